This is an optimization exercise on Yosys and OpenROAD, whose aim is small area, a short achievable clock period and few clock cycles, not a production implementation. Function was checked by simulation only, so behaviour that the tests miss may differ from the original. The runs stand in the order in which they began. Some may have run side by side, so a run need not build on the results above it, and the first need not be the original design. Some runs may be left out. An edit can pass the tests and still lose a function that they never use. Power is estimated from default activity; no workload was simulated.

$ cat design/flow/design.v
module xpfe (
    input             clk,
    input             rst,
    input      [4:0]  cfg_nh,        
    input      [127:0] cfg_ids,      
    input             in_valid,
    output            in_ready,
    input             in_kind,       
    input      [31:0] in_data,
    output            tx_valid,
    input             tx_ready,
    output     [7:0]  tx_data,
    output            tx_last,
    input             tx_err,
    output            res_valid,
    input             res_ready,
    output reg [2:0]  res_code,
    output            ev_valid,
    input             ev_ready,
    output reg [2:0]  ev_kind,
    output reg [3:0]  ev_handle,
    output reg [3:0]  ev_reg,
    output reg [7:0]  ev_id,
    output reg [7:0]  ev_status,
    output reg [15:0] ev_a,
    output reg [15:0] ev_b
);
    localparam [2:0] R_OK = 3'd0, R_TXFAIL = 3'd1, R_ILLEGAL = 3'd2,
                     R_UNK_HANDLE = 3'd3, R_UNK_REG = 3'd4, R_INVALID_ID = 3'd5;
    localparam [2:0] E_ACK = 3'd0, E_DATA = 3'd1, E_MALFORMED = 3'd2,
                     E_CHECKSUM = 3'd3, E_UNKNOWN_ID = 3'd4;
    localparam [2:0] S_IDLE = 3'd0, S_TX = 3'd1, S_RES = 3'd2, S_PROC = 3'd3,
                     S_CRC = 3'd4, S_CHK = 3'd5, S_EV = 3'd6;
    localparam [3:0] REG_NONE = 4'd15;
    function [15:0] crc_table;
        input [7:0] idx;
        begin
            case (idx)
                8'h00: crc_table = 16'h0000;
                8'h01: crc_table = 16'h8005;
                8'h02: crc_table = 16'h800F;
                8'h03: crc_table = 16'h000A;
                8'h04: crc_table = 16'h801B;
                8'h05: crc_table = 16'h001E;
                8'h06: crc_table = 16'h0014;
                8'h07: crc_table = 16'h8011;
                8'h08: crc_table = 16'h8033;
                8'h09: crc_table = 16'h0036;
                8'h0A: crc_table = 16'h003C;
                8'h0B: crc_table = 16'h8039;
                8'h0C: crc_table = 16'h0028;
                8'h0D: crc_table = 16'h802D;
                8'h0E: crc_table = 16'h8027;
                8'h0F: crc_table = 16'h0022;
                8'h10: crc_table = 16'h8063;
                8'h11: crc_table = 16'h0066;
                8'h12: crc_table = 16'h006C;
                8'h13: crc_table = 16'h8069;
                8'h14: crc_table = 16'h0078;
                8'h15: crc_table = 16'h807D;
                8'h16: crc_table = 16'h8077;
                8'h17: crc_table = 16'h0072;
                8'h18: crc_table = 16'h0050;
                8'h19: crc_table = 16'h8055;
                8'h1A: crc_table = 16'h805F;
                8'h1B: crc_table = 16'h005A;
                8'h1C: crc_table = 16'h804B;
                8'h1D: crc_table = 16'h004E;
                8'h1E: crc_table = 16'h0044;
                8'h1F: crc_table = 16'h8041;
                8'h20: crc_table = 16'h80C3;
                8'h21: crc_table = 16'h00C6;
                8'h22: crc_table = 16'h00CC;
                8'h23: crc_table = 16'h80C9;
                8'h24: crc_table = 16'h00D8;
                8'h25: crc_table = 16'h80DD;
                8'h26: crc_table = 16'h80D7;
                8'h27: crc_table = 16'h00D2;
                8'h28: crc_table = 16'h00F0;
                8'h29: crc_table = 16'h80F5;
                8'h2A: crc_table = 16'h80FF;
                8'h2B: crc_table = 16'h00FA;
                8'h2C: crc_table = 16'h80EB;
                8'h2D: crc_table = 16'h00EE;
                8'h2E: crc_table = 16'h00E4;
                8'h2F: crc_table = 16'h80E1;
                8'h30: crc_table = 16'h00A0;
                8'h31: crc_table = 16'h80A5;
                8'h32: crc_table = 16'h80AF;
                8'h33: crc_table = 16'h00AA;
                8'h34: crc_table = 16'h80BB;
                8'h35: crc_table = 16'h00BE;
                8'h36: crc_table = 16'h00B4;
                8'h37: crc_table = 16'h80B1;
                8'h38: crc_table = 16'h8093;
                8'h39: crc_table = 16'h0096;
                8'h3A: crc_table = 16'h009C;
                8'h3B: crc_table = 16'h8099;
                8'h3C: crc_table = 16'h0088;
                8'h3D: crc_table = 16'h808D;
                8'h3E: crc_table = 16'h8087;
                8'h3F: crc_table = 16'h0082;
                8'h40: crc_table = 16'h8183;
                8'h41: crc_table = 16'h0186;
                8'h42: crc_table = 16'h018C;
                8'h43: crc_table = 16'h8189;
                8'h44: crc_table = 16'h0198;
                8'h45: crc_table = 16'h819D;
                8'h46: crc_table = 16'h8197;
                8'h47: crc_table = 16'h0192;
                8'h48: crc_table = 16'h01B0;
                8'h49: crc_table = 16'h81B5;
                8'h4A: crc_table = 16'h81BF;
                8'h4B: crc_table = 16'h01BA;
                8'h4C: crc_table = 16'h81AB;
                8'h4D: crc_table = 16'h01AE;
                8'h4E: crc_table = 16'h01A4;
                8'h4F: crc_table = 16'h81A1;
                8'h50: crc_table = 16'h01E0;
                8'h51: crc_table = 16'h81E5;
                8'h52: crc_table = 16'h81EF;
                8'h53: crc_table = 16'h01EA;
                8'h54: crc_table = 16'h81FB;
                8'h55: crc_table = 16'h01FE;
                8'h56: crc_table = 16'h01F4;
                8'h57: crc_table = 16'h81F1;
                8'h58: crc_table = 16'h81D3;
                8'h59: crc_table = 16'h01D6;
                8'h5A: crc_table = 16'h01DC;
                8'h5B: crc_table = 16'h81D9;
                8'h5C: crc_table = 16'h01C8;
                8'h5D: crc_table = 16'h81CD;
                8'h5E: crc_table = 16'h81C7;
                8'h5F: crc_table = 16'h01C2;
                8'h60: crc_table = 16'h0140;
                8'h61: crc_table = 16'h8145;
                8'h62: crc_table = 16'h814F;
                8'h63: crc_table = 16'h014A;
                8'h64: crc_table = 16'h815B;
                8'h65: crc_table = 16'h015E;
                8'h66: crc_table = 16'h0154;
                8'h67: crc_table = 16'h8151;
                8'h68: crc_table = 16'h8173;
                8'h69: crc_table = 16'h0176;
                8'h6A: crc_table = 16'h017C;
                8'h6B: crc_table = 16'h8179;
                8'h6C: crc_table = 16'h0168;
                8'h6D: crc_table = 16'h816D;
                8'h6E: crc_table = 16'h8167;
                8'h6F: crc_table = 16'h0162;
                8'h70: crc_table = 16'h8123;
                8'h71: crc_table = 16'h0126;
                8'h72: crc_table = 16'h012C;
                8'h73: crc_table = 16'h8129;
                8'h74: crc_table = 16'h0138;
                8'h75: crc_table = 16'h813D;
                8'h76: crc_table = 16'h8137;
                8'h77: crc_table = 16'h0132;
                8'h78: crc_table = 16'h0110;
                8'h79: crc_table = 16'h8115;
                8'h7A: crc_table = 16'h811F;
                8'h7B: crc_table = 16'h011A;
                8'h7C: crc_table = 16'h810B;
                8'h7D: crc_table = 16'h010E;
                8'h7E: crc_table = 16'h0104;
                8'h7F: crc_table = 16'h8101;
                8'h80: crc_table = 16'h8303;
                8'h81: crc_table = 16'h0306;
                8'h82: crc_table = 16'h030C;
                8'h83: crc_table = 16'h8309;
                8'h84: crc_table = 16'h0318;
                8'h85: crc_table = 16'h831D;
                8'h86: crc_table = 16'h8317;
                8'h87: crc_table = 16'h0312;
                8'h88: crc_table = 16'h0330;
                8'h89: crc_table = 16'h8335;
                8'h8A: crc_table = 16'h833F;
                8'h8B: crc_table = 16'h033A;
                8'h8C: crc_table = 16'h832B;
                8'h8D: crc_table = 16'h032E;
                8'h8E: crc_table = 16'h0324;
                8'h8F: crc_table = 16'h8321;
                8'h90: crc_table = 16'h0360;
                8'h91: crc_table = 16'h8365;
                8'h92: crc_table = 16'h836F;
                8'h93: crc_table = 16'h036A;
                8'h94: crc_table = 16'h837B;
                8'h95: crc_table = 16'h037E;
                8'h96: crc_table = 16'h0374;
                8'h97: crc_table = 16'h8371;
                8'h98: crc_table = 16'h8353;
                8'h99: crc_table = 16'h0356;
                8'h9A: crc_table = 16'h035C;
                8'h9B: crc_table = 16'h8359;
                8'h9C: crc_table = 16'h0348;
                8'h9D: crc_table = 16'h834D;
                8'h9E: crc_table = 16'h8347;
                8'h9F: crc_table = 16'h0342;
                8'hA0: crc_table = 16'h03C0;
                8'hA1: crc_table = 16'h83C5;
                8'hA2: crc_table = 16'h83CF;
                8'hA3: crc_table = 16'h03CA;
                8'hA4: crc_table = 16'h83DB;
                8'hA5: crc_table = 16'h03DE;
                8'hA6: crc_table = 16'h03D4;
                8'hA7: crc_table = 16'h83D1;
                8'hA8: crc_table = 16'h83F3;
                8'hA9: crc_table = 16'h03F6;
                8'hAA: crc_table = 16'h03FC;
                8'hAB: crc_table = 16'h83F9;
                8'hAC: crc_table = 16'h03E8;
                8'hAD: crc_table = 16'h83ED;
                8'hAE: crc_table = 16'h83E7;
                8'hAF: crc_table = 16'h03E2;
                8'hB0: crc_table = 16'h83A3;
                8'hB1: crc_table = 16'h03A6;
                8'hB2: crc_table = 16'h03AC;
                8'hB3: crc_table = 16'h83A9;
                8'hB4: crc_table = 16'h03B8;
                8'hB5: crc_table = 16'h83BD;
                8'hB6: crc_table = 16'h83B7;
                8'hB7: crc_table = 16'h03B2;
                8'hB8: crc_table = 16'h0390;
                8'hB9: crc_table = 16'h8395;
                8'hBA: crc_table = 16'h839F;
                8'hBB: crc_table = 16'h039A;
                8'hBC: crc_table = 16'h838B;
                8'hBD: crc_table = 16'h038E;
                8'hBE: crc_table = 16'h0384;
                8'hBF: crc_table = 16'h8381;
                8'hC0: crc_table = 16'h0280;
                8'hC1: crc_table = 16'h8285;
                8'hC2: crc_table = 16'h828F;
                8'hC3: crc_table = 16'h028A;
                8'hC4: crc_table = 16'h829B;
                8'hC5: crc_table = 16'h029E;
                8'hC6: crc_table = 16'h0294;
                8'hC7: crc_table = 16'h8291;
                8'hC8: crc_table = 16'h82B3;
                8'hC9: crc_table = 16'h02B6;
                8'hCA: crc_table = 16'h02BC;
                8'hCB: crc_table = 16'h82B9;
                8'hCC: crc_table = 16'h02A8;
                8'hCD: crc_table = 16'h82AD;
                8'hCE: crc_table = 16'h82A7;
                8'hCF: crc_table = 16'h02A2;
                8'hD0: crc_table = 16'h82E3;
                8'hD1: crc_table = 16'h02E6;
                8'hD2: crc_table = 16'h02EC;
                8'hD3: crc_table = 16'h82E9;
                8'hD4: crc_table = 16'h02F8;
                8'hD5: crc_table = 16'h82FD;
                8'hD6: crc_table = 16'h82F7;
                8'hD7: crc_table = 16'h02F2;
                8'hD8: crc_table = 16'h02D0;
                8'hD9: crc_table = 16'h82D5;
                8'hDA: crc_table = 16'h82DF;
                8'hDB: crc_table = 16'h02DA;
                8'hDC: crc_table = 16'h82CB;
                8'hDD: crc_table = 16'h02CE;
                8'hDE: crc_table = 16'h02C4;
                8'hDF: crc_table = 16'h82C1;
                8'hE0: crc_table = 16'h8243;
                8'hE1: crc_table = 16'h0246;
                8'hE2: crc_table = 16'h024C;
                8'hE3: crc_table = 16'h8249;
                8'hE4: crc_table = 16'h0258;
                8'hE5: crc_table = 16'h825D;
                8'hE6: crc_table = 16'h8257;
                8'hE7: crc_table = 16'h0252;
                8'hE8: crc_table = 16'h0270;
                8'hE9: crc_table = 16'h8275;
                8'hEA: crc_table = 16'h827F;
                8'hEB: crc_table = 16'h027A;
                8'hEC: crc_table = 16'h826B;
                8'hED: crc_table = 16'h026E;
                8'hEE: crc_table = 16'h0264;
                8'hEF: crc_table = 16'h8261;
                8'hF0: crc_table = 16'h0220;
                8'hF1: crc_table = 16'h8225;
                8'hF2: crc_table = 16'h822F;
                8'hF3: crc_table = 16'h022A;
                8'hF4: crc_table = 16'h823B;
                8'hF5: crc_table = 16'h023E;
                8'hF6: crc_table = 16'h0234;
                8'hF7: crc_table = 16'h8231;
                8'hF8: crc_table = 16'h8213;
                8'hF9: crc_table = 16'h0216;
                8'hFA: crc_table = 16'h021C;
                8'hFB: crc_table = 16'h8219;
                8'hFC: crc_table = 16'h0208;
                8'hFD: crc_table = 16'h820D;
                8'hFE: crc_table = 16'h8207;
                8'hFF: crc_table = 16'h0202;
            endcase
        end
    endfunction
    function [15:0] crc_step;
        input [15:0] acc;
        input [7:0]  b;
        begin
            crc_step = {acc[7:0], 8'h00} ^ crc_table(acc[15:8] ^ b);
        end
    endfunction
    function [7:0] reg_addr;
        input [3:0] r;
        begin
            case (r)
                4'd0:  reg_addr = 8'h19;
                4'd1:  reg_addr = 8'h1E;
                4'd2:  reg_addr = 8'h25;
                4'd3:  reg_addr = 8'h20;
                4'd4:  reg_addr = 8'h27;
                4'd5:  reg_addr = 8'h18;
                4'd6:  reg_addr = 8'h0B;
                4'd7:  reg_addr = 8'h29;
                4'd8:  reg_addr = 8'h2D;
                4'd9:  reg_addr = 8'h2E;
                4'd10: reg_addr = 8'h1D;
                4'd11: reg_addr = 8'h1C;
                4'd12: reg_addr = 8'h1B;
                default: reg_addr = 8'h00;
            endcase
        end
    endfunction
    function reg_wide;
        input [3:0] r;
        begin
            reg_wide = (r == 4'd1) || (r == 4'd2) || (r == 4'd3) ||
                       (r == 4'd4) || (r == 4'd7);
        end
    endfunction
    reg [2:0]  state;
    reg [7:0]  rxbuf [0:12];
    reg [3:0]  len;
    reg [3:0]  pend [0:15];
    reg [7:0]  f_id;
    reg [7:0]  f_instr;
    reg [7:0]  f_addr;
    reg [7:0]  f_p2;
    reg [7:0]  f_p3;
    reg [3:0]  f_len;         
    reg [3:0]  tx_idx;
    reg [15:0] crc;
    reg [3:0]  crc_idx;
    reg [3:0]  ev_drop;
    integer i;
    wire [7:0]  c_op    = in_data[31:24];
    wire [3:0]  c_h     = in_data[23:20];
    wire [3:0]  c_reg   = in_data[19:16];
    wire [15:0] c_val   = in_data[15:0];
    wire [7:0]  c_id    = cfg_ids[c_h*8 +: 8];
    wire        c_wide  = reg_wide(c_reg);
    wire [15:0] c_mval  = (c_reg == 4'd0) ? (c_val & 16'h0007) :
                          c_wide ? c_val : (c_val & 16'h00FF);
    reg [7:0] tx_byte;
    always @(*) begin
        case (tx_idx)
            4'd0:  tx_byte = 8'hFF;
            4'd1:  tx_byte = 8'hFF;
            4'd2:  tx_byte = 8'hFD;
            4'd3:  tx_byte = 8'h00;
            4'd4:  tx_byte = f_id;
            4'd5:  tx_byte = {4'h0, f_len};
            4'd6:  tx_byte = 8'h00;
            4'd7:  tx_byte = f_instr;
            4'd8:  tx_byte = f_addr;
            4'd9:  tx_byte = 8'h00;
            4'd10: tx_byte = f_p2;
            4'd11: tx_byte = (f_len == 4'd7) ? f_p3 : crc[7:0];
            4'd12: tx_byte = (f_len == 4'd7) ? crc[7:0] : crc[15:8];
            default: tx_byte = crc[15:8];
        endcase
    end
    wire tx_body = (tx_idx < f_len + 4'd5);
    wire tx_end  = (tx_idx == f_len + 4'd6);
    assign in_ready  = (state == S_IDLE);
    assign tx_valid  = (state == S_TX);
    assign tx_data   = tx_byte;
    assign tx_last   = tx_end;
    assign res_valid = (state == S_RES);
    assign ev_valid  = (state == S_EV);
    reg        pre_found;
    reg [3:0]  pre_pos;
    always @(*) begin
        pre_found = 1'b0;
        pre_pos   = 4'd0;
        for (i = 9; i >= 0; i = i - 1) begin
            if ((i + 4 <= len) && rxbuf[i] == 8'hFF && rxbuf[i+1] == 8'hFF &&
                rxbuf[i+2] == 8'hFD && rxbuf[i+3] == 8'h00) begin
                pre_found = 1'b1;
                pre_pos   = i[3:0];
            end
        end
    end
    wire [15:0] r_len   = {rxbuf[6], rxbuf[5]};
    wire        r_ok    = (r_len == 16'd4) || (r_len == 16'd5) || (r_len == 16'd6);
    wire [3:0]  r_total = r_len[3:0] + 4'd7;
    wire [7:0]  r_id    = rxbuf[4];
    wire [15:0] r_got   = {rxbuf[r_total - 4'd1], rxbuf[r_total - 4'd2]};
    reg        h_hit;
    reg [3:0]  h_idx;
    always @(*) begin
        h_hit = 1'b0;
        h_idx = 4'd0;
        for (i = 15; i >= 0; i = i - 1) begin
            if ((i < cfg_nh) && (cfg_ids[i*8 +: 8] == r_id) && (r_id != 8'd254)) begin
                h_hit = 1'b1;
                h_idx = i[3:0];
            end
        end
    end
    wire [15:0] crc_next = crc_step(crc, (state == S_TX) ? tx_byte : rxbuf[crc_idx]);
    reg        do_drop;
    reg [3:0]  drop_n;
    always @(*) begin
        do_drop = 1'b0;
        drop_n  = 4'd0;
        if (state == S_PROC && len >= 4'd11 && !pre_found) begin
            do_drop = 1'b1;
            drop_n  = len - 4'd3;
        end else if (state == S_PROC && len >= 4'd11 && pre_pos != 4'd0) begin
            do_drop = 1'b1;
            drop_n  = pre_pos;
        end else if (state == S_EV && ev_ready) begin
            do_drop = 1'b1;
            drop_n  = ev_drop;
        end
    end
    always @(posedge clk) begin
        if (do_drop) begin
            for (i = 0; i < 13; i = i + 1) begin
                if (i + {28'd0, drop_n} < 13)
                    rxbuf[i] <= rxbuf[i + {28'd0, drop_n}];
                else
                    rxbuf[i] <= 8'h00;
            end
        end else if (state == S_IDLE && in_valid && !in_kind && !rst) begin
            rxbuf[len] <= in_data[7:0];
        end
    end
    always @(posedge clk) begin
        if (rst) begin
            state <= S_IDLE;
            len   <= 4'd0;
            for (i = 0; i < 16; i = i + 1)
                pend[i] <= REG_NONE;
        end else begin
            case (state)
                S_IDLE: begin
                    if (in_valid) begin
                        if (!in_kind) begin
                            len   <= len + 4'd1;
                            state <= S_PROC;
                        end else if (c_op != 8'h02 && c_op != 8'h03) begin
                            res_code <= R_ILLEGAL;
                            state    <= S_RES;
                        end else if ({1'b0, c_h} >= cfg_nh) begin
                            res_code <= R_UNK_HANDLE;
                            state    <= S_RES;
                        end else if (c_reg > 4'd12) begin
                            res_code <= R_UNK_REG;
                            state    <= S_RES;
                        end else if (c_op == 8'h02 && c_id == 8'd254) begin
                            res_code <= R_INVALID_ID;
                            state    <= S_RES;
                        end else begin
                            if (c_op == 8'h02)
                                pend[c_h] <= c_reg;
                            f_id    <= c_id;
                            f_instr <= c_op;
                            f_addr  <= reg_addr(c_reg);
                            if (c_op == 8'h02) begin
                                f_len <= 4'd7;
                                f_p2  <= c_wide ? 8'd2 : 8'd1;
                                f_p3  <= 8'h00;
                            end else begin
                                f_len <= c_wide ? 4'd7 : 4'd6;
                                f_p2  <= c_mval[7:0];
                                f_p3  <= c_mval[15:8];
                            end
                            tx_idx <= 4'd0;
                            crc    <= 16'h0000;
                            state  <= S_TX;
                        end
                    end
                end
                S_TX: begin
                    if (tx_ready) begin
                        if (tx_body)
                            crc <= crc_next;
                        tx_idx <= tx_idx + 4'd1;
                        if (tx_end) begin
                            res_code <= tx_err ? R_TXFAIL : R_OK;
                            state    <= S_RES;
                        end
                    end
                end
                S_RES: begin
                    if (res_ready)
                        state <= S_IDLE;
                end
                S_PROC: begin
                    if (len < 4'd11) begin
                        state <= S_IDLE;
                    end else if (!pre_found) begin
                        len   <= 4'd3;
                        state <= S_IDLE;
                    end else if (pre_pos != 4'd0) begin
                        len   <= len - pre_pos;
                    end else if (!r_ok) begin
                        ev_kind <= E_MALFORMED;
                        ev_id   <= r_id;
                        ev_a    <= r_len;
                        ev_drop <= 4'd1;
                        state   <= S_EV;
                    end else if (len < r_total) begin
                        state <= S_IDLE;
                    end else begin
                        crc     <= 16'h0000;
                        crc_idx <= 4'd0;
                        state   <= S_CRC;
                    end
                end
                S_CRC: begin
                    crc     <= crc_next;
                    crc_idx <= crc_idx + 4'd1;
                    if (crc_idx == r_total - 4'd3)
                        state <= S_CHK;
                end
                S_CHK: begin
                    ev_id     <= r_id;
                    ev_handle <= h_idx;
                    ev_status <= rxbuf[8];
                    state     <= S_EV;
                    if (crc != r_got) begin
                        ev_kind <= E_CHECKSUM;
                        ev_a    <= crc;
                        ev_b    <= r_got;
                        ev_drop <= 4'd1;
                    end else if (!h_hit) begin
                        ev_kind <= E_UNKNOWN_ID;
                        ev_a    <= r_len;
                        ev_drop <= r_total;
                    end else if (r_len == 16'd4) begin
                        ev_kind <= E_ACK;
                        ev_drop <= r_total;
                    end else begin
                        ev_kind <= E_DATA;
                        ev_reg  <= pend[h_idx];
                        ev_a    <= (r_len == 16'd5) ? {8'h00, rxbuf[9]} : {rxbuf[10], rxbuf[9]};
                        ev_drop <= r_total;
                    end
                end
                S_EV: begin
                    if (ev_ready) begin
                        len   <= len - ev_drop;
                        state <= S_PROC;
                    end
                end
                default: state <= S_IDLE;
            endcase
        end
    end
endmodule
$ cat design/flow/run.sh
#!/bin/bash
# synth_recipe.tcl (not shown) runs the flow's synth.tcl, then flattens the netlist and writes it again
# the make line also repeats each setting of config.mk as NAME=value (left out here)
make -C /OpenROAD-flow-scripts/flow DESIGN_CONFIG=/design/flow/config.mk WORK_HOME=/design/flow/orfs CLKGATE_MAP_FILE= SYNTH_SCRIPT=/design/flow/synth_recipe.tcl finish
$ cat design/flow/config.mk
export PLATFORM = sky130hd
export DESIGN_NAME = xpfe
export DESIGN_NICKNAME = xpfe
export VERILOG_FILES = /design/flow/design.v
export SDC_FILE = /design/flow/constraint.sdc
export NUM_CORES = 4
export LEC_CHECK = 0
export CAP_MARGIN = 20
export CORE_MARGIN = 2
export CORE_UTILIZATION = 40
export SLEW_MARGIN = 20
$ cat design/flow/constraint.sdc
create_clock -name core_clock -period 8.0 [get_ports {clk}]
set_input_delay 1.6000 -clock core_clock [delete_from_list [all_inputs] [get_ports {clk}]]
set_output_delay 1.6000 -clock core_clock [all_outputs]
set_load 0.01 [all_outputs]
==> impl_results.md, run 1 <==
- Worst path slowest cell: nor4_1
- CTS sink cnt: about 330
- Synth Cell Area: 31020 um2
- Core Footprint: between 70000 and 80000 um2
- Nets@finish: approximately 3500
- CTS Buf Count: 44
- DR vias: about 32000
- Post-CTS sizing: 0
- Most frequent cells after synthesis: 352 x nand2_1, 321 x edfxtp_1, 306 x mux2i_1, 191 x nor2_1, 178 x mux4_2
- Slew margin rel.: 0.09762
- Clk pwr share: 0.401
- FILL cells: 7207
- Share of total power in combinational logic: 0.230
- Worst Reg-to-Reg Cells: 18
- Initial Utilization: 0.4025
- Syn Nets: 3314
- CTS tree: done
- Post-synth top area cell: edfxtp_1
- Largest register FFs: 128
- Ports: about 250
- Yosys warning count: 1
- Setup Skew: between 60 and 70 ps
- Setup crit end kind: flip-flop
- Die width: around 280 um
- Synth unique cells: ~100
- Most frequent CP cell: buf_4
- Setup bufs post-CTS: 0
- Number of global-route vias before repair: about 30000
- Min-Delay Path Class: flip-flop to flip-flop
- Antenna violations before repair: 24
- Largest registers: rxbuf (128), pend (64)
- Top cell type's share of synthesized area: 0.3107
- Worst EP arrival: around 7000 ps
- GRT Util Overall: 0.4451
- Sequential fraction of the synthesis area: 0.3178
- Final min period: 6787 ps
- Number of DRC markers in iteration 0: just over 5000
- Largest net degree at the start of global routing: between 100 and 150
- Fmax: around 150 MHz
- H-tree levels: 2
- Startpoint types: flip-flop
- Pleak: roughly 13 nW
- Final Max Tran Viols: 0
- Drt pass-1 iters: 8
- WHS: 614.8 ps
- Detailed Place HPWL: between 100000 and 150000 um
- Share of post-route cells with drive strength above 1: 0.1714
- Ys flop type: edfxtp_1
- Outcome: no timing/DRC/antenna violations
- Core Rows: 102
- Synth top area cells: edfxtp_1 31%, mux4_2 13%, mux2i_1 9.9%
- Area growth syn-to-layout: 18.02%
- Ratio of final minimum period to clock period: 0.8484
- Worst-Skew Late Latency: roughly 640 ps
- Sequential share of power: 0.368
- Root buffer cell: clkbuf_16
- Switching pwr: between 1.5 and 2 mW
- Int Pwr: just under 4 mW
- Post-synth EDFFs: between 300 and 400
- Post-route DRC violation count: 0
- Maximum VDD drop: ~0.16 mV
- Fin. Hold Viols: 0
- Worst-path clk slew: roughly 60 ps
- Clock Path Buffers: 3
- Routed vias/inst: 7.278
- Post-synth ARST share: 0
- Grt total ovfl: 0
- Crit path from: rxbuf[8][2]
- P per Cell Area: 155.8 nW/um2
- Most common cell in the netlist: nand2_1
- Switching portion of total power: 0.3146
- Setup tns final: 0 ps
- Crit Path Class: flip-flop to flip-flop
- Hold_sp: crc_idx[1]
- Least-Margin Pin Slew: approximately 1400 ps
- MaxCap Viol Count: 0
- Buffers on Ports: roughly 250
- Final Wtd Congestion: around 1.1
- Synth Area per Inst: around 10 um2
- RSZ-0062 raised after global routing: no
- Worst EP required: between 8000 and 9000 ps
- Syn Inst Count: slightly above 3000
- # hold bufs at CTS: 0
- Routed len/inst: between 40 and 50 um
- Hold depth: 1
- DRT Wirelength: approximately 180000 um
- Crit Path Max Fanout: 18
- RR Startpoint: rxbuf[8][2]
- Die extent in y: 282.5 um
- Flip-flop and latch count after synthesis: around 330
- Max incr delay on CP: 880 ps
- Final setup vio count: 0
- Biggest register: rxbuf
- Post-route ant nets: 0
- Die Area: 79810 um2
- First-pass GRT wire length: approximately 250000 um
- CP cell instances: buf_4 > or4_1 > nor4_1 > nand4_1 > a21oi_2 > nor3_1 > a32oi_1 > o21a_4 > clkinv_2 > ha_1 > o211ai_1 > buf_4 > xnor2_2 > buf_4 > o31ai_1 > a211oi_2 > buf_4 > a32o_1
==> path summary, 6_finish.rpt <==
kind	endpoint	slack, ps
worst min register to register	flip-flop	610
worst max-delay path	rxbuf[1][3]	1210
worst max register to register	rxbuf[1][3]	1210
worst min-delay path	flip-flop	610
==> area by class of cell <==
| type | count | area, um2 | share of cell area |
|---|---|---|---|
| antenna | 21 | 52.55 | 0.001435 |
| clock buffer | 47 | 1112 | 0.03038 |
| clock inverter | 35 | 520.5 | 0.01421 |
| inverter | 51 | 195.2 | 0.005331 |
| multi-input combinational | 2400 | 19830 | 0.5416 |
| sequential | 332 | 9861 | 0.2693 |
| tap | 1040 | 1301 | 0.03554 |
| timing repair buffer | 413 | 3744 | 0.1022 |
==> power by group through the flow <==
stage / Sequential [mW] / Combinational [mW] / Clock (mW)
final: 2.10 / 1.31 / 2.29
after floorplan: 2.06 / 0.795 / 0
after global placement: 2.13 / 1.27 / 0
after CTS: 2.10 / 1.28 / 2.30
after detailed placement: 2.13 / 1.27 / 0
after global routing: 2.10 / 1.39 / 2.35
==> metal layers <==
metal	vias to the layer above	GRT usage	part of all wire
met5	-	0	0.00033
met4	8	0.3252	0.089
met3	832	0.1623	0.13
met2	2881	0.6709	0.43
met1	15570	0.5214	0.34
li1	12290	-	-
==> worst max-delay path, delay by kind of cell (launching register included) <==
kind                     cells  cell delay (ps)
buffers and inverters        5             1440
flip-flops                   1              360
AND/OR/NAND/NOR              4             1990
XOR/XNOR                     1              160
AO/OA/AOI/OAI                7             2180
adder cells (fa/ha/maj)      1              420
==> cell families after synthesis <==
logic type / after synthesis / synth area share
xor+xnor: 191 / 0.05582
simple gates: 992 / 0.1566
mux: 512 / 0.2381
buf+inv: 351 / 0.04860
flops: 332 / 0.3178
fa+ha+maj: 58 / 0.02387
compound gates: 647 / 0.1592
==> cell usage in the layout (no fill, tap or decap), types with 84 or more instances in the layout <==
cell type        count
nand3_1            102
edfxtp_1           321
a22oi_1             84
mux4_2             178
nand2_1            352
nor2_1             185
a21oi_1             94
buf_4              161
clkdlybuf4s50_1    242
xnor2_1            112
mux2i_1            306
==> stage by stage <==
step | cells | power [mW] | setup WS (ps) | utilization | cell area (um2)
finish | 4339 | 5.704 | 1213 | 0.4750 | 36620
floorplan | 3083 | 2.860 | 1972 | - | 31020
CTS | 4315 | 5.676 | 1530 | 0.4739 | 36530
global placement | 4233 | 3.400 | 1496 | 0.4524 | 34870
global route | 4326 | 5.845 | 1201 | 0.4746 | 36580
detailed placement | 4233 | 3.406 | 1454 | 0.4527 | 34890
Testbench counts, summed over its fixed seeds: cycles 94,674.
==> run 2, diff against run 1 <==
==> design/flow/design.v (replaced) <==
module xpfe (
    input             clk,
    input             rst,
    input      [4:0]  cfg_nh,
    input      [127:0] cfg_ids,
    input             in_valid,
    output            in_ready,
    input             in_kind,
    input      [31:0] in_data,
    output reg        tx_valid,
    input             tx_ready,
    output reg [7:0]  tx_data,
    output reg        tx_last,
    input             tx_err,
    output reg        res_valid,
    input             res_ready,
    output reg [2:0]  res_code,
    output reg        ev_valid,
    input             ev_ready,
    output reg [2:0]  ev_kind,
    output     [3:0]  ev_handle,
    output reg [3:0]  ev_reg,
    output     [7:0]  ev_id,
    output     [7:0]  ev_status,
    output     [15:0] ev_a,
    output     [15:0] ev_b
);
    localparam [15:0] C4 = 16'h0E28;    
    localparam integer D  = 4;          
    localparam integer DW = 2;
    localparam integer R  = 8;          
    localparam integer RW = 3;
    function [15:0] crc_step;
        input [15:0] acc;
        input [7:0]  b;
        reg   [15:0] t;
        integer k;
        begin
            t = {acc[15:8] ^ b, 8'h00};
            for (k = 0; k < 8; k = k + 1)
                t = t[15] ? ((t << 1) ^ 16'h8005) : (t << 1);
            crc_step = {acc[7:0], 8'h00} ^ t;
        end
    endfunction
    function [1:0] kmp_next;
        input [1:0] s;
        input [7:0] b;
        begin
            case (s)
                2'd0: kmp_next = (b == 8'hFF) ? 2'd1 : 2'd0;
                2'd1: kmp_next = (b == 8'hFF) ? 2'd2 : 2'd0;
                2'd2: kmp_next = (b == 8'hFD) ? 2'd3 : (b == 8'hFF) ? 2'd2 : 2'd0;
                default: kmp_next = (b == 8'hFF) ? 2'd1 : 2'd0;
            endcase
        end
    endfunction
    function [7:0] reg_addr;
        input [3:0] r;
        begin
            case (r)
                4'd0:  reg_addr = 8'h19;
                4'd1:  reg_addr = 8'h1E;
                4'd2:  reg_addr = 8'h25;
                4'd3:  reg_addr = 8'h20;
                4'd4:  reg_addr = 8'h27;
                4'd5:  reg_addr = 8'h18;
                4'd6:  reg_addr = 8'h0B;
                4'd7:  reg_addr = 8'h29;
                4'd8:  reg_addr = 8'h2D;
                4'd9:  reg_addr = 8'h2E;
                4'd10: reg_addr = 8'h1D;
                4'd11: reg_addr = 8'h1C;
                4'd12: reg_addr = 8'h1B;
                default: reg_addr = 8'h00;
            endcase
        end
    endfunction
    function reg_wide;
        input [3:0] r;
        begin
            reg_wide = (r == 4'd1) || (r == 4'd2) || (r == 4'd3) ||
                       (r == 4'd4) || (r == 4'd7);
        end
    endfunction
    integer i;
    reg        al;             
    reg [3:0]  n;              
    reg [1:0]  kmp;            
    reg [1:0]  ikmp;           
    reg        iseen;          
    reg [15:0] rcrc;
    reg [7:0]  b4, b5, b6, b7, b8, b9, b10, b11, b12;
    reg        rep;            
    reg [3:0]  rp, rend;
    reg        hhit;
    reg [3:0]  hidx;
    reg [3:0]  pend [0:15];
    reg [24:0]   q [0:D-1];
    reg [DW-1:0] qw, qr;
    reg [DW:0]   qc;
    reg [2:0]    rq [0:R-1];
    reg [RW-1:0] rqw, rqr;
    reg [RW:0]   rqc;
    wire ev_hold = ev_valid && (al || kmp == 2'd3);
    assign in_ready = !rep && (qc != D) && (rqc != R) && !ev_hold;
    wire acc    = in_valid && in_ready && !rst;
    wire rx_in  = acc && !in_kind;
    wire cmd_in = acc && in_kind;
    wire        rstep = rep && !ev_valid;
    reg  [7:0]  rpb;
    always @(*) begin
        case (rp)
            4'd4:    rpb = b4;
            4'd5:    rpb = b5;
            4'd6:    rpb = b6;
            4'd7:    rpb = b7;
            4'd8:    rpb = b8;
            4'd9:    rpb = b9;
            4'd10:   rpb = b10;
            4'd11:   rpb = b11;
            default: rpb = b12;
        endcase
    end
    wire [7:0]  pb    = rep ? rpb : in_data[7:0];
    wire        pstep = rx_in || rstep;
    wire [15:0] rL    = {b6, b5};
    wire        Lok   = (rL == 16'd4) || (rL == 16'd5) || (rL == 16'd6);
    wire [3:0]  lastn = rL[3:0] + 4'd6;
    wire        inc   = (n <= 4'd8) || (n <= rL[3:0] + 4'd4);
    wire [7:0]  crcl  = (rL[3:0] == 4'd4) ? b9 : (rL[3:0] == 4'd5) ? b10 : b11;
    wire [15:0] got   = {pb, crcl};
    wire        malf  = al && (n == 4'd10) && !Lok;
    wire        chk   = al && Lok && (n == lastn);
    wire        crcok = (rcrc == got);
    wire        drop1 = malf || (chk && !crcok);
    wire        ifull = (ikmp == 2'd3) && (pb == 8'h00);
    wire [1:0]  iknx  = kmp_next(ikmp, pb);
    reg        lk_hit;
    reg [3:0]  lk_idx;
    always @(*) begin
        lk_hit = 1'b0;
        lk_idx = 4'd0;
        for (i = 0; i < 16; i = i + 1) begin
            if ((i < cfg_nh) && (cfg_ids[i*8 +: 8] == b4)) begin
                lk_hit = 1'b1;
                lk_idx = lk_idx | i[3:0];
            end
        end
        if (b4 == 8'd254)
            lk_hit = 1'b0;
    end
    always @(posedge clk) begin
        hhit <= lk_hit;
        hidx <= lk_idx;
        if (pstep && al) begin
            case (n)
                4'd4:    b4  <= pb;
                4'd5:    b5  <= pb;
                4'd6:    b6  <= pb;
                4'd7:    b7  <= pb;
                4'd8:    b8  <= pb;
                4'd9:    b9  <= pb;
                4'd10:   b10 <= pb;
                4'd11:   b11 <= pb;
                default: b12 <= pb;
            endcase
        end
    end
    always @(posedge clk) begin
        if (rst) begin
            al  <= 1'b0;
            kmp <= 2'd0;
            rep <= 1'b0;
        end else begin
            if (rstep) begin
                rp <= rp + 4'd1;
                if (rp == rend)
                    rep <= 1'b0;
            end
            if (pstep) begin
                if (!al) begin
                    if (kmp == 2'd3 && pb == 8'h00) begin
                        al    <= 1'b1;
                        n     <= 4'd4;
                        rcrc  <= C4;
                        ikmp  <= 2'd0;
                        iseen <= 1'b0;
                    end else begin
                        kmp <= kmp_next(kmp, pb);
                    end
                end else if (drop1) begin
                    al <= 1'b0;
                    if (iseen || ifull) begin
                        kmp  <= 2'd0;
                        rep  <= 1'b1;
                        rp   <= 4'd4;
                        rend <= n;
                    end else begin
                        kmp <= iknx;
                    end
                end else if (chk) begin
                    al  <= 1'b0;
                    kmp <= 2'd0;
                end else begin
                    n <= n + 4'd1;
                    if (inc)
                        rcrc <= crc_step(rcrc, pb);
                    if (!iseen) begin
                        if (ifull)
                            iseen <= 1'b1;
                        else
                            ikmp <= iknx;
                    end
                end
            end
        end
    end
    always @(posedge clk) begin
        if (rst) begin
            ev_valid <= 1'b0;
        end else begin
            if (ev_valid && ev_ready)
                ev_valid <= 1'b0;
            if (pstep && (malf || chk)) begin
                ev_valid <= 1'b1;
                ev_reg   <= pend[hidx];
                if (malf)                  ev_kind <= 3'd2;
                else if (!crcok)           ev_kind <= 3'd3;
                else if (!hhit)            ev_kind <= 3'd4;
                else if (rL[3:0] == 4'd4)  ev_kind <= 3'd0;
                else                       ev_kind <= 3'd1;
            end
        end
    end
    wire [7:0] rlast = (rL[3:0] == 4'd4) ? b10 : (rL[3:0] == 4'd5) ? b11 : b12;
    assign ev_id     = b4;
    assign ev_status = b8;
    assign ev_handle = hidx;
    assign ev_b      = {rlast, crcl};
    assign ev_a      = (ev_kind[1:0] == 2'd3) ? rcrc :
                       (ev_kind[1:0] == 2'd1) ? {(rL[3:0] == 4'd5) ? 8'h00 : b10, b9} :
                       rL;
    wire [7:0]  c_op  = in_data[31:24];
    wire [3:0]  c_h   = in_data[23:20];
    wire [3:0]  c_reg = in_data[19:16];
    wire [7:0]  c_id  = cfg_ids[c_h*8 +: 8];
    wire        c_rd  = (c_op == 8'h02);
    reg  [2:0]  c_code;
    always @(*) begin
        if (c_op != 8'h02 && c_op != 8'h03)   c_code = 3'd2;
        else if ({1'b0, c_h} >= cfg_nh)       c_code = 3'd3;
        else if (c_reg > 4'd12)               c_code = 3'd4;
        else if (c_rd && c_id == 8'd254)      c_code = 3'd5;
        else                                  c_code = 3'd0;
    end
    wire        c_frame = (c_code == 3'd0);
    always @(posedge clk) begin
        if (rst) begin
            for (i = 0; i < 16; i = i + 1)
                pend[i] <= 4'd15;
        end else if (cmd_in && c_frame && c_rd) begin
            pend[c_h] <= c_reg;
        end
    end
    wire [24:0] hd     = q[qr];
    wire        h_rd   = hd[24];
    wire [3:0]  h_reg  = hd[23:20];
    wire [3:0]  h_h    = hd[19:16];
    wire [15:0] h_val  = hd[15:0];
    wire        h_wide = reg_wide(h_reg);
    wire        h_l7   = h_rd || h_wide;
    wire [3:0]  h_last = h_l7 ? 4'd13 : 4'd12;
    wire [7:0]  h_id   = cfg_ids[h_h*8 +: 8];
    wire [7:0]  h_p2   = h_rd ? (h_wide ? 8'd2 : 8'd1) :
                         (h_reg == 4'd0) ? {5'd0, h_val[2:0]} : h_val[7:0];
    wire [7:0]  h_p3   = h_rd ? 8'h00 : h_val[15:8];
    reg        busy;
    reg [3:0]  tidx;
    reg [15:0] tcrc;
    reg        fdone, ferr;    
    wire        t_ld   = !tx_valid || tx_ready;
    wire        t_acc  = tx_valid && tx_ready;
    wire [15:0] t_cnx  = crc_step(tcrc, tx_data);
    wire [3:0]  t_nx   = tidx + 4'd1;
    wire        t_fin  = (t_nx == h_last);
    wire        t_go   = t_ld && busy && !tx_last && !(t_fin && fdone);
    wire        t_new  = t_ld && (!busy || tx_last) && (qc != 0);
    wire        q_pop  = t_go && t_fin;
    reg [7:0] t_byte;
    always @(*) begin
        case (t_nx)
            4'd4:  t_byte = h_id;
            4'd5:  t_byte = h_l7 ? 8'd7 : 8'd6;
            4'd7:  t_byte = {7'd1, !h_rd};
            4'd8:  t_byte = reg_addr(h_reg);
            4'd10: t_byte = h_p2;
            4'd11: t_byte = h_l7 ? h_p3 : t_cnx[7:0];
            4'd12: t_byte = h_l7 ? t_cnx[7:0] : tcrc[15:8];
            4'd13: t_byte = tcrc[15:8];
            4'd1:  t_byte = 8'hFF;
            4'd2:  t_byte = 8'hFD;
            default: t_byte = 8'h00;
        endcase
    end
    always @(posedge clk) begin
        if (rst) begin
            tx_valid <= 1'b0;
            busy     <= 1'b0;
        end else begin
            if (t_acc && tidx >= 4'd4 && tidx <= h_last - 4'd2)
                tcrc <= t_cnx;
            if (t_new) begin
                tx_valid <= 1'b1;
                tx_data  <= 8'hFF;
                tx_last  <= 1'b0;
                tidx     <= 4'd0;
                busy     <= 1'b1;
                tcrc     <= C4;
            end else if (t_go) begin
                tx_valid <= 1'b1;
                tx_data  <= t_byte;
                tx_last  <= t_fin;
                tidx     <= t_nx;
            end else if (t_acc) begin
                tx_valid <= 1'b0;
                if (tx_last)
                    busy <= 1'b0;
            end
        end
    end
    wire [2:0] rh    = rq[rqr];
    wire       r_pop = (rqc != 0) && (!res_valid || res_ready) && (rh != 3'd0 || fdone);
    always @(posedge clk) begin
        if (rst) begin
            res_valid <= 1'b0;
            fdone     <= 1'b0;
        end else begin
            if (r_pop) begin
                res_valid <= 1'b1;
                res_code  <= (rh != 3'd0) ? rh : {2'b00, ferr};
                if (rh == 3'd0)
                    fdone <= 1'b0;
            end else if (res_ready) begin
                res_valid <= 1'b0;
            end
            if (t_acc && tx_last) begin
                fdone <= 1'b1;
                ferr  <= tx_err;
            end
        end
    end
    always @(posedge clk) begin
        if (rst) begin
            qw  <= 0;
            qr  <= 0;
            qc  <= 0;
            rqw <= 0;
            rqr <= 0;
            rqc <= 0;
        end else begin
            if (cmd_in && c_frame) begin
                q[qw] <= {c_rd, c_reg, c_h, in_data[15:0]};
                qw    <= (qw == D - 1) ? 0 : qw + 1'b1;
            end
            if (q_pop)
                qr <= (qr == D - 1) ? 0 : qr + 1'b1;
            qc <= qc + ((cmd_in && c_frame) ? 1'b1 : 1'b0) - (q_pop ? 1'b1 : 1'b0);
            if (cmd_in) begin
                rq[rqw] <= c_code;
                rqw     <= (rqw == R - 1) ? 0 : rqw + 1'b1;
            end
            if (r_pop)
                rqr <= (rqr == R - 1) ? 0 : rqr + 1'b1;
            rqc <= rqc + (cmd_in ? 1'b1 : 1'b0) - (r_pop ? 1'b1 : 1'b0);
        end
    end
endmodule
==> impl_results.md, run 2 <==
- Share of total power in combinational logic: 0.113 (-0.117)
- Routed vias/inst: 5.950 (-18%)
- Outcome: no timing/DRC/antenna violations
- Antenna violations before repair: 6 (-75%)
- Worst-Skew Late Latency: 580 ps (-60 ps)
- Initial Utilization: 0.4056 (+0.003078)
- Syn Inst Count: 1715 (-44%)
- R2r endpoint: qc[2]
- Final setup vio count: 0 (unchanged)
- Nets@finish: 2165 (-38%)
- Post-CTS sizing: 0 (unchanged)
- Min-Delay Endpoint: busy
- Crit Path Class: flip-flop to flip-flop
- Switching portion of total power: 0.2384 (-0.07619)
- Startpoint types: flip-flop
- Commonest cells after routing, fill and taps aside: 331 x edfxtp_1, 245 x clkdlybuf4s50_1, 136 x nand2_1
- Core Rows: 83 (-19%)
- Largest net degree at the start of global routing: 49 (-56%)
- GRT Util Overall: 0.2622 (-0.1829)
- Global routing met1 resource utilization: 0.3726 (-0.1488)
- Hold depth: 2 (+1)
- Root buffer cell: clkbuf_16
- DR vias: 15750 (-50%)
- Share of post-route cells with drive strength above 1: 0.1147 (-0.05671)
- Post-route ant nets: 0 (unchanged)
- Most common cell after layout, fill and taps aside: edfxtp_1
- Met2 usage: 0.4049 (-0.2659)
- Ports: 248 (unchanged)
- Ys flop type: edfxtp_1
- Pleak: 8.435 nW (-35%)
- Hold_sp: busy
- RSZ-0062 raised after global routing: no
- Syn Nets: 1948 (-41%)
- Flip-flop and latch count after synthesis: 367 (+11%)
- Worst EP required: 8430 ps (about the same)
- Largest register FFs: 100 (-22%)
- Largest registers: q (100), pend (64), rq (24)
- CTS tree: done
- DRT Wirelength: 70800 um (-61%)
- Number of DRC markers in iteration 0: 1684 (-67%)
- Grt total ovfl: 0 (unchanged)
- Crit Path Max Fanout: 25 (+7)
- Clock Path Buffers: 3 (unchanged)
- Number of global-route vias before repair: 15660 (-48%)
- Detailed Place HPWL: 54420 um (-57%)
- Top cell type's share of synthesized area: 0.4758 (+0.1651)
- Post-synth EDFFs: 331 (+3.1%)
- Min-Delay Path Class: flip-flop to flip-flop
- Die width: 232.5 um (-18%)
- Final Wtd Congestion: 0.9491 (-15%)
- Setup tns final: 0 ps (unchanged)
- Synth Cell Area: 20890 um2 (-33%)
- Post-synth ARST share: 0 (unchanged)
- Slew margin rel.: 0.2731 (+0.1755)
- Post-route DRC violation count: 0 (unchanged)
- Biggest register: q
- Worst EP arrival: 6220 ps (-980 ps)
- Finished Cell Area: 25370 um2 (-31%)
- Core Footprint: 51510 um2 (-33%)
- First-pass GRT wire length: 104100 um (-58%)
- Maximum VDD drop: 0.1282 mV (-19%)
- MaxCap Viol Count: 0 (unchanged)
- P per Cell Area: 179.6 nW/um2 (+15%)
- Global route hottest layer: met2
- Synth top area cells: edfxtp_1 48%, mux4_2 9.2%, xnor2_1 5.2%
- Routed len/inst: 26.75 um (-36%)
- Least-Margin Pin Slew: 1090 ps (-263.2 ps)
- Ratio of final minimum period to clock period: 0.7235 (-0.1249)
- Worst Reg-to-Reg Cells: 16 (-2)
- Final min period: 5788 ps (-999.2 ps)
- Sequential share of power: 0.469 (+0.101)
- Worst-path clk slew: 60 ps (about the same)
- Die extent in y: 232.5 um (-18%)
- Setup Skew: 25.91 ps (-37.32 ps)
- CTS sink cnt: 367 (+11%)
- Setup bufs post-CTS: 0 (unchanged)
- # hold bufs at CTS: 0 (unchanged)
- Synth unique cells: 81 (-22%)
- Int Pwr: 3.470 mW (-11%)
- Yosys warning count: 1 (unchanged)
- Sequential fraction of the synthesis area: 0.5103 (+0.1925)
- Final Max Tran Viols: 0 (unchanged)
- Most frequent cells after synthesis: 331 x edfxtp_1, 136 x nand2_1, 124 x xnor2_1, 103 x nor2_1, 85 x mux4_2
- H-tree levels: 2 (unchanged)
- Setup crit end kind: flip-flop
- Synth Area per Inst: 12.18 um2 (+21%)
- Die Area: 54070 um2 (-32%)
- Placement Cell Area: 24000 um2 (-31%)
- Post-synth top area cell: edfxtp_1
- Drt pass-1 iters: 7 (-1)
- Switching pwr: 1.086 mW (-39%)
- Met3 Use GR: 0.05282 (-0.1095)
- Area growth syn-to-layout: 21.46%
- R2r setup slk: 2210 ps (+1000 ps)
- Fin. Hold Viols: 0 (unchanged)
- Fmax: 172.8 MHz (+17%)
- Clk pwr share: 0.418 (+0.017)
- CTS Buf Count: 41 (-6.8%)
- Most common cell in the netlist: edfxtp_1
- Buffers on Ports: 247 (unchanged)
-- run 2: cell count changes in the layout (fill, tap and decap cells not counted), moves of 39 or more --
cell	previous run	this run
nor2_1	185	102
nand2_1	352	136
buf_4	161	31
a22oi_1	84	19
mux2i_1	306	47
mux4_2	178	85
nand3_1	102	40
a21oi_1	94	55
-- run 2: power by group through the flow --
stage               clock, mW  sequential, mW  combinational (mW)
floorplan                   0            2.17               0.262
global placement            0            2.18               0.498
finish                   1.91            2.14               0.513
CTS                      1.93            2.14               0.508
detailed placement          0            2.18               0.504
global route             2.01            2.14               0.552
-- run 2: worst max-delay path by stage --
stage	startpoint	to	slack, ps	cells after the start
after floorplan	in_data[20]	q[3][0]	3410	11
after global placement	in_data[20]	q[0][11]	2070	11
after detailed placement	in_data[20]	q[3][16]	1930	11
after CTS	flip-flop	tx_last	2130	13
after global routing	flip-flop	qc[2]	1710	16
final	flip-flop	qc[2]	2210	16
-- run 2: through the flow --
| stage | instances | util | power (mW) | hold WS [ps] | setup WS, ps |
|---|---|---|---|---|---|
| global route | 2646 | 0.4925 | 4.700 | 484.5 | 1710 |
| finish | 2647 | 0.4926 | 4.557 | 460.2 | 2212 |
| global placement | 2569 | 0.4659 | 2.675 | 447.8 | 2071 |
| CTS | 2641 | 0.4920 | 4.579 | 462.2 | 2132 |
| floorplan | 1715 | - | 2.431 | 436.8 | 3408 |
| detailed placement | 2569 | 0.4659 | 2.683 | 453.7 | 1927 |
-- run 2: critical path, cell delays in order, from the launching register on --
cell	delay (ps)
dfxtp_2	910
mux4_2	680
ha_1	240
nor2_1	90
mux2i_1	80
o21bai_1	710
nand2_1	610
ha_1	490
nor2_1	90
nand2_1	130
or4_1	630
nand2_1	110
nand2_1	60
ha_1	190
fa_1	380
xnor2_1	170
nor2_1	60
-- run 2: cell type report --
cell class                      count  area [um2]
Sequential cell                   367       10660
Inverter                           69       259.0
Clock inverter                     16       209.0
Antenna cell                        6       15.01
Tap cell                          680       850.8
Clock buffer                       56        1134
Multi-Input combinational cell   1175        9549
Fill cell                        4599       26140
Timing Repair Buffer              278        2695
-- run 2: routing by layer --
| metal | share of wire | vias up |
|---|---|---|
| li1 | - | 6922 |
| met1 | 0.42 | 7846 |
| met2 | 0.46 | 890 |
| met3 | 0.10 | 91 |
| met4 | 0.022 | 0 |
| met5 | 0 | - |
-- run 2: cells by family after synthesis --
family                     Yosys count  synth area share
muxes                              151            0.1244
AOI/OAI and AO/OA                  274           0.09296
and+or+nand+nor                    500            0.1204
DFF                                367            0.5103
xor gates and xnor gates           190           0.08068
buffers and inverters              173           0.03456
adders and majority gates           60           0.03666
Testbench counts for the RTL of run 2, summed over its fixed seeds: cycles 26,654.
==> run 3, diff against run 2 <==
==> design/flow/design.v (replaced) <==
module xpfe (
    input             clk,
    input             rst,
    input      [4:0]  cfg_nh,
    input      [127:0] cfg_ids,
    input             in_valid,
    output            in_ready,
    input             in_kind,
    input      [31:0] in_data,
    output reg        tx_valid,
    input             tx_ready,
    output reg [7:0]  tx_data,
    output reg        tx_last,
    input             tx_err,
    output reg        res_valid,
    input             res_ready,
    output reg [2:0]  res_code,
    output reg        ev_valid,
    input             ev_ready,
    output reg [2:0]  ev_kind,
    output     [3:0]  ev_handle,
    output reg [3:0]  ev_reg,
    output     [7:0]  ev_id,
    output     [7:0]  ev_status,
    output reg [15:0] ev_a,
    output     [15:0] ev_b
);
    localparam [15:0] C4 = 16'h0E28;    
    localparam integer R  = 4;          
    function [15:0] crc_step;
        input [15:0] acc;
        input [7:0]  b;
        reg   [15:0] t;
        integer k;
        begin
            t = {acc[15:8] ^ b, 8'h00};
            for (k = 0; k < 8; k = k + 1)
                t = t[15] ? ((t << 1) ^ 16'h8005) : (t << 1);
            crc_step = {acc[7:0], 8'h00} ^ t;
        end
    endfunction
    function [1:0] kmp_next;
        input [1:0] s;
        input [7:0] b;
        begin
            case (s)
                2'd0: kmp_next = (b == 8'hFF) ? 2'd1 : 2'd0;
                2'd1: kmp_next = (b == 8'hFF) ? 2'd2 : 2'd0;
                2'd2: kmp_next = (b == 8'hFD) ? 2'd3 : (b == 8'hFF) ? 2'd2 : 2'd0;
                default: kmp_next = (b == 8'hFF) ? 2'd1 : 2'd0;
            endcase
        end
    endfunction
    function [7:0] reg_addr;
        input [3:0] r;
        begin
            case (r)
                4'd0:  reg_addr = 8'h19;
                4'd1:  reg_addr = 8'h1E;
                4'd2:  reg_addr = 8'h25;
                4'd3:  reg_addr = 8'h20;
                4'd4:  reg_addr = 8'h27;
                4'd5:  reg_addr = 8'h18;
                4'd6:  reg_addr = 8'h0B;
                4'd7:  reg_addr = 8'h29;
                4'd8:  reg_addr = 8'h2D;
                4'd9:  reg_addr = 8'h2E;
                4'd10: reg_addr = 8'h1D;
                4'd11: reg_addr = 8'h1C;
                4'd12: reg_addr = 8'h1B;
                default: reg_addr = 8'h00;
            endcase
        end
    endfunction
    function reg_wide;
        input [3:0] r;
        begin
            reg_wide = (r == 4'd1) || (r == 4'd2) || (r == 4'd3) ||
                       (r == 4'd4) || (r == 4'd7);
        end
    endfunction
    integer i;
    reg        rdy;            
    reg        iv, ik;         
    reg [2:0]  icode;          
    reg [3:0]  ih, ireg;
    reg [15:0] idat;
    reg        al;             
    reg [3:0]  n;              
    reg [1:0]  kmp;            
    reg [1:0]  ikmp;           
    reg        iseen;          
    reg [15:0] rcrc;
    reg [7:0]  b4, b5, b6, b7, b8, b9, b10;    
    reg [7:0]  bc0, bc1;       
    reg        L4, L5, L6;     
    reg        rep;            
    reg [3:0]  rp, rend;
    reg        xL4, xL5;       
    reg [7:0]  rpr;            
    reg        hhit;
    reg [3:0]  hidx;
    reg [3:0]  pend [0:15];
    reg [24:0] q0, q1;         
    reg        qv0, qv1;
    reg [2:0]  rq [0:R-1];     
    reg [R-1:0] rqv;
    assign in_ready = rdy;
    wire [7:0]  c_op  = in_data[31:24];
    wire [3:0]  c_h   = in_data[23:20];
    wire [3:0]  c_reg = in_data[19:16];
    wire        c_rd  = (c_op == 8'h02);
    reg  [15:0] id254;
    always @(*)
        for (i = 0; i < 16; i = i + 1)
            id254[i] = (cfg_ids[i*8 +: 8] == 8'd254);
    reg  [2:0]  c_code;
    always @(*) begin
        if (c_op != 8'h02 && c_op != 8'h03)   c_code = 3'd2;
        else if ({1'b0, c_h} >= cfg_nh)       c_code = 3'd3;
        else if (c_reg > 4'd12)               c_code = 3'd4;
        else if (c_rd && id254[c_h])          c_code = 3'd5;
        else                                  c_code = {2'b00, c_rd};
    end
    wire        i_frame = (icode[2:1] == 2'b00);
    wire        i_rd    = icode[0];
    wire ev_hold = ev_valid && (al || kmp == 2'd3);    
    wire cmd_ok  = !qv1 && !rqv[R-1];
    wire rx_ok   = !rep && !ev_hold;
    wire take    = iv && (ik ? cmd_ok : rx_ok);
    wire rx_in   = take && !ik;
    wire cmd_in  = take && ik;
    wire        rstep = rep && !ev_valid;
    wire [7:0]  ib    = idat[7:0];
    wire [7:0]  pb    = rep ? rpr : ib;
    wire        pstep = rx_in || rstep;
    wire [15:0] rL    = {b6, b5};
    wire        Lok   = L4 || L5 || L6;
    wire        inc   = !n[3] || (n == 4'd8) || (n == 4'd9 && !L4) || (n == 4'd10 && L6);
    wire        malf  = al && !rep && (n == 4'd10) && !Lok;
    wire        chk   = al && !rep && ((L4 && n == 4'd10) || (L5 && n == 4'd11) || (L6 && n == 4'd12));
    wire        crcok = (rcrc == {ib, bc0});
    wire        drop1 = malf || (chk && !crcok);
    wire        evnew = pstep && (malf || chk);
    wire        ifull = (ikmp == 2'd3) && (pb == 8'h00);
    wire        ifuli = (ikmp == 2'd3) && (ib == 8'h00);
    wire [1:0]  iknx  = kmp_next(ikmp, pb);
    wire [1:0]  iknxi = kmp_next(ikmp, ib);
    reg  [7:0]  rpb;
    always @(*) begin
        case (rp + 4'd1)
            4'd5:    rpb = b5;
            4'd6:    rpb = b6;
            4'd7:    rpb = b7;
            4'd8:    rpb = b8;
            4'd9:    rpb = xL4 ? bc0 : b9;
            4'd10:   rpb = xL4 ? bc1 : xL5 ? bc0 : b10;
            4'd11:   rpb = xL5 ? bc1 : bc0;
            default: rpb = bc1;
        endcase
    end
    reg        al_n, rep_n;
    reg [1:0]  kmp_n;
    always @(*) begin
        al_n  = al;
        kmp_n = kmp;
        rep_n = rep;
        if (rstep && rp == rend)
            rep_n = 1'b0;
        if (pstep) begin
            if (!al) begin
                if (kmp == 2'd3 && pb == 8'h00)
                    al_n = 1'b1;
                else
                    kmp_n = kmp_next(kmp, pb);
            end else if (drop1) begin
                al_n = 1'b0;
                if (iseen || ifuli) begin
                    kmp_n = 2'd0;
                    rep_n = 1'b1;
                end else begin
                    kmp_n = iknxi;
                end
            end else if (chk) begin
                al_n  = 1'b0;
                kmp_n = 2'd0;
            end
        end
        if (rst) begin
            al_n  = 1'b0;
            kmp_n = 2'd0;
            rep_n = 1'b0;
        end
    end
    reg        lk_hit;
    reg [3:0]  lk_idx;
    always @(*) begin
        lk_hit = 1'b0;
        lk_idx = 4'd0;
        for (i = 0; i < 16; i = i + 1) begin
            if ((i < cfg_nh) && (cfg_ids[i*8 +: 8] == b4)) begin
                lk_hit = 1'b1;
                lk_idx = lk_idx | i[3:0];
            end
        end
        if (b4 == 8'd254)
            lk_hit = 1'b0;
    end
    always @(posedge clk) begin
        hhit <= lk_hit;
        hidx <= lk_idx;
        L4   <= (rL == 16'd4);
        L5   <= (rL == 16'd5);
        L6   <= (rL == 16'd6);
        al   <= al_n;
        kmp  <= kmp_n;
        rep  <= rep_n;
        if (pstep && al) begin
            case (n)
                4'd4: b4 <= pb;
                4'd5: b5 <= pb;
                4'd6: b6 <= pb;
                4'd7: b7 <= pb;
                4'd8: b8 <= pb;
                4'd9: begin
                    if (L4) bc0 <= pb;
                    else    b9  <= pb;
                end
                4'd10: begin
                    if (L4)      bc1 <= pb;
                    else if (L5) bc0 <= pb;
                    b10 <= L5 ? 8'h00 : pb;
                end
                4'd11: begin
                    if (L5) bc1 <= pb;
                    else    bc0 <= pb;
                end
                default: bc1 <= pb;
            endcase
        end
        if (rstep) begin
            rp  <= rp + 4'd1;
            rpr <= rpb;
        end
        if (pstep) begin
            if (!al) begin
                if (kmp == 2'd3 && pb == 8'h00) begin
                    n     <= 4'd4;
                    rcrc  <= C4;
                    ikmp  <= 2'd0;
                    iseen <= 1'b0;
                end
            end else if (drop1) begin
                rp   <= 4'd4;
                rpr  <= b4;
                rend <= n;
                xL4  <= L4;
                xL5  <= L5;
            end else if (!chk) begin
                n <= n + 4'd1;
                if (inc)
                    rcrc <= crc_step(rcrc, pb);
                if (!iseen) begin
                    if (ifull)
                        iseen <= 1'b1;
                    else
                        ikmp <= iknx;
                end
            end
        end
    end
    wire evv_n = !rst && ((ev_valid && !ev_ready) || evnew);
    always @(posedge clk) begin
        ev_valid <= evv_n;
        if (evnew) begin
            ev_reg <= pend[hidx];
            if (malf) begin
                ev_kind <= 3'd2;
                ev_a    <= rL;
            end else if (!crcok) begin
                ev_kind <= 3'd3;
                ev_a    <= rcrc;
            end else if (!hhit) begin
                ev_kind <= 3'd4;
                ev_a    <= rL;
            end else begin
                ev_kind <= L4 ? 3'd0 : 3'd1;
                ev_a    <= {b10, b9};
            end
        end
    end
    assign ev_id     = b4;
    assign ev_status = b8;
    assign ev_handle = hidx;
    assign ev_b      = {bc1, bc0};
    always @(posedge clk) begin
        if (rst) begin
            for (i = 0; i < 16; i = i + 1)
                pend[i] <= 4'd15;
        end else if (cmd_in && i_frame && i_rd) begin
            pend[ih] <= ireg;
        end
    end
    wire        h_rd   = q0[24];
    wire [3:0]  h_reg  = q0[23:20];
    wire [3:0]  h_h    = q0[19:16];
    wire [15:0] h_val  = q0[15:0];
    wire        h_wide = reg_wide(h_reg);
    wire        h_l7   = h_rd || h_wide;
    wire [7:0]  h_id   = cfg_ids[h_h*8 +: 8];
    wire [7:0]  h_p2   = h_rd ? (h_wide ? 8'd2 : 8'd1) :
                         (h_reg == 4'd0) ? {5'd0, h_val[2:0]} : h_val[7:0];
    wire [7:0]  h_p3   = h_rd ? 8'h00 : h_val[15:8];
    reg        busy;
    reg [3:0]  tidx;           
    reg [15:0] tcrc;
    reg        t_fin;          
    reg        fdone, ferr;    
    wire        t_ld   = !tx_valid || tx_ready;
    wire        t_acc  = tx_valid && tx_ready;
    wire [15:0] t_cnx  = crc_step(tcrc, tx_data);
    wire        t_go   = t_ld && busy && !tx_last && !(t_fin && fdone);
    wire        t_new  = t_ld && (!busy || tx_last) && qv0;
    wire        q_pop  = t_go && t_fin;
    reg [7:0] t_byte;
    always @(*) begin
        case (tidx)
            4'd3:  t_byte = h_id;
            4'd4:  t_byte = h_l7 ? 8'd7 : 8'd6;
            4'd6:  t_byte = {7'd1, !h_rd};
            4'd7:  t_byte = reg_addr(h_reg);
            4'd9:  t_byte = h_p2;
            4'd10: t_byte = h_l7 ? h_p3 : t_cnx[7:0];
            4'd11: t_byte = h_l7 ? t_cnx[7:0] : tcrc[15:8];
            4'd12: t_byte = tcrc[15:8];
            4'd0:  t_byte = 8'hFF;
            4'd1:  t_byte = 8'hFD;
            default: t_byte = 8'h00;
        endcase
    end
    always @(posedge clk) begin
        if (rst) begin
            tx_valid <= 1'b0;
            busy     <= 1'b0;
        end else begin
            if (t_acc && (tidx[3:2] == 2'b01 || tidx[3:2] == 2'b10 || (tidx == 4'd11 && h_l7)))
                tcrc <= t_cnx;
            if (t_new) begin
                tx_valid <= 1'b1;
                tx_data  <= 8'hFF;
                tx_last  <= 1'b0;
                tidx     <= 4'd0;
                t_fin    <= 1'b0;
                busy     <= 1'b1;
                tcrc     <= C4;
            end else if (t_go) begin
                tx_valid <= 1'b1;
                tx_data  <= t_byte;
                tx_last  <= t_fin;
                tidx     <= tidx + 4'd1;
                t_fin    <= h_l7 ? (tidx == 4'd11) : (tidx == 4'd10);
            end else if (t_acc) begin
                tx_valid <= 1'b0;
                if (tx_last)
                    busy <= 1'b0;
            end
        end
    end
    wire [2:0] rh    = rq[0];
    wire       r_pop = rqv[0] && (!res_valid || res_ready) && (rh != 3'd0 || fdone);
    always @(posedge clk) begin
        if (rst) begin
            res_valid <= 1'b0;
            fdone     <= 1'b0;
        end else begin
            if (r_pop) begin
                res_valid <= 1'b1;
                res_code  <= (rh != 3'd0) ? rh : {2'b00, ferr};
                if (rh == 3'd0)
                    fdone <= 1'b0;
            end else if (res_ready) begin
                res_valid <= 1'b0;
            end
            if (t_acc && tx_last) begin
                fdone <= 1'b1;
                ferr  <= tx_err;
            end
        end
    end
    wire         q_push = cmd_in && i_frame;
    wire [24:0]  q_new  = {i_rd, ireg, ih, idat};
    wire [R-1:0] rvs    = r_pop ? {1'b0, rqv[R-1:1]} : rqv;    
    wire         qv0_n  = !rst && (q_push || (qv0 && !q_pop) || qv1);
    wire         qv1_n  = !rst && ((q_push && qv0 && !q_pop) || (qv1 && !q_pop));
    wire [R-1:0] rqv_n  = rst ? {R{1'b0}} : cmd_in ? {rvs[R-2:0], 1'b1} : rvs;
    always @(posedge clk) begin
        if (q_push && (!qv0 || q_pop))
            q0 <= q_new;
        else if (q_pop)
            q0 <= q1;
        if (q_push && qv0 && !q_pop)
            q1 <= q_new;
        for (i = 0; i < R; i = i + 1) begin
            if (cmd_in && !rvs[i] && (i == 0 || rvs[(i > 0) ? i - 1 : 0]))
                rq[i] <= i_frame ? 3'd0 : icode;
            else if (r_pop && i < R - 1)
                rq[i] <= rq[(i < R - 1) ? i + 1 : i];
        end
        qv0 <= qv0_n;
        qv1 <= qv1_n;
        rqv <= rqv_n;
    end
    wire iv_n = !rst && (rdy ? in_valid : iv);
    wire ik_n = rdy ? in_kind : ik;
    wire rdy_n = !iv_n || (ik_n ? (!qv1_n && !rqv_n[R-1])
                                : (!rep_n && !(evv_n && (al_n || kmp_n == 2'd3))));
    always @(posedge clk) begin
        iv  <= iv_n;
        ik  <= ik_n;
        rdy <= rdy_n;
        if (rdy) begin
            icode <= c_code;
            ih    <= c_h;
            ireg  <= c_reg;
            idat  <= in_data[15:0];
        end
    end
endmodule
==> design/flow/flow/run.sh (new file) <==
#!/bin/bash
# The standard layout, except that the port buffers are the platform's
# smallest buffer (buf_1) instead of the delay buffer buffer_ports picks.
# Each tool's output is kept under orfs/logs; make's own output goes to
# standard.log.
set -euo pipefail
export BUFFER_PORTS_ARGS="-buffer_cell sky130_fd_sc_hd__buf_1"
bash standard.sh > standard.log 2>&1
==> design/flow/standard.sh (new file) <==
#!/bin/bash
# synth_recipe.tcl (not shown) runs the flow's synth.tcl, then flattens the netlist and writes it again
# the make line also repeats each setting of config.mk as NAME=value (left out here)
make -C /OpenROAD-flow-scripts/flow DESIGN_CONFIG=/design/flow/config.mk WORK_HOME=/design/flow/orfs CLKGATE_MAP_FILE= SYNTH_SCRIPT=/design/flow/synth_recipe.tcl "${@:-finish}"
--- a/design/flow/config.mk
+++ b/design/flow/config.mk
@@ -10,2 +10,3 @@
 export CORE_UTILIZATION = 40
+export SETUP_SLACK_MARGIN = 5
 export SLEW_MARGIN = 20
removed: design/flow/run.sh
==> impl_results.md, run 3 <==
- Synth unique cells: 95 (+17%)
- Yosys warning count: 2 (+1)
- Clock Path Buffers: 3 (unchanged)
- Number of DRC markers in iteration 0: 1390 (-17%)
- CTS tree: done
- Syn Nets: 1828 (-6.2%)
- Post-Layout Cell Count: 2569 (-2.9%)
- Syn Inst Count: 1625 (-5.2%)
- First-pass GRT wire length: 97110 um (-6.7%)
- Die extent in y: 225.7 um (-2.9%)
- Synth Cell Area: 19660 um2 (-5.9%)
- Post-synthesis mux area share: 0.1023 (-0.02212)
- Routed vias/inst: 5.855 (-1.6%)
- Sequential fraction of the synthesis area: 0.5199 (+0.009589)
- Fin. Hold Viols: 0 (unchanged)
- Least-Margin Pin Slew: 973.3 ps (-117.0 ps)
- Most frequent cells after synthesis: 311 x edfxtp_1, 102 x xnor2_1, 99 x nor2_1, 94 x xor2_1, 89 x nand2_1
- H-tree levels: 2 (unchanged)
- P per Cell Area: 180.1 nW/um2 (+0.29%)
- Min-Delay Path Class: flip-flop to flip-flop
- Post-route ant nets: 0 (unchanged)
- Simple-gate share of the synthesized area: 0.1368 (+0.01634)
- Fmax: 327.4 MHz (+90%)
- Core Footprint: 48750 um2 (-5.4%)
- Grt total ovfl: 0 (unchanged)
- DR vias: 15040 (-4.5%)
- Crit Path Max Fanout: 3 (-88%)
- Most common cell after layout, fill and taps aside: edfxtp_1
- Crit Path Class: input pin to flip-flop
- Synth Area per Inst: 12.10 um2 (-0.69%)
- Outcome: no timing/DRC/antenna violations
- Largest family of logic cells by synthesized area: simple AND/OR/NAND/NOR gates
- CTS Buf Count: 40 (-2.4%)
- Drt pass-1 iters: 8 (+1)
- Antenna violations before repair: 22 (+16)
- Compound-Gate Fraction of Synth Area: 0.09917 (+0.006210)
- Post-synth EDFFs: 311 (-6.0%)
- Worst EP arrival: 3460 ps (-2760 ps)
- Flip-flop and latch count after synthesis: 355 (-3.3%)
- Worst-Skew Late Latency: 580 ps (about the same)
- Final Max Tran Viols: 0 (unchanged)
- Ratio of final minimum period to clock period: 0.3818 (-0.3417)
- Ports: 248 (unchanged)
- Nets@finish: 2069 (-4.4%)
- Most common cell in the netlist: edfxtp_1
- Adder-cell share of the synthesized area: 0.01909 (-0.01756)
- Top cell type's share of synthesized area: 0.4751 (-0.0007214)
- Final Wtd Congestion: 0.9524 (+0.35%)
- Root buffer cell: clkbuf_16
- Share of post-route cells with drive strength above 1: 0.1519 (+0.03716)
- Setup tns final: 0 ps (unchanged)
- Die width: 225.7 um (-2.9%)
- # hold bufs at CTS: 0 (unchanged)
- Area growth syn-to-layout: 17.33%
- Buffers on Ports: 247 (unchanged)
- Setup Skew: 29.27 ps (+3.363 ps)
- Placed Cells incl. Taps: 2468 (-3.9%)
- Worst-path clk slew: 60 ps (about the same)
- GRT Util Overall: 0.2605 (-0.001739)
- Largest register FFs: 64 (-36%)
- Setup crit end kind: flip-flop
- Post-route DRC violation count: 0 (unchanged)
- MaxCap Viol Count: 0 (unchanged)
- Die Area: 50930 um2 (-5.8%)
- Initial Utilization: 0.4032 (-0.002308)
- Largest registers: pend (64), q0 (25), q1 (25)
- Slew margin rel.: 0.3498 (+0.07667)
- Post-synth top area cell: edfxtp_1
- Commonest cells after routing, fill and taps aside: 311 x edfxtp_1, 242 x buf_1, 102 x xnor2_1
- Detailed Place HPWL: 50200 um (-7.8%)
- Pwr Total: 4.154 mW (-8.8%)
- Maximum VDD drop: 0.1218 mV (-5.0%)
- Core Rows: 81 (-2.4%)
- Biggest register: pend
- RSZ-0062 raised after global routing: yes
- DRT Wirelength: 67080 um (-5.3%)
- Number of global-route vias before repair: 14880 (-5.0%)
- XOR/XNOR share of the synthesized area: 0.09337 (+0.01270)
- Synth top area cells: edfxtp_1 48%, mux4_2 7.0%, xnor2_1 4.5%
- CTS sink cnt: 355 (-3.3%)
- Final setup vio count: 0 (unchanged)
- Pleak: 7.240 nW (-14%)
- Worst EP required: 8410 ps (-20 ps)
- Ys flop type: edfxtp_1
- Final min period: 3054 ps (-2734 ps)
- Routed len/inst: 26.11 um (-2.4%)
- Post-synth ARST share: 0 (unchanged)
- Startpoint types: input pin
- Largest net degree at the start of global routing: 30 (-39%)
-- run 3: through the flow --
stage                       util  area [um2]  setup slack (ps)  hold slack, ps
after CTS                 0.4690       22860              4997           444.0
after detailed placement  0.4376       21330              3970           429.6
after global routing      0.4729       23050              4962           449.3
after floorplan                -       19780              4727           422.2
after global placement    0.4375       21330              4052           440.5
final                     0.4731       23060              4946           442.3
-- run 3: cells by family (layout without fill, tap and decap cells) --
logic type / Yosys count / after routing
AO/OA/AOI/OAI: 280 / 281
other: 0 / 9
AND/OR/NAND/NOR: 500 / 502
multiplexers: 117 / 117
flip-flops: 355 / 355
XOR/XNOR: 202 / 202
buffers and inverters: 141 / 409
adder cells (fa/ha/maj): 30 / 30
-- run 3: worst max-delay path, stage by stage --
cell	delay, ps
buf_1	220
nand4b_1	130
nor2_1	430
a211oi_1	170
a211oi_1	360
a311oi_1	100
a211o_1	290
a21oi_1	140
-- run 3: worst paths after layout --
kind,startpoint,slack (ps),cells past startpoint,end
min reg2reg,idat[8],440,0,q1[8]
min,idat[8],440,0,q1[8]
max reg2reg,idat[1],5060,9,rpr[0]
max,cfg_ids[22],4950,8,icode[2]
-- run 3: layout make-up --
class                      count  area (um2)
antenna                        9       22.52
clock buffer                  51        1125
clock inverter                21       178.9
fill                        4396       25680
inverter                      45       175.2
multi-input combinational   1132        9114
sequential                   355       10230
tap                          664       830.8
timing repair buffer         292        1391
-- run 3: layer usage --
metal / up-vias / global-route usage / part of all wire
met5: - / 0 / 0.0021
met4: 26 / 0.1070 / 0.042
met3: 171 / 0.07143 / 0.091
met2: 673 / 0.4369 / 0.48
met1: 7486 / 0.3171 / 0.38
li1: 6685 / - / -
-- run 3: timing repair --
action	4_1_cts	5_1_grt
cloned	2	2
pin swaps	2	4
setup endpoints to repair	155	94
resized for setup	44	22
setup buffers	7	9
-- run 3: where the power goes --
| part | internal [mW] | switching [mW] | leakage (nW) |
|---|---|---|---|
| clock | 1.06 | 0.783 | 0.634 |
| combinational | 0.104 | 0.155 | 3.55 |
| sequential | 2.02 | 0.0306 | 3.06 |
Testbench counts for the RTL of run 3, summed over its fixed seeds: cycles 27,985.
==> run 4, diff against run 3 <==
--- a/design/flow/design.v
+++ b/design/flow/design.v
@@ -93,9 +93,12 @@
     reg [15:0] rcrc;
-    reg [7:0]  b4, b5, b6, b7, b8, b9, b10;    
+    reg [7:0]  b4, b5, b6, b8, b9, b10;    
     reg [7:0]  bc0, bc1;       
     reg        L4, L5, L6;     
+    reg [3:0]  ke;             
     reg        rep;            
-    reg [3:0]  rp, rend;
-    reg        xL4, xL5;       
+    reg [3:0]  rp;             
+    reg        xL4, xL5, xL6;  
     reg [7:0]  rpr;            
+    reg        rpv;            
+    reg        rlast_d;        
     reg        hhit;
@@ -132,3 +135,3 @@
     wire cmd_in  = take && ik;
-    wire        rstep = rep && !ev_valid;
+    wire        rstep = rep && rpv && !ev_valid;
     wire [7:0]  ib    = idat[7:0];
@@ -146,10 +149,6 @@
     wire        ifuli = (ikmp == 2'd3) && (ib == 8'h00);
-    wire [1:0]  iknx  = kmp_next(ikmp, pb);
-    wire [1:0]  iknxi = kmp_next(ikmp, ib);
+    wire        rlast = xL5 ? (rp == 4'd11) : xL6 ? (rp == 4'd12) : (rp == 4'd10);
     reg  [7:0]  rpb;
     always @(*) begin
-        case (rp + 4'd1)
-            4'd5:    rpb = b5;
-            4'd6:    rpb = b6;
-            4'd7:    rpb = b7;
+        case (rp)
             4'd8:    rpb = b8;
@@ -161,2 +160,3 @@
     end
+    wire        rfetch = rep && (!rpv || rstep) && !rlast_d;
     reg        al_n, rep_n;
@@ -167,22 +167,19 @@
         rep_n = rep;
-        if (rstep && rp == rend)
+        if (rep && (!rpv || rstep) && rlast_d)
             rep_n = 1'b0;
-        if (pstep) begin
-            if (!al) begin
-                if (kmp == 2'd3 && pb == 8'h00)
-                    al_n = 1'b1;
-                else
-                    kmp_n = kmp_next(kmp, pb);
-            end else if (drop1) begin
-                al_n = 1'b0;
-                if (iseen || ifuli) begin
-                    kmp_n = 2'd0;
-                    rep_n = 1'b1;
-                end else begin
-                    kmp_n = iknxi;
-                end
-            end else if (chk) begin
+        if (rx_in && !al) begin
+            if (kmp == 2'd3 && ib == 8'h00)
+                al_n = 1'b1;
+            else
+                kmp_n = kmp_next(kmp, ib);
+        end else if (rx_in && drop1) begin
+            if (iseen) begin
+                rep_n = 1'b1;
+            end else if (!ifuli) begin
                 al_n  = 1'b0;
-                kmp_n = 2'd0;
+                kmp_n = kmp_next(ikmp, ib);
             end
+        end else if (rx_in && chk) begin
+            al_n  = 1'b0;
+            kmp_n = 2'd0;
         end
@@ -222,3 +219,3 @@
                 4'd6: b6 <= pb;
-                4'd7: b7 <= pb;
+                4'd7: ;
                 4'd8: b8 <= pb;
@@ -240,21 +237,16 @@
         end
-        if (rstep) begin
-            rp  <= rp + 4'd1;
-            rpr <= rpb;
+        if (rfetch) begin
+            rpr     <= rpb;
+            rp      <= rp + 4'd1;
+            rlast_d <= rlast;
         end
+        if (rep)
+            rpv <= rfetch || (rpv && !rstep);
         if (pstep) begin
-            if (!al) begin
-                if (kmp == 2'd3 && pb == 8'h00) begin
-                    n     <= 4'd4;
-                    rcrc  <= C4;
-                    ikmp  <= 2'd0;
-                    iseen <= 1'b0;
-                end
-            end else if (drop1) begin
-                rp   <= 4'd4;
-                rpr  <= b4;
-                rend <= n;
-                xL4  <= L4;
-                xL5  <= L5;
-            end else if (!chk) begin
+            if (!al || (drop1 && (iseen || ifuli))) begin
+                n     <= 4'd4;
+                rcrc  <= C4;
+                ikmp  <= 2'd0;
+                iseen <= 1'b0;
+            end else if (!drop1 && !chk) begin
                 n <= n + 4'd1;
@@ -263,8 +255,18 @@
                 if (!iseen) begin
-                    if (ifull)
+                    if (ifull) begin
                         iseen <= 1'b1;
-                    else
-                        ikmp <= iknx;
+                        ke    <= n;
+                    end else begin
+                        ikmp <= kmp_next(ikmp, pb);
+                    end
                 end
             end
+            if (al && drop1) begin
+                rp      <= ke + 4'd1;
+                rpv     <= 1'b0;
+                rlast_d <= 1'b0;
+                xL4     <= L4;
+                xL5     <= L5;
+                xL6     <= L6;
+            end
         end
@@ -308,3 +310,5 @@
     wire        h_wide = reg_wide(h_reg);
-    wire        h_l7   = h_rd || h_wide;
+    wire        q_l7   = h_rd || h_wide;
+    reg         t_l7;           
+    wire        h_l7   = t_l7;
     wire [7:0]  h_id   = cfg_ids[h_h*8 +: 8];
@@ -323,3 +327,3 @@
     wire        t_new  = t_ld && (!busy || tx_last) && qv0;
-    wire        q_pop  = t_go && t_fin;
+    wire        q_pop  = t_go && (t_l7 ? (tidx == 4'd10) : (tidx == 4'd9));
     reg [7:0] t_byte;
@@ -328,3 +332,3 @@
             4'd3:  t_byte = h_id;
-            4'd4:  t_byte = h_l7 ? 8'd7 : 8'd6;
+            4'd4:  t_byte = t_l7 ? 8'd7 : 8'd6;
             4'd6:  t_byte = {7'd1, !h_rd};
@@ -353,2 +357,3 @@
                 t_fin    <= 1'b0;
+                t_l7     <= q_l7;
                 busy     <= 1'b1;
==> impl_results.md, run 4 <==
- Outcome: no timing/DRC/antenna violations
- Hold depth: 0 (unchanged)
- Largest registers: pend (64), q0 (25), q1 (25)
- H-tree levels: 2 (unchanged)
- Initial Utilization: 0.4069 (+0.003611)
- Syn Nets: 1765 (-3.4%)
- Worst EP required: 8420 ps (about the same)
- Synth top area cells: edfxtp_1 50%, mux4_2 7.2%, xnor2_1 5.5%
- Worst path slowest cell: mux2_4
- Ys flop type: edfxtp_1
- Core Footprint: 46650 um2 (-4.3%)
- Post-route DRC violation count: 0 (unchanged)
- Share of post-route cells with drive strength above 1: 0.1751 (+0.02315)
- Buffers on Ports: 247 (unchanged)
- Core Rows: 79 (-2.5%)
- Number of global-route vias before repair: 14280 (-4.0%)
- Final min period: 3106 ps (+51.38 ps)
- Multi-input gate area in the final layout: 8667 um2 (-4.9%)
- Finished Cell Area: 22740 um2 (-1.4%)
- Most common cell after layout, fill and taps aside: edfxtp_1
- Synth unique cells: 81 (-15%)
- Setup tns final: 0 ps (unchanged)
- First-pass GRT wire length: 89760 um (-7.6%)
- Slew margin rel.: 0.2893 (-0.06044)
- MaxCap Viol Count: 0 (unchanged)
- Most frequent CP cell: mux2_4
- Synth Area per Inst: 12.16 um2 (+0.52%)
- Syn Inst Count: 1561 (-3.9%)
- FILL cells: 4207 (-4.3%)
- WHS: 451.9 ps (+9.610 ps)
- Flip-flop and latch count after synthesis: 351 (-1.1%)
- Largest register FFs: 64 (unchanged)
- Largest net degree at the start of global routing: 33 (+10%)
- Placement Cell Area: 20580 um2 (-3.5%)
- Setup WS pre-CTS: 3926 ps (-44.87 ps)
- Maximum VDD drop: 0.1479 mV (+21%)
- Synth Cell Area: 18980 um2 (-3.4%)
- Setup Skew: 9.408 ps (-19.86 ps)
- Worst EP arrival: 3520 ps (+60 ps)
- Drt pass-1 iters: 7 (-1)
- Final setup vio count: 0 (unchanged)
- Number of cells on the critical path: 9 (+1)
- Clock Path Buffers: 3 (unchanged)
- Nets@finish: 2045 (-1.2%)
- P per Cell Area: 184.8 nW/um2 (+2.6%)
- Grt total ovfl: 0 (unchanged)
- Die width: 221.8 um (-1.7%)
- Min-Delay Path Class: flip-flop to flip-flop
- Fmax: 322.0 MHz (-1.7%)
- Die extent in y: 221.8 um (-1.7%)
- Final Wtd Congestion: 0.9748 (+2.4%)
- Antenna violations before repair: 1 (-95%)
- Detailed Place HPWL: 44130 um (-12%)
- Most frequent cells after synthesis: 313 x edfxtp_1, 163 x nand2_1, 119 x xnor2_1, 82 x nor2_1, 72 x xor2_1
- Placed Cells incl. Taps: 2356 (-4.5%)
- Setup WS post-layout: 4894 ps (-51.38 ps)
- Crit path max-delay family: multiplexers
- Area growth syn-to-layout: 19.80%
- Top cell type's share of synthesized area: 0.4952 (+0.02007)
- Commonest cells after routing, fill and taps aside: 313 x edfxtp_1, 240 x buf_1, 159 x nand2_1
- Post-synth top area cell: edfxtp_1
- CTS sink cnt: 351 (-1.1%)
- Post-synth EDFFs: 313 (+0.64%)
- Worst Reg-to-Reg Cells: 10 (+1)
- Worst-Skew Late Latency: 530 ps (-50 ps)
- Number of DRC markers in iteration 0: 1280 (-7.9%)
- Post-Layout Cell Count: 2476 (-3.6%)
- CP Buf/Inv Count: 1 (unchanged)
- Post-synth ARST share: 0 (unchanged)
- Pwr Total: 4.203 mW (+1.2%)
- Crit Path Max Fanout: 4 (+1)
- Post-route ant nets: 0 (unchanged)
- Final Max Tran Viols: 0 (unchanged)
- Biggest register: pend
- Fin. Hold Viols: 0 (unchanged)
- CP cell instances: buf_8 > nand2b_4 > and3b_4 > and2_4 > mux2_4 > mux2_4 > ha_4 > mux2_4 > mux2_4
- Crit Path Class: input pin to flip-flop
- Pleak: 7.411 nW (+2.4%)
- Routed len/inst: 24.58 um (-5.9%)
- CTS Buf Count: 38 (-5.0%)
- Ratio of final minimum period to clock period: 0.3882 (+0.006422)
- Max incr delay on CP: 310 ps (-120 ps)
- Worst-path clk slew: 60 ps (about the same)
- Die Area: 49210 um2 (-3.4%)
- CTS tree: done
- Yosys warning count: 2 (unchanged)
- GRT Util Overall: 0.2398 (-0.02066)
- Root buffer cell: clkbuf_16
- Startpoint types: input pin
- Routed vias/inst: 5.870 (+0.26%)
- Most common cell in the netlist: edfxtp_1
- DRT Wirelength: 60860 um (-9.3%)
- Reg area: 10170 um2 (-0.59%)
- RSZ-0062 raised after global routing: yes
- DR vias: 14530 (-3.4%)
- Setup crit end kind: flip-flop
- Core Util, Final: 0.4874 (+0.01428)
- Sequential fraction of the synthesis area: 0.5352 (+0.01534)
- Least-Margin Pin Slew: 1066 ps (+92.66 ps)
- Ports: 248 (unchanged)
run 4: cell types whose count changed in the layout (fill, tap and decap cells not counted), sizes merged, moves of 14 or more:
cell and delta:
buf +24, xor2 -23, xnor2 +21, mux2 -23
nand2 +72, a221o -14, nor2 -18, a21oi -16
run 4: logic make-up after synthesis:
group	Yosys count	share of synthesized area
buffers and inverters	124	0.02801
AND/OR/NAND/NOR	551	0.1511
flip-flops	351	0.5352
AO/OA/AOI/OAI	205	0.07191
multiplexers	100	0.09762
adder cells (fa/ha/maj)	31	0.02043
XOR/XNOR	199	0.09564
run 4: timing repair:
action,in CTS,in global routing
setup buffers,24,22
endpoints found under the hold margin,0,0
gates resized for setup,51,51
setup endpoints to repair,252,154
gates cloned,2,4
hold buffers,0,0
pin swaps,4,9
run 4: worst paths after layout:
check             startpoint   endpoint  slack (ps)
setup reg to reg     tidx[0]  flip-flop        5120
hold / removal      idat[14]     q1[14]         450
hold reg to reg     idat[14]     q1[14]         450
setup / recovery    tx_ready  flip-flop        4890
run 4: area by class of cell:
type / count / area share
inverter: 43 / 0.007373
clock inverter: 22 / 0.01249
timing repair buffer: 318 / 0.07263
multi-input combinational: 1089 / 0.3811
clock buffer: 45 / 0.04578
tap: 607 / 0.03340
antenna: 1 / 0.0001100
sequential: 351 / 0.4471
run 4: report_power, final:
part	total [mW]	leakage [nW]	internal (mW)	switching [mW]
Clock	1.86	0.644	1.15	0.710
Combinational	0.304	3.74	0.124	0.180
Sequential	2.04	3.03	2.00	0.0316
run 4: routing by layer:
metal,global-route usage,up-vias,routed length (um),part of all wire
met2,0.3854,725,28360,0.47
met5,0,-,8,0.00013
met4,0.09024,2,2632,0.043
met1,0.3201,7237,24930,0.41
met3,0.05023,150,4929,0.081
li1,-,6420,-,-
run 4: worst reg2reg max path, delay by kind of cell, from the launching register on:
family | cells | cell delay, ps
muxes | 5 | 1240
and+or+nand+nor | 2 | 500
DFF | 1 | 470
adders and majority gates | 2 | 450
buffers and inverters | 1 | 120
Testbench counts for the RTL of run 4, summed over its fixed seeds: cycles 27,773.
==> run 5, diff against run 4 <==
--- a/design/flow/design.v
+++ b/design/flow/design.v
@@ -325,5 +325,6 @@
     wire [15:0] t_cnx  = crc_step(tcrc, tx_data);
-    wire        t_go   = t_ld && busy && !tx_last && !(t_fin && fdone);
-    wire        t_new  = t_ld && (!busy || tx_last) && qv0;
-    wire        q_pop  = t_go && (t_l7 ? (tidx == 4'd10) : (tidx == 4'd9));
+    wire        go_e   = busy && !tx_last && !(t_fin && fdone);    
+    wire        new_e  = (!busy || tx_last) && qv0;                
+    wire        pop_e  = go_e && (t_l7 ? (tidx == 4'd10) : (tidx == 4'd9));
+    wire        q_pop  = t_ld && pop_e;    
     reg [7:0] t_byte;
@@ -348,24 +349,23 @@
             busy     <= 1'b0;
-        end else begin
-            if (t_acc && (tidx[3:2] == 2'b01 || tidx[3:2] == 2'b10 || (tidx == 4'd11 && h_l7)))
-                tcrc <= t_cnx;
-            if (t_new) begin
-                tx_valid <= 1'b1;
-                tx_data  <= 8'hFF;
-                tx_last  <= 1'b0;
-                tidx     <= 4'd0;
-                t_fin    <= 1'b0;
-                t_l7     <= q_l7;
-                busy     <= 1'b1;
-                tcrc     <= C4;
-            end else if (t_go) begin
-                tx_valid <= 1'b1;
-                tx_data  <= t_byte;
-                tx_last  <= t_fin;
-                tidx     <= tidx + 4'd1;
-                t_fin    <= h_l7 ? (tidx == 4'd11) : (tidx == 4'd10);
-            end else if (t_acc) begin
-                tx_valid <= 1'b0;
-                if (tx_last)
+        end else if (t_ld) begin
+            tx_valid <= new_e || go_e;
+            if (new_e) begin
+                tx_data <= 8'hFF;
+                tx_last <= 1'b0;
+                tidx    <= 4'd0;
+                t_fin   <= 1'b0;
+                t_l7    <= q_l7;
+                busy    <= 1'b1;
+                tcrc    <= C4;
+            end else begin
+                if (tx_valid && (tidx[3:2] == 2'b01 || tidx[3:2] == 2'b10 || (tidx == 4'd11 && h_l7)))
+                    tcrc <= t_cnx;
+                if (go_e) begin
+                    tx_data <= t_byte;
+                    tx_last <= t_fin;
+                    tidx    <= tidx + 4'd1;
+                    t_fin   <= h_l7 ? (tidx == 4'd11) : (tidx == 4'd10);
+                end else if (tx_valid && tx_last) begin
                     busy <= 1'b0;
+                end
             end
@@ -398,3 +398,3 @@
     wire         qv0_n  = !rst && (q_push || (qv0 && !q_pop) || qv1);
-    wire         qv1_n  = !rst && ((q_push && qv0 && !q_pop) || (qv1 && !q_pop));
+    wire         qv1_n  = !rst && !q_pop && (qv1 || (q_push && qv0));
     wire [R-1:0] rqv_n  = rst ? {R{1'b0}} : cmd_in ? {rvs[R-2:0], 1'b1} : rvs;
--- a/design/flow/config.mk
+++ b/design/flow/config.mk
@@ -10,2 +10,4 @@
 export CORE_UTILIZATION = 40
+export CTS_CLUSTER_DIAMETER = 100
+export CTS_CLUSTER_SIZE = 25
 export SETUP_SLACK_MARGIN = 5
==> impl_results.md, run 5 <==
- Initial Utilization: 0.4027 (-0.004138)
- Sequential fraction of the synthesis area: 0.5328 (-0.002388)
- Nets@finish: 1978 (-3.3%)
- Int Pwr: 2.546 mW (-22%)
- Synth unique cells: 78 (-3.7%)
- Crit path from: cfg_ids[27]
- Setup Skew: 33.19 ps (+23.78 ps)
- P per Cell Area: 154.0 nW/um2 (-17%)
- Core Footprint: 47350 um2 (+1.5%)
- Clock Path Buffers: 3 (unchanged)
- CTS tree: done
- Drt pass-1 iters: 6 (-1)
- Flip-flop and latch count after synthesis: 351 (unchanged)
- Finished Cell Area: 21630 um2 (-4.9%)
- Post-synth EDFFs: 313 (unchanged)
- Grt total ovfl: 0 (unchanged)
- Die extent in y: 222.3 um (+0.22%)
- Hold_sp: idat[15]
- Crit Path Class: input pin to flip-flop
- Routed len/inst: 23.68 um (-3.6%)
- Largest register FFs: 64 (unchanged)
- Post-Layout Cell Count: 2404 (-2.9%)
- First-pass GRT wire length: 85640 um (-4.6%)
- Top cell type's share of synthesized area: 0.4929 (-0.002209)
- Fmax: 335.1 MHz (+4.1%)
- Outcome: no timing/DRC/antenna violations
- Pwr Total: 3.330 mW (-21%)
- Placement Cell Area: 20750 um2 (+0.81%)
- Synth top area cells: edfxtp_1 49%, mux4_2 7.2%, xnor2_1 5.8%
- Number of global-route vias before repair: 13620 (-4.6%)
- Area growth syn-to-layout: 13.42%
- Post-route ant nets: 0 (unchanged)
- Least-Margin Pin Slew: 993.7 ps (-72.31 ps)
- Sequential share of power: 0.610 (+0.125)
- Largest registers: pend (64), q0 (25), q1 (25)
- Final setup vio count: 0 (unchanged)
- Final Max Tran Viols: 0 (unchanged)
- Maximum VDD drop: 0.1218 mV (-18%)
- Ratio of final minimum period to clock period: 0.3731 (-0.01513)
- DR vias: 13800 (-5.1%)
- CTS Buf Count: 18 (-53%)
- MaxCap Viol Count: 0 (unchanged)
- Slew margin rel.: 0.3375 (+0.04821)
- Most common cell after layout, fill and taps aside: edfxtp_1
- Worst EP arrival: 3380 ps (-140 ps)
- Post-route DRC violation count: 0 (unchanged)
- Setup tns final: 0 ps (unchanged)
- # hold bufs at CTS: 0 (unchanged)
- Syn Inst Count: 1540 (-1.3%)
- Clk pwr share: 0.309 (-0.134)
- Detailed Place HPWL: 42210 um (-4.4%)
- Antenna violations before repair: 4 (+3)
- FILL cells: 4367 (+3.8%)
- Commonest cells after routing, fill and taps aside: 313 x edfxtp_1, 243 x buf_1, 126 x xnor2_1
- RSZ-0062 raised after global routing: yes
- Routed vias/inst: 5.738 (-2.2%)
- Setup crit end kind: flip-flop
- Min-Delay Path Class: flip-flop to flip-flop
- Share of post-route cells with drive strength above 1: 0.1569 (-0.01819)
- Root buffer cell: clkbuf_16
- Worst EP required: 8400 ps (-20 ps)
- Most common cell in the netlist: edfxtp_1
- Buffers on Ports: 247 (unchanged)
- Biggest register: pend
- Syn Nets: 1745 (-1.1%)
- Fin. Hold Viols: 0 (unchanged)
- Final min period: 2985 ps (-121.0 ps)
- Yosys warning count: 2 (unchanged)
- Startpoint types: input pin
- Share of total power in combinational logic: 0.081 (+0.009)
- Switching pwr: 783.7 uW (-15%)
- Switching portion of total power: 0.2354 (+0.01619)
- Synth Area per Inst: 12.38 um2 (+1.8%)
- Crit Path Max Fanout: 3 (-1)
- Most frequent cells after synthesis: 313 x edfxtp_1, 126 x xnor2_1, 104 x nand2_1, 84 x nor2_1, 66 x xor2_1
- Worst-path clk slew: 110 ps (+50 ps)
- Final Wtd Congestion: 0.9450 (-3.1%)
- Worst-Skew Late Latency: 550 ps (+20 ps)
- Post-synth top area cell: edfxtp_1
- CTS sink cnt: 351 (unchanged)
- RR Startpoint: idat[3]
- H-tree levels: 1 (-1)
- DRT Wirelength: 56930 um (-6.5%)
- Placed Cells incl. Taps: 2353 (-0.13%)
- GRT Util Overall: 0.2255 (-0.01433)
- Pleak: 6.685 nW (-9.8%)
- Synth Cell Area: 19070 um2 (+0.45%)
- Largest net degree at the start of global routing: 33 (unchanged)
- Die width: 222.3 um (+0.22%)
- Ports: 248 (unchanged)
- Post-synth ARST share: 0 (unchanged)
- Core Rows: 80 (+1.3%)
- Number of DRC markers in iteration 0: 1370 (+7.0%)
- Ys flop type: edfxtp_1
- Die Area: 49430 um2 (+0.44%)
run 5: changes by cell type after synthesis, moves of 7 or more:
cell / delta
mux2_2: +20
or3_1: -19
nand2_1: -59
buf_2: -7
xnor2_1: +7
o21ai_0: -7
nand3_1: +7
or2_2: +24
a21oi_1: +7
nand2b_1: +12
run 5: worst paths after layout:
check                                end  slack (ps)  cells after the start
worst max-delay path            icode[2]        5020                      8
worst max register to register       rdy        5130                      8
worst min-delay path              q1[15]         460                      0
worst min register to register    q1[15]         460                      0
run 5: cell families (layout without fill, tap and decap cells):
family,after synthesis,count (layout),synth area share
XOR/XNOR,199,199,0.09417
adder cells (fa/ha/maj),32,32,0.02100
AO/OA/AOI/OAI,203,204,0.07199
AND/OR/NAND/NOR,512,513,0.1452
multiplexers,120,120,0.1081
other,0,4,0
flip-flops,351,351,0.5328
buffers and inverters,123,366,0.02664
run 5: final cells by class:
class | count | area, um2 | area share
Sequential cell | 351 | 10160 | 0.4700
Multi-Input combinational cell | 1068 | 8640 | 0.3995
Timing Repair Buffer | 284 | 1311 | 0.06063
Tap cell | 615 | 769.5 | 0.03558
Clock buffer | 28 | 488.0 | 0.02256
Inverter | 50 | 200.2 | 0.009257
Clock inverter | 4 | 42.54 | 0.001967
Antenna cell | 4 | 10.01 | 0.0004629
run 5: power groups by stage:
| stage | Sequential [mW] | Combinational (mW) | Clock [mW] |
|---|---|---|---|
| CTS | 2.03 | 0.266 | 1.06 |
| detailed placement | 2.07 | 0.262 | 0 |
| floorplan | 2.06 | 0.155 | 0 |
| finish | 2.03 | 0.271 | 1.03 |
| global route | 2.03 | 0.290 | 1.12 |
| global placement | 2.07 | 0.258 | 0 |
run 5: metrics by stage:
step / setup slack [ps] / hold slack, ps / utilization
6_report: 5015 / 463.4 / 0.4568
5_1_grt: 4926 / 475.5 / 0.4568
4_1_cts: 5002 / 463.4 / 0.4532
3_5_place_dp: 3497 / 438.6 / 0.4382
3_3_place_gp: 3614 / 433.7 / 0.4382
2_1_floorplan: 4472 / 420.6 / -
run 5: critical path, stage by stage:
cell      delay, ps
buf_1           250
nand4b_1        120
o21ai_0         210
o21ai_0         170
a211oi_1        460
a311oi_1        120
a211o_1         300
a21oi_1         140
run 5: layer usage:
| metal | track usage | part of all wire | routed length (um) |
|---|---|---|---|
| met3 | 0.02777 | 0.061 | 3501 |
| met2 | 0.3698 | 0.47 | 26990 |
| met4 | 0.05780 | 0.023 | 1289 |
| met1 | 0.3185 | 0.44 | 25150 |
| met5 | 0 | 0 | 0 |
run 5: timing repair:
action | in CTS | in global routing
endpoints found under the hold margin | 0 | 0
pin swaps | 4 | 3
resized for setup | 25 | 24
gates cloned | 1 | 1
setup endpoints to repair | 75 | 81
setup buffers | 6 | 7
Testbench counts for the RTL of run 5, summed over its fixed seeds: cycles 27,773.
==> run 6, diff against run 5 <==
--- a/design/flow/design.v
+++ b/design/flow/design.v
@@ -21,6 +21,6 @@
     output     [3:0]  ev_handle,
-    output reg [3:0]  ev_reg,
+    output     [3:0]  ev_reg,
     output     [7:0]  ev_id,
     output     [7:0]  ev_status,
-    output reg [15:0] ev_a,
+    output     [15:0] ev_a,
     output     [15:0] ev_b
@@ -214,2 +214,10 @@
         rep  <= rep_n;
+        if (evnew && !malf && !crcok) begin
+            b5 <= rcrc[7:0];
+            b6 <= rcrc[15:8];
+        end else if (evnew && !malf && hhit && !L4) begin
+            b5 <= b9;
+            b6 <= b10;
+            b9 <= {4'd0, pend[hidx]};
+        end
         if (pstep && al) begin
@@ -277,16 +285,7 @@
         if (evnew) begin
-            ev_reg <= pend[hidx];
-            if (malf) begin
-                ev_kind <= 3'd2;
-                ev_a    <= rL;
-            end else if (!crcok) begin
-                ev_kind <= 3'd3;
-                ev_a    <= rcrc;
-            end else if (!hhit) begin
-                ev_kind <= 3'd4;
-                ev_a    <= rL;
-            end else begin
-                ev_kind <= L4 ? 3'd0 : 3'd1;
-                ev_a    <= {b10, b9};
-            end
+            if (malf)           ev_kind <= 3'd2;
+            else if (!crcok)    ev_kind <= 3'd3;
+            else if (!hhit)     ev_kind <= 3'd4;
+            else if (L4)        ev_kind <= 3'd0;
+            else                ev_kind <= 3'd1;
         end
@@ -297,2 +296,4 @@
     assign ev_b      = {bc1, bc0};
+    assign ev_a      = {b6, b5};
+    assign ev_reg    = b9[3:0];
     always @(posedge clk) begin
==> impl_results.md, run 6 <==
- Worst EP arrival: 3240 ps (-140 ps)
- Grt total ovfl: 0 (unchanged)
- Biggest register: pend
- Ratio of final minimum period to clock period: 0.3721 (-0.0009250)
- Clock Path Buffers: 3 (unchanged)
- Pleak: 6.513 nW (-2.6%)
- Root buffer cell: clkbuf_16
- CTS Buf Count: 17 (-1)
- Commonest cells after routing, fill and taps aside: 269 x edfxtp_1, 242 x buf_1, 164 x nand2_1
- CP cell instances: buf_1 > mux4_2 > mux4_2 > a31oi_4 > o21ai_0
- RSZ-0062 raised after global routing: yes
- CTS sink cnt: 331 (-5.7%)
- Most frequent CP cell: mux4_2
- Worst-Skew Late Latency: 520 ps (-30 ps)
- Worst path slowest cell: mux4_2
- Pwr Total: 3.157 mW (-5.2%)
- Buffers on Ports: 247 (unchanged)
- MaxCap Viol Count: 0 (unchanged)
- Final setup vio count: 0 (unchanged)
- Core Footprint: 45380 um2 (-4.1%)
- CTS tree: done
- Routed vias/inst: 5.776 (+0.66%)
- DR vias: 13950 (+1.1%)
- Maximum VDD drop: 0.1220 mV (+0.17%)
- Nets@finish: 2009 (+1.6%)
- Post-synth ARST share: 0 (unchanged)
- Die Area: 47690 um2 (-3.5%)
- GRT Util Overall: 0.2410 (+0.01552)
- Post-route ant nets: 0 (unchanged)
- Synth Cell Area: 18390 um2 (-3.6%)
- Post-synth top area cell: edfxtp_1
- Ports: 248 (unchanged)
- Post-synth EDFFs: 269 (-14%)
- Syn Inst Count: 1582 (+2.7%)
- Setup Skew: 22.47 ps (-10.72 ps)
- First-pass GRT wire length: 86470 um (+0.98%)
- P per Cell Area: 150.9 nW/um2 (-2.0%)
- Die extent in y: 218.4 um (-1.8%)
- Routed len/inst: 24.33 um (+2.7%)
- Crit Path Max Fanout: 3 (unchanged)
- Post-route DRC violation count: 0 (unchanged)
- Drt pass-1 iters: 7 (+1)
- Crit Path Class: input pin to flip-flop
- Max incr delay on CP: 620 ps (+160 ps)
- Flip-flop and latch count after synthesis: 331 (-5.7%)
- Crit path max-delay family: multiplexers
- Startpoint types: input pin
- H-tree levels: 1 (unchanged)
- Worst-path clk slew: 100 ps (about the same)
- Area growth syn-to-layout: 13.77%
- # hold bufs at CTS: 0 (unchanged)
- Largest register FFs: 64 (unchanged)
- Syn Nets: 1786 (+2.3%)
- Synth unique cells: 80 (+2.6%)
- Yosys warning count: 2 (unchanged)
- Outcome: no timing/DRC/antenna violations
- Synth Area per Inst: 11.62 um2 (-6.1%)
- Sequential fraction of the synthesis area: 0.5069 (-0.02597)
- Fmax: 335.9 MHz (+0.25%)
- Initial Utilization: 0.4051 (+0.002406)
- Slew margin rel.: 0.2456 (-0.09191)
- CP Buf/Inv Count: 1 (unchanged)
- Die width: 218.4 um (-1.8%)
- Share of post-route cells with drive strength above 1: 0.1439 (-0.01298)
- Final min period: 2977 ps (-7.400 ps)
- Number of global-route vias before repair: 13750 (+0.97%)
- Largest registers: pend (64), q0 (25), q1 (25)
- Most common cell in the netlist: edfxtp_1
- Number of DRC markers in iteration 0: 1310 (-4.4%)
- Detailed Place HPWL: 44750 um (+6.0%)
- Antenna violations before repair: 5 (+1)
- Largest net degree at the start of global routing: 33 (unchanged)
- Most common cell after layout, fill and taps aside: edfxtp_1
- Most frequent cells after synthesis: 269 x edfxtp_1, 169 x nand2_1, 120 x xnor2_1, 83 x nor2_1, 70 x xor2_1
- R2r setup slk: 5130 ps (about the same)
- Worst EP required: 8270 ps (-130 ps)
- Min-Delay Path Class: flip-flop to flip-flop
- Top cell type's share of synthesized area: 0.4394 (-0.05358)
- Ys flop type: edfxtp_1
- Setup tns final: 0 ps (unchanged)
- Setup crit end kind: flip-flop
- Fin. Hold Viols: 0 (unchanged)
- Final Wtd Congestion: 0.9792 (+3.6%)
- Core Rows: 78 (-2.5%)
- DRT Wirelength: 58750 um (+3.2%)
- Final Max Tran Viols: 0 (unchanged)
- Least-Margin Pin Slew: 1129 ps (+135.4 ps)
- Synth top area cells: edfxtp_1 44%, mux4_2 7.5%, dfxtp_1 6.8%
-- run 6: cell types whose count changed in the layout (fill, tap and decap cells not counted), moves of 15 or more --
| cell | delta |
|---|---|
| a22oi_1 | -15 |
| dfxtp_1 | +23 |
| edfxtp_1 | -44 |
| mux2_2 | -16 |
| nand2_1 | +62 |
| o22ai_1 | +19 |
| or2_2 | -27 |
| or3_1 | +19 |
-- run 6: final timing paths --
| path | start | end | cells after the start |
|---|---|---|---|
| setup / recovery | cfg_ids[112] | tx_data[0] | 5 |
| hold / removal | idat[12] | q1[12] | 0 |
| setup reg to reg | rep | rcrc[15] | 7 |
| hold reg to reg | idat[12] | q1[12] | 0 |
-- run 6: kinds of logic (layout without fill, tap and decap cells) --
kind of cell,Yosys count,count (layout),synth area share
buffers and inverters,131,361,0.02960
XOR/XNOR,199,199,0.09990
AO/OA/AOI/OAI,216,217,0.07561
other,0,1,0
flip-flops,331,331,0.5069
adder cells (fa/ha/maj),31,31,0.02110
AND/OR/NAND/NOR,565,566,0.1600
multiplexers,109,109,0.1069
-- run 6: per-stage QoR --
step / worst slack [ps] / hold WS, ps / cells / instance area, um2 / util
6_report: 5023 / 471.0 / 2415 / 20920 / 0.4609
5_1_grt: 4944 / 495.9 / 2414 / 20910 / 0.4608
4_1_cts: 5004 / 474.6 / 2398 / 20680 / 0.4557
3_5_place_dp: 4002 / 449.9 / 2360 / 20020 / 0.4411
3_3_place_gp: 4120 / 448.6 / 2360 / 20020 / 0.4411
2_1_floorplan: 4725 / 420.6 / 1582 / 18640 / -
-- run 6: area by class of cell --
class | count | area, um2
multi-input cells | 1122 | 8881
inverters | 44 | 177.7
clock inverters | 2 | 25.02
flip-flops and latches | 331 | 9325
diodes | 1 | 2.502
repair buffers | 289 | 1295
well taps | 600 | 750.7
clock buffers | 26 | 459.2
fillers | 4307 | 24460
-- run 6: worst reg2reg max path, cell delays in order, from the launching register on --
cell and delay, ps:
dfxtp_2 710, mux2i_4 550, xnor2_2 150, xnor2_1 300
xor3_2 540, xnor2_2 200, xnor2_1 130, nor2_1 50
-- run 6: per-layer routing --
metal	up-vias	track usage	wire, um	share of wire
met4	6	0.08934	2352	0.040
met5	-	0	46	0.00078
met2	616	0.3966	27400	0.47
li1	6327	-	-	-
met3	125	0.03981	4597	0.078
met1	6876	0.3198	24360	0.41
-- run 6: what timing repair did --
| item | 4_1_cts | 5_1_grt |
|---|---|---|
| pin swaps | 1 | 7 |
| endpoints found under the hold margin | 0 | 0 |
| gates cloned | 0 | 2 |
| endpoints found under the setup margin | 250 | 80 |
| resized for setup | 26 | 26 |
| setup buffers | 10 | 14 |
-- run 6: where the power goes --
group,total (mW),internal (mW),switching (mW)
sequential,1.91,1.87,0.0378
clock,0.958,0.407,0.551
combinational,0.291,0.119,0.172
Testbench counts for the RTL of run 6, summed over its fixed seeds: cycles 27,773.
==> run 7, diff against run 6 <==
--- a/design/flow/config.mk
+++ b/design/flow/config.mk
@@ -9,3 +9,3 @@
 export CORE_MARGIN = 2
-export CORE_UTILIZATION = 40
+export CORE_UTILIZATION = 60
 export CTS_CLUSTER_DIAMETER = 100
==> impl_results.md, run 7 <==
- Setup WS pre-CTS: 4040 ps (+37.76 ps)
- Pleak: 6.502 nW (-0.17%)
- Core Footprint: 30350 um2 (-33%)
- Antenna violations before repair: 4 (-1)
- Setup tns final: 0 ps (unchanged)
- First-pass GRT wire length: 79870 um (-7.6%)
- Synth Area per Inst: 11.62 um2 (unchanged)
- Worst EP required: 8420 ps (+150 ps)
- Yosys warning count: 2 (unchanged)
- Syn Inst Count: 1582 (unchanged)
- Core Rows: 64 (-18%)
- Maximum VDD drop: 0.1261 mV (+3.4%)
- Most frequent cells after synthesis: 269 x edfxtp_1, 169 x nand2_1, 120 x xnor2_1, 83 x nor2_1, 70 x xor2_1
- Largest register FFs: 64 (unchanged)
- Min-Delay Path Class: flip-flop to flip-flop
- P per Cell Area: 152.8 nW/um2 (+1.3%)
- Setup WS post-layout: 5047 ps (+24.40 ps)
- Fmax: 338.7 MHz (+0.83%)
- Final min period: 2953 ps (-24.40 ps)
- Post-route DRC violation count: 0 (unchanged)
- Post-synth ARST share: 0 (unchanged)
- Clock Path Buffers: 3 (unchanged)
- Detailed Place HPWL: 39980 um (-11%)
- Worst-Skew Late Latency: 520 ps (about the same)
- Most common cell after layout, fill and taps aside: edfxtp_1
- Fin. Hold Viols: 0 (unchanged)
- Outcome: no timing/DRC/antenna violations
- DR vias: 14090 (+1.0%)
- MaxCap Viol Count: 0 (unchanged)
- Worst-path clk slew: 100 ps (about the same)
- Area growth syn-to-layout: 12.15%
- Top cell type's share of synthesized area: 0.4394 (unchanged)
- Final setup vio count: 0 (unchanged)
- Commonest cells after routing, fill and taps aside: 269 x edfxtp_1, 243 x buf_1, 166 x nand2_1
- Buffers on Ports: 247 (unchanged)
- Post-synth top area cell: edfxtp_1
- GRT Util Overall: 0.3322 (+0.09117)
- Synth Cell Area: 18390 um2 (unchanged)
- Final Max Tran Viols: 0 (unchanged)
- RSZ-0062 raised after global routing: no
- Pwr Total: 3.151 mW (-0.18%)
- Grt total ovfl: 0 (unchanged)
- Largest registers: pend (64), q0 (25), q1 (25)
- Number of DRC markers in iteration 0: 1273 (-2.8%)
- Drt pass-1 iters: 5 (-2)
- Setup Skew: 22.88 ps (+0.4123 ps)
- Syn Nets: 1786 (unchanged)
- H-tree levels: 1 (unchanged)
- Setup crit end kind: flip-flop
- Initial Utilization: 0.6058 (+0.2007)
- CTS tree: done
- DRT Wirelength: 53420 um (-9.1%)
- Share of post-route cells with drive strength above 1: 0.1401 (-0.003782)
- Flip-flop and latch count after synthesis: 331 (unchanged)
- Ys flop type: edfxtp_1
- Post-synth EDFFs: 269 (unchanged)
- Routed len/inst: 24.16 um (-0.68%)
- Crit Path Max Fanout: 5 (+2)
- Die Area: 32060 um2 (-33%)
- Worst EP arrival: 3370 ps (+130 ps)
- Ratio of final minimum period to clock period: 0.3691 (-0.003050)
- Ports: 248 (unchanged)
- Die extent in y: 179.1 um (-18%)
- Most common cell in the netlist: edfxtp_1
- Crit Path Class: input pin to flip-flop
- Least-Margin Pin Slew: 1079 ps (-50.00 ps)
- Routed vias/inst: 6.374 (+10%)
- Slew margin rel.: 0.2806 (+0.03496)
- Final Wtd Congestion: 0.9751 (-0.42%)
- Startpoint types: input pin
- Post-Layout Cell Count: 2211 (-8.4%)
- Number of global-route vias before repair: 13640 (-0.76%)
- Nets@finish: 2006 (-0.15%)
- CTS sink cnt: 331 (unchanged)
- Die width: 179.1 um (-18%)
- Synth top area cells: edfxtp_1 44%, mux4_2 7.5%, dfxtp_1 6.8%
- Synth unique cells: 80 (unchanged)
- CTS Buf Count: 17 (unchanged)
- Post-route ant nets: 0 (unchanged)
- Sequential fraction of the synthesis area: 0.5069 (unchanged)
- Biggest register: pend
- Root buffer cell: clkbuf_16
- Core Util, Final: 0.6794 (+0.2185)
- Placed Cells incl. Taps: 2153 (-8.8%)
- FILL cells: 2350 (-45%)
- Largest net degree at the start of global routing: 33 (unchanged)
run 7: cell counts after synthesis:
No cell type changed its count.
run 7: path summary, 6_finish.rpt:
| path | start | endpoint | slack (ps) | cells after the start |
|---|---|---|---|---|
| max reg2reg | rep | rcrc[15] | 5100 | 7 |
| min | idat[15] | q1[15] | 460 | 0 |
| max | tx_ready | flip-flop | 5050 | 11 |
| min reg2reg | idat[15] | q1[15] | 460 | 0 |
run 7: cell families after synthesis:
family                   after synthesis  share of synthesized area
AND/OR/NAND/NOR                      565                     0.1600
AO/OA/AOI/OAI                        216                    0.07561
multiplexers                         109                     0.1069
buffers and inverters                131                    0.02960
flip-flops                           331                     0.5069
XOR/XNOR                             199                    0.09990
adder cells (fa/ha/maj)               31                    0.02110
run 7: final cells by class:
cell class	instances	area, um2	area share
Clock buffer	27	462.9	0.02245
Antenna cell	2	5.005	0.0002427
Sequential cell	331	9329	0.4525
Timing Repair Buffer	287	1256	0.06093
Multi-Input combinational cell	1121	8864	0.4299
Tap cell	396	495.5	0.02403
Clock inverter	3	33.78	0.001638
Inverter	44	172.7	0.008374
run 7: timing repair:
action | CTS | global route
endpoints found under the setup margin | 245 | 93
hold buffers | 0 | 0
pin swaps | 1 | 7
gates cloned | 1 | 0
gates resized for setup | 19 | 23
setup buffers | 11 | 14
run 7: report_power, final:
group,total (mW),switching [mW],internal [mW],leakage (nW)
combinational,0.282,0.162,0.120,3.44
sequential,1.91,0.0380,1.87,2.82
clock,0.962,0.549,0.413,0.237
run 7: routing by layer:
metal  track usage  vias to the layer above  routed length [um]
met1        0.4465                     6922               21020
met5             0                        -                  16
met2        0.5590                      713               26320
li1              -                     6338                   -
met3       0.04644                      118                4190
met4        0.1070                        2                1877
run 7: metrics by stage:
stage | hold slack, ps | area (um2)
3_5_place_dp | 446.7 | 19740
4_1_cts | 461.2 | 20420
2_1_floorplan | 420.6 | 18640
3_3_place_gp | 434.8 | 19740
6_report | 455.5 | 20620
5_1_grt | 470.9 | 20620
run 7: critical path, cell delays in order:
cell      delay [ps]
clkbuf_2         110
nand2b_4         180
nand2_8          100
o21ai_4           80
and2_4           190
buf_4            160
o21ai_4          170
inv_2             90
ha_4             180
mux2_4           260
mux2_4           250
==> run 8, diff against run 7 <==
--- a/design/flow/design.v
+++ b/design/flow/design.v
@@ -191,19 +191,38 @@
     end
-    reg        lk_hit;
-    reg [3:0]  lk_idx;
+    reg  [1:0]  rot;
+    reg  [31:0] grp;           
     always @(*) begin
-        lk_hit = 1'b0;
-        lk_idx = 4'd0;
-        for (i = 0; i < 16; i = i + 1) begin
-            if ((i < cfg_nh) && (cfg_ids[i*8 +: 8] == b4)) begin
-                lk_hit = 1'b1;
-                lk_idx = lk_idx | i[3:0];
-            end
-        end
-        if (b4 == 8'd254)
-            lk_hit = 1'b0;
+        case (rot)
+            2'd0:    grp = cfg_ids[31:0];
+            2'd1:    grp = cfg_ids[63:32];
+            2'd2:    grp = cfg_ids[95:64];
+            default: grp = cfg_ids[127:96];
+        endcase
     end
+    reg  [15:0] hv;            
+    always @(*)
+        for (i = 0; i < 16; i = i + 1)
+            hv[i] = (i < cfg_nh);
+    reg  [3:0]  gv;            
+    always @(*) begin
+        case (rot)
+            2'd0:    gv = hv[3:0];
+            2'd1:    gv = hv[7:4];
+            2'd2:    gv = hv[11:8];
+            default: gv = hv[15:12];
+        endcase
+    end
+    reg  [3:0]  gm;            
+    always @(*)
+        for (i = 0; i < 4; i = i + 1)
+            gm[i] = (grp[i*8 +: 8] == b4) && gv[i] && (b4 != 8'd254);
     always @(posedge clk) begin
-        hhit <= lk_hit;
-        hidx <= lk_idx;
+        rot <= rst ? 2'd0 : rot + 2'd1;
+        if (pstep && al && n == 4'd4) begin
+            hhit <= 1'b0;
+            hidx <= 4'd0;
+        end else if (gm != 4'd0) begin
+            hhit <= 1'b1;
+            hidx <= {rot, gm[2] | gm[3], gm[1] | gm[3]};
+        end
         L4   <= (rL == 16'd4);
@@ -314,3 +333,12 @@
     wire        h_l7   = t_l7;
-    wire [7:0]  h_id   = cfg_ids[h_h*8 +: 8];
+    reg  [7:0]  h_id;          
+    always @(*) begin
+        case (h_h[1:0])
+            2'd0:    h_id = grp[7:0];
+            2'd1:    h_id = grp[15:8];
+            2'd2:    h_id = grp[23:16];
+            default: h_id = grp[31:24];
+        endcase
+    end
+    wire        h_cap  = (rot == h_h[3:2]);
     wire [7:0]  h_p2   = h_rd ? (h_wide ? 8'd2 : 8'd1) :
@@ -333,3 +361,3 @@
         case (tidx)
-            4'd3:  t_byte = h_id;
+            4'd3:  t_byte = tcrc[7:0];    
             4'd4:  t_byte = t_l7 ? 8'd7 : 8'd6;
@@ -359,6 +387,3 @@
                 busy    <= 1'b1;
-                tcrc    <= C4;
             end else begin
-                if (tx_valid && (tidx[3:2] == 2'b01 || tidx[3:2] == 2'b10 || (tidx == 4'd11 && h_l7)))
-                    tcrc <= t_cnx;
                 if (go_e) begin
@@ -373,2 +398,15 @@
         end
+    end
+    always @(posedge clk) begin
+        if (t_ld && new_e) begin
+            tcrc[15:8] <= C4[15:8];
+            if (h_cap)
+                tcrc[7:0] <= h_id;
+        end else if (t_ld && go_e && tidx == 4'd3) begin
+            tcrc[7:0] <= C4[7:0];
+        end else if (t_ld && tx_valid && (tidx[3:2] == 2'b01 || tidx[3:2] == 2'b10 || (tidx == 4'd11 && h_l7))) begin
+            tcrc <= t_cnx;
+        end else if (busy && tidx <= 4'd2 && h_cap) begin
+            tcrc[7:0] <= h_id;
+        end
     end
==> impl_results.md, run 8 <==
- Pleak: 6.800 nW (+4.6%)
- Ratio of final minimum period to clock period: 0.3763 (+0.007171)
- Buffers on Ports: 247 (unchanged)
- Setup Skew: 39.12 ps (+16.24 ps)
- Core Rows: 63 (-1.6%)
- Sequential fraction of the synthesis area: 0.5255 (+0.01867)
- Least-Margin Pin Slew: 936.5 ps (-142.6 ps)
- WHS: 454.1 ps (-1.394 ps)
- Syn Nets: 1839 (+3.0%)
- MaxCap Viol Count: 0 (unchanged)
- Most common cell in the netlist: edfxtp_1
- Placement Cell Area: 19160 um2 (-2.9%)
- Final Max Tran Viols: 0 (unchanged)
- Hold_sp: idat[14]
- Post-synth EDFFs: 261 (-3.0%)
- Ports: 248 (unchanged)
- Top cell type's share of synthesized area: 0.4401 (+0.0007410)
- Detailed Place HPWL: 37360 um (-6.6%)
- Die width: 176.3 um (-1.5%)
- CTS tree: done
- Largest registers: pend (64), q0 (25), q1 (25)
- Final min period: 3010 ps (+57.37 ps)
- P per Cell Area: 172.4 nW/um2 (+13%)
- Outcome: no timing/DRC/antenna violations
- Setup tns final: 0 ps (unchanged)
- Crit path from: cfg_ids[66]
- Core Util, Final: 0.6945 (+0.01516)
- Final setup vio count: 0 (unchanged)
- Int Pwr: 2.583 mW (+7.5%)
- Fin. Hold Viols: 0 (unchanged)
- Post-route ant nets: 0 (unchanged)
- Largest net degree at the start of global routing: 39 (+18%)
- Share of post-route cells with drive strength above 1: 0.1364 (-0.003712)
- DR vias: 14330 (+1.7%)
- Die Area: 31070 um2 (-3.1%)
- Slew margin rel.: 0.3757 (+0.09509)
- Synth unique cells: 78 (-2.5%)
- Finished Cell Area: 20420 um2 (-0.96%)
- RSZ-0062 raised after global routing: yes
- Max incr delay on CP: 460 ps (+200 ps)
- Crit path max-delay family: compound AO/OA/AOI/OAI gates
- RR Startpoint: idat[5]
- Clk pwr share: 0.271 (-0.034)
- Crit Path Class: input pin to flip-flop
- H-tree levels: 1 (unchanged)
- Drt pass-1 iters: 7 (+2)
- Number of DRC markers in iteration 0: 1694 (+33%)
- Worst-Skew Late Latency: 530 ps (about the same)
- # hold bufs at CTS: 0 (unchanged)
- Crit Path Max Fanout: 7 (+2)
- Synth top area cells: edfxtp_1 44%, dfxtp_1 8.5%, nand2_1 4.4%
- Worst-path clk slew: 100 ps (about the same)
- Worst EP arrival: 3440 ps (+70 ps)
- Maximum VDD drop: 0.2046 mV (+62%)
- Post-synth ARST share: 0 (unchanged)
- Flip-flop and latch count after synthesis: 337 (+1.8%)
- Number of global-route vias before repair: 13390 (-1.9%)
- Largest register FFs: 64 (unchanged)
- Switching portion of total power: 0.2663 (+0.02877)
- First-pass GRT wire length: 76680 um (-4.0%)
- Clock Path Buffers: 3 (unchanged)
- Area growth syn-to-layout: 14.67%
- Setup crit end kind: flip-flop
- CP Buf/Inv Count: 1 (-2)
- Worst path slowest cell: a222oi_1
- Synth Area per Inst: 10.93 um2 (-5.9%)
- DRT Wirelength: 51460 um (-3.7%)
- Routed vias/inst: 6.245 (-2.0%)
- Die extent in y: 176.3 um (-1.5%)
- Biggest register: pend
- Post-route DRC violation count: 0 (unchanged)
- Worst EP required: 8430 ps (about the same)
- Ys flop type: edfxtp_1
- Post-synth top area cell: edfxtp_1
- Core Footprint: 29400 um2 (-3.1%)
- Fmax: 332.2 MHz (-1.9%)
- Share of total power in combinational logic: 0.156 (+0.067)
- GRT Util Overall: 0.3237 (-0.008515)
- Switching pwr: 937.4 uW (+25%)
- Synth Cell Area: 17810 um2 (-3.1%)
- Initial Utilization: 0.6057 (about the same)
- CTS Buf Count: 17 (unchanged)
- CTS sink cnt: 337 (+1.8%)
- Sequential share of power: 0.574 (-0.031)
- Routed len/inst: 22.43 um (-7.2%)
- Most common cell after layout, fill and taps aside: edfxtp_1
- Final Wtd Congestion: 0.9411 (-3.5%)
- Nets@finish: 2098 (+4.6%)
- Min-Delay Path Class: flip-flop to flip-flop
- Grt total ovfl: 0 (unchanged)
- Antenna violations before repair: 4 (unchanged)
- Startpoint types: input pin
- Commonest cells after routing, fill and taps aside: 261 x edfxtp_1, 242 x buf_1, 208 x nand2_1
- CP cell instances: buf_1 > a222oi_1 > a21oi_1 > xnor2_1 > nand4_1 > nor3_1 > nor2_4 > a21o_1 > a21oi_2
- Most frequent cells after synthesis: 261 x edfxtp_1, 209 x nand2_1, 95 x nor2_1, 85 x xnor2_1, 84 x a21oi_1
- Root buffer cell: clkbuf_16
- Syn Inst Count: 1629 (+3.0%)
- Yosys warning count: 2 (unchanged)
run 8: changes by cell type in the layout (fill, tap and decap cells not counted), sizes merged, moves of 19 or more:
cell | previous run | this run
a21oi | 49 | 84
o21ai | 60 | 79
a222oi | 9 | 35
buf | 283 | 324
nor2b | 6 | 29
mux4 | 61 | 27
xnor2 | 127 | 89
xor2 | 70 | 16
mux2i | 19 | 57
nand2 | 170 | 210
run 8: logic make-up after synthesis:
| kind of cell | synth area share |
|---|---|
| xor gates and xnor gates | 0.05333 |
| muxes | 0.07841 |
| AOI/OAI and AO/OA | 0.1161 |
| buffers and inverters | 0.03330 |
| and+or+nand+nor | 0.1674 |
| adders and majority gates | 0.02600 |
| DFF | 0.5255 |
run 8: path summary, 6_finish.rpt:
kind,endpoint,cells after the start,slack [ps]
max reg2reg,rdy,11,5040
min,q1[14],0,450
min reg2reg,q1[14],0,450
max,flip-flop,9,4990
run 8: area by class of cell:
class                   count  area, um2
inverters                  58      221.5
clock buffers              27      462.9
flip-flops and latches    337       9363
clock inverters             3      25.02
fillers                  2278       8981
multi-input cells        1150       8273
repair buffers            324       1575
well taps                 390      488.0
diodes                      5      12.51
run 8: power by group through the flow:
stage               combinational, mW  clock [mW]  sequential (mW)
floorplan                       0.369           0             2.01
global placement                0.492           0             2.06
detailed placement              0.496           0             2.06
CTS                             0.512       0.965             2.02
global route                    0.590        1.02             2.03
finish                          0.549       0.953             2.02
run 8: timing repair:
action,in CTS,in global routing
gates resized for setup,27,30
setup buffers,19,41
pin swaps,5,27
gates cloned,2,0
endpoints found under the setup margin,212,143
run 8: metal layers:
layer	track usage	vias up	share of wire
met1	0.4417	6880	0.40
met5	0	-	0
met3	0.05297	110	0.096
met2	0.5225	766	0.47
met4	0.1267	0	0.039
li1	-	6570	-
run 8: stage by stage:
stage                     cells  total power, mW  setup slack, ps
after detailed placement   2196            2.554             3782
after global placement     2196            2.549             3850
after global routing       2290            3.643             4928
after floorplan            1629            2.380             4795
final                      2294            3.520             4990
after CTS                  2247            3.496             4977
Testbench counts for the RTL of run 8, summed over its fixed seeds: cycles 27,773.
==> run 9, diff against run 8 <==
--- a/design/flow/design.v
+++ b/design/flow/design.v
@@ -218,10 +218,16 @@
             gm[i] = (grp[i*8 +: 8] == b4) && gv[i] && (b4 != 8'd254);
+    reg  [3:0]  gmr;
+    reg  [1:0]  rotr;
+    reg         wr4;           
     always @(posedge clk) begin
-        rot <= rst ? 2'd0 : rot + 2'd1;
-        if (pstep && al && n == 4'd4) begin
+        rot  <= rst ? 2'd0 : rot + 2'd1;
+        gmr  <= gm;
+        rotr <= rot;
+        wr4  <= pstep && al && n == 4'd4;
+        if (wr4) begin
             hhit <= 1'b0;
             hidx <= 4'd0;
-        end else if (gm != 4'd0) begin
+        end else if (gmr != 4'd0) begin
             hhit <= 1'b1;
-            hidx <= {rot, gm[2] | gm[3], gm[1] | gm[3]};
+            hidx <= {rotr, gmr[2] | gmr[3], gmr[1] | gmr[3]};
         end
==> impl_results.md, run 9 <==
- Min-Delay Endpoint: q1[14]
- Clock Path Buffers: 3 (unchanged)
- Hold depth: 0 (unchanged)
- RSZ-0062 raised after global routing: yes
- Setup tns final: 0 ps (unchanged)
- Worst EP arrival: 3230 ps (-210 ps)
- Pleak: 6.726 nW (-1.1%)
- Most common cell in the netlist: edfxtp_1
- Final min period: 2971 ps (-39.19 ps)
- CTS sink cnt: 344 (+2.1%)
- Post-synth EDFFs: 261 (unchanged)
- Maximum VDD drop: 0.1867 mV (-8.7%)
- MaxCap Viol Count: 0 (unchanged)
- Min-Delay Path Class: flip-flop to flip-flop
- P per Cell Area: 172.7 nW/um2 (+0.17%)
- Crit Path Class: input pin to flip-flop
- Largest register FFs: 64 (unchanged)
- Initial Utilization: 0.6053 (about the same)
- Die Area: 31060 um2 (about the same)
- Commonest cells after routing, fill and taps aside: 261 x edfxtp_1, 243 x buf_1, 144 x nand2_1
- Share of post-route cells with drive strength above 1: 0.1535 (+0.01716)
- Ratio of final minimum period to clock period: 0.3714 (-0.004899)
- Post-synth top area cell: edfxtp_1
- Multi-input gate area in the final layout: 8104 um2 (-2.0%)
- Slew margin rel.: 0.3243 (-0.05140)
- Worst EP required: 8260 ps (-170 ps)
- Synth top area cells: edfxtp_1 44%, dfxtp_1 9.3%, xnor2_1 3.9%
- H-tree levels: 1 (unchanged)
- Buffers on Ports: 247 (unchanged)
- Startpoint types: input pin
- Number of global-route vias before repair: 13240 (-1.1%)
- Yosys warning count: 2 (unchanged)
- CTS tree: done
- Area growth syn-to-layout: 12.99%
- Flip-flop and latch count after synthesis: 344 (+2.1%)
- Drt pass-1 iters: 10 (+3)
- Least-Margin Pin Slew: 1006 ps (+69.36 ps)
- Synth Cell Area: 17800 um2 (about the same)
- Final Max Tran Viols: 0 (unchanged)
- Die width: 176.2 um (about the same)
- WHS: 467.3 ps (+13.18 ps)
- Syn Inst Count: 1549 (-4.9%)
- Biggest register: pend
- Worst Reg-to-Reg Cells: 7 (-4)
- Setup crit end kind: flip-flop
- Core Footprint: 29400 um2 (unchanged)
- Root buffer cell: clkbuf_16
- Fmax: 336.6 MHz (+1.3%)
- Routed len/inst: 24.15 um (+7.7%)
- # hold bufs at CTS: 0 (unchanged)
- R2r setup slk: 5060 ps (+20 ps)
- Ys flop type: edfxtp_1
- R2r endpoint: tcrc[5]
- FILL cells: 2182 (-4.2%)
- Antenna violations before repair: 6 (+2)
- Number of DRC markers in iteration 0: 2018 (+19%)
- Worst-path clk slew: 100 ps (about the same)
- Most common cell after layout, fill and taps aside: edfxtp_1
- Synth unique cells: 78 (unchanged)
- Top cell type's share of synthesized area: 0.4404 (about the same)
- Sequential fraction of the synthesis area: 0.5337 (+0.008169)
- Ports: 248 (unchanged)
- Post-route DRC violation count: 0 (unchanged)
- Crit Path Max Fanout: 23 (+16)
- Final setup vio count: 0 (unchanged)
- GRT Util Overall: 0.3291 (+0.005442)
- Reg area: 9508 um2 (+1.6%)
- Most frequent cells after synthesis: 261 x edfxtp_1, 146 x nand2_1, 96 x nor2_1, 87 x o21ai_0, 83 x dfxtp_1
- Post-synth ARST share: 0 (unchanged)
- Largest net degree at the start of global routing: 64 (+64%)
- Largest registers: pend (64), q0 (25), q1 (25)
- CTS Buf Count: 17 (unchanged)
- Final Wtd Congestion: 0.9948 (+5.7%)
- Outcome: no timing/DRC/antenna violations
- Post-route ant nets: 0 (unchanged)
- Worst-Skew Late Latency: 520 ps (about the same)
- Fin. Hold Viols: 0 (unchanged)
- Synth Area per Inst: 11.49 um2 (+5.1%)
- First-pass GRT wire length: 77570 um (+1.2%)
- RR Startpoint: rot[0]
- DRT Wirelength: 52700 um (+2.4%)
- DR vias: 14060 (-1.8%)
- Setup Skew: 18.23 ps (-20.89 ps)
- Grt total ovfl: 0 (unchanged)
- Die extent in y: 176.2 um (about the same)
- Syn Nets: 1759 (-4.4%)
- Hold_sp: idat[14]
- Routed vias/inst: 6.445 (+3.2%)
- Core Rows: 63 (unchanged)
- Detailed Place HPWL: 39030 um (+4.5%)
- Nets@finish: 1991 (-5.1%)
==> run 9: area by class of cell <==
class / instances / area share
Antenna cell: 1 / 0.0001244
Inverter: 56 / 0.01051
Clock inverter: 1 / 0.0002489
Tap cell: 390 / 0.02426
Multi-Input combinational cell: 1069 / 0.4030
Clock buffer: 28 / 0.02370
Sequential cell: 344 / 0.4728
Timing Repair Buffer: 293 / 0.06539
==> run 9: kinds of logic (layout without fill, tap and decap cells) <==
group	after synthesis	count (layout)	share of synthesized area
AO/OA/AOI/OAI	294	296	0.1122
XOR/XNOR	103	103	0.05350
adder cells (fa/ha/maj)	37	37	0.02601
buffers and inverters	138	378	0.03206
flip-flops	344	344	0.5337
multiplexers	120	120	0.09336
other	0	1	0
AND/OR/NAND/NOR	513	513	0.1492
==> run 9: critical path, stage by stage <==
cell      delay [ps]
buf_1             80
buf_6            190
clkinv_2         110
buf_12           170
nand3_4          140
or3_4            450
buf_4            170
or3_1            290
==> run 9: stage by stage <==
step	std cells	util	total power, mW	setup WS [ps]	area [um2]
floorplan	1549	-	2.376	4248	17890
global placement	2119	0.6486	2.540	3725	19070
detailed placement	2119	0.6486	2.543	3645	19070
CTS	2161	0.6745	3.467	5002	19830
global route	2182	0.6840	3.586	4973	20110
finish	2182	0.6840	3.472	5029	20110
==> run 9: power by group <==
group          switching [mW]  leakage [nW]  internal (mW)  total (mW)
logic                   0.280          3.56          0.213       0.492
registers              0.0769          2.94           1.95        2.03
clock network           0.535         0.232          0.414       0.949
total                   0.892          6.73           2.58        3.47
==> run 9: layer usage <==
layer / global-route usage / routed length, um / part of all wire / up-vias
li1: - / - / - / 6253
met1: 0.4658 / 21340 / 0.40 / 6837
met2: 0.5172 / 24240 / 0.46 / 849
met3: 0.06481 / 5360 / 0.10 / 116
met4: 0.1016 / 1715 / 0.033 / 8
met5: 0 / 46 / 0.00087 / -
==> run 9: worst max path at each step <==
stage,startpoint,endpoint,cells after the start
3_3_place_gp,tx_ready,flip-flop,10
6_report,rst,pend[12][0],8
3_5_place_dp,tx_ready,flip-flop,10
4_1_cts,tx_ready,flip-flop,11
2_1_floorplan,tx_ready,flip-flop,9
5_1_grt,tx_ready,flip-flop,10
==> run 9: repair_timing <==
action | in CTS | in global routing
resized for setup | 39 | 26
pin swaps | 8 | 11
setup buffers | 12 | 19
gates cloned | 1 | 1
setup endpoints to repair | 203 | 87
Testbench counts for the RTL of run 9, summed over its fixed seeds: cycles 27,773.

[what the ideal ports hide]
How much do the figures lean on ideal ports? The routed layouts below were timed once more, with nothing changed but the port constraints. Step 1, drivers: a clkbuf_16 drives clk and a buf_2 each remaining input, both assumed. Step 2 moves the port delays by t, midway between the first and last clock arrival at a register: inputs arrive t later, outputs are due t later. That takes back most of the time a late clock gives input paths. a / b / c = no drivers / after step 1 / after step 2; a / b = the first two.
run	shift t [ns]	setup slack, ns	pins driven straight from the clock port
run 1	0.674	1.213 / 1.213 / 1.213	1
run 2	0.627	2.212 / 2.212 / 1.992	1
run 3	0.617	4.946 / 4.970 / 4.354	1
run 4	0.579	4.894 / 4.885 / 4.307	1
run 5	0.587	5.015 / 4.999 / 4.439	1
run 6	0.562	5.023 / 5.005 / 4.483	1
run 7	0.562	5.047 / 5.028 / 4.505	1
run 8	0.567	4.990 / 4.967 / 4.456	1
run 9	0.559	5.029 / 4.988 / 4.477	1
After both steps setup and hold are still met in every run listed. The setup slack of run 3, which loses most, moves by +0.024 ns with the drivers and by -0.592 ns with both steps.
